Background: an optimization exercise with open tools, aiming at small area, a short achievable clock period and few clock cycles per item. Do not read the settings as production practice. The RTL was checked by simulation tests, not by an equivalence proof against the original design. Runs are listed by start time; runs that overlapped did not see each other's results, and the first one shown may already differ from the original design. Some runs may be left out. An edit can pass the tests and still lose a function that they never use. In run 9 the design's own scripts or RTL, not TritonCTS, make the clock network. The flow treats the clock pin as an ideal source. Dropping or thinning the clock tree relies on that and would not hold on a real chip.

**design.v**
```verilog
module fst_hash_engine (
    input  wire        clk,
    input  wire        rst_n,
    input  wire        key_wr,
    input  wire [3:0]  key_addr,
    input  wire [31:0] key_data,
    input  wire        in_valid,
    output wire        in_ready,
    input  wire [31:0] in_data,
    input  wire        in_v4,
    output wire        out_valid,
    input  wire        out_ready,
    output wire [31:0] out_hash
);
    reg  [31:0] ring [0:9];
    reg  [3:0]  ph;
    reg  [19:0] mask;                
    wire [3:0]  ph_n  = (ph >= 4'd9) ? 4'd0 : ph + 4'd1;
    wire [3:0]  ph_nn = (ph_n == 4'd9) ? 4'd0 : ph_n + 4'd1;
    wire        kw    = key_wr && (key_addr < 4'd10);
    wire [31:0] wdata = rst_n ? key_data : 32'd0;
    integer s;
    always @(posedge clk) begin
        for (s = 0; s < 10; s = s + 1) begin
            if (!rst_n || (kw && key_addr == ((ph_n + s >= 10) ? ph_n + s - 10 : ph_n + s)))
                ring[s] <= wdata;
            else
                ring[s] <= ring[(s + 1) % 10];
        end
    end
    always @(posedge clk) begin
        if (!rst_n)
            ph <= 4'd0;
        else
            ph <= ph_n;
    end
    always @(posedge clk) begin
        if (!rst_n)
            mask <= 20'd0;
        else if (key_wr && key_addr == 4'd10)
            mask <= key_data[19:0];
    end
    reg  [3:0]  wc;
    reg         v4r;
    reg         rdy;
    reg  [31:0] dr;
    reg         dfirst, dlast, fin;
    reg  [19:0] acc;                 
    reg  [19:0] oreg;
    reg         ov;
    wire        xfer = in_valid && rdy;
    wire        v4e  = (wc == 4'd0) ? in_v4 : v4r;
    wire        w9   = (wc == 4'd9);
    wire        zero_w = v4e && (wc == 4'd0 || wc == 4'd1 || wc == 4'd4 || wc == 4'd5);
    wire        ffff_w = v4e && (wc == 4'd2 || wc == 4'd6);
    wire [31:0] dnorm = w9     ? {in_data[7:0], 24'd0} :
                        zero_w ? 32'd0 :
                        ffff_w ? 32'h0000FFFF : in_data;
    wire [3:0]  wc_n = xfer ? (w9 ? 4'd0 : wc + 4'd1) : wc;
    wire        ov_n = fin ? 1'b1 : (ov && out_ready) ? 1'b0 : ov;
    always @(posedge clk) begin
        dr <= xfer ? dnorm : 32'd0;
        if (xfer && wc == 4'd0)
            v4r <= in_v4;
    end
    always @(posedge clk) begin
        if (!rst_n) begin
            wc     <= 4'd0;
            rdy    <= 1'b0;
            dfirst <= 1'b0;
            dlast  <= 1'b0;
            fin    <= 1'b0;
            ov     <= 1'b0;
        end else begin
            wc     <= wc_n;
            rdy    <= (wc_n == ph_nn) && (wc_n != 4'd9 || !ov_n);
            dfirst <= xfer && (wc == 4'd0);
            dlast  <= xfer && w9;
            fin    <= dlast;
            ov     <= ov_n;
        end
    end
    wire [50:0] win = {ring[1][18:0], ring[0]};
    reg  [19:0] prod;
    integer h, j;
    always @(*) begin
        for (h = 0; h < 20; h = h + 1) begin
            prod[h] = 1'b0;
            for (j = 0; j < 32; j = j + 1)
                prod[h] = prod[h] ^ (dr[j] & win[43 - 8*(j/8) + (j%8) - (19-h)]);
        end
    end
    always @(posedge clk) begin
        acc <= (dfirst ? 20'd0 : acc) ^ prod;
        if (fin)
            oreg <= acc & mask;
    end
    assign in_ready  = rdy;
    assign out_valid = ov;
    assign out_hash  = {12'd0, oreg};
endmodule
```
**run.sh**
```bash
#!/bin/bash
# synth_recipe.tcl (not shown) runs the flow's synth.tcl, then flattens the netlist and writes it again
# the make line also repeats each setting of config.mk as NAME=value (left out here)
make -C /OpenROAD-flow-scripts/flow DESIGN_CONFIG=/design/flow/config.mk WORK_HOME=/design/flow/orfs CLKGATE_MAP_FILE= SYNTH_SCRIPT=/design/flow/synth_recipe.tcl finish
```
**config.mk**
```make
export PLATFORM = sky130hd
export DESIGN_NAME = fst_hash_engine
export DESIGN_NICKNAME = fst_hash_engine
export VERILOG_FILES = /design/flow/design.v
export SDC_FILE = /design/flow/constraint.sdc
export NUM_CORES = 4
export LEC_CHECK = 0
export CAP_MARGIN = 20
export CORE_MARGIN = 2
export CORE_UTILIZATION = 30
export SLEW_MARGIN = 20
```
**constraint.sdc**
```tcl
create_clock -name core_clock -period 6.0 [get_ports {clk}]
set_input_delay 1.2000 -clock core_clock [delete_from_list [all_inputs] [get_ports {clk}]]
set_output_delay 1.2000 -clock core_clock [all_outputs]
set_load 0.01 [all_outputs]
```
==> results.txt, run 1 <==
- Family with the most delay on the worst path: compound AO/OA/AOI/OAI gates
- WL/cell: 19.7 um
- Hold WC Path Type: reg -> reg
- Status: timing/DRC/antenna clean
- Fin util: 34.6%
- Hold Violations, Final: 0
- Min cycle time layout: 5000 ps
- Routed wire length: 82800 um
- RSZ-0062 raised after global routing: false
- Synth cell types: 68
- # IOs: 108
- Die Ht: 295 um
- H-tree levels: 2
- Remaining DRCs: 0
- Largest net degree at the start of global routing: 184
- Area Growth Syn to Fin: 14.0%
- CP max stage delay: 560 ps
- Post_cts resized: 0
- CP Buf/Inv Count: 4
- Seq/Total Area, Yosys: 34.4%
- Critical path's most frequent cell: ha_1
- CTS buffer count: 46
- Initial drt markers: 1986
- Fmax: 0.200 GHz
- Die Span X: 295 um
- Global-route wire length before repair: 125000 um
- Final Net Count: 3137
- Clock Root Buffer: clkbuf_16
- CTS max path bufs: 3
- Avg Inst Size Synth: 8.35 um^2
- Asr flop ratio synth: 0%
- Most used DFF post-synth: dfxtp_1
- Crit path DAT: 5520 ps
- Hold Slack: 440 ps
- Cell count after synthesis: 3045
- I/O Buffers: 95
- Setup Slack @ Placement: 1130 ps
- Worst-path cell chain: inv_1 -> ha_1 -> nor3b_2 -> o21ai_4 -> inv_2 -> ha_1 -> nor2b_1 -> o311ai_2 -> o21ai_0 -> ha_1 -> inv_1 -> a311oi_1 -> a211oi_1 -> xnor2_1 -> nor3_4 -> buf_4 -> mux2i_1
- CTS hold repair buffers: 0
- DR vias: 20500
- Post-DP HPWL: 50000 um
- Clk_skew: 31.7 ps
- Sink Count: 426
- Synth warn: 2
- Clock latency (worst-skew pair): 600 ps
- Clock transition at path regs: 60 ps
- Max-cap violations: 0
- Final setup vio count: 0
- Initial Util: 30.3%
- Routability cong.: 0.888
- Post-DRT Antenna Nets: 0
- Core Footprint: 83800 um^2
- CP max FO: 32
- Synth area leaders: dfxtp_1 32%, xnor2_1 18%, nand2_1 14%
- Most frequent cells after synthesis: 963 x nand2_1, 528 x xnor2_1, 405 x dfxtp_1
- Synthesized cell area: 25400 um^2
- Post-CTS setup buffer count: 0
- Number of synthesized flops with an enable pin: 21
- Total grt overflow: 0
- Seq cells post-synth: 426
- Worst slew pin tran: 1350 ps
- Worst path slowest cell: o311ai_2
- Critical path data required time: 6530 ps
- Critical path type: reg -> reg
- Max_slew headroom: 9.65%
- Vias in the first global route: 19700
- Overall routing resource usage: 18.8%
- Fin Setup TNS: 0 ps
- Die area: 87100 um^2
- Via/cell ratio: 4.88
- Max Slew Vio Count: 0
- Setup WS post-layout: 1000 ps
- Critical path launch point type: flip-flop
- Pre-antenna DRT Iters: 6
- Share of cells above drive strength 1: 5.70%
- CP endpoint kind: flip-flop
- CTS tree: built
- Synth top area share: 31.9%
- Initial antenna violation count: 6
- Cell with the most instances after synthesis: nand2_1
- Final period utilization: 83.3%
- Synth area leader: dfxtp_1
- FP Rows: 106
[state kept, by name, indices dropped and copies added (netlist names), 4 cells and up]
signal / cells
ring: 320
dr: 32
acc: 20
mask: 20
oreg: 20
ph: 4
wc: 4
[cell usage in the layout, fill, tap and decap left out, types with 4 or more instances in the layout]
cell	netlist	layout
buf_4	17	65
ha_1	31	31
a22o_1	10	10
nand3_1	12	12
xnor2_1	528	528
nor2b_1	112	112
and2_1	37	37
dfxtp_1	405	402
inv_2	5	5
inv_1	20	20
o21ai_0	21	21
clkbuf_1	187	11
conb_1	1	12
xor2_1	141	141
a31oi_1	7	7
mux2i_1	328	328
nand4_1	8	8
a21boi_0	20	20
nor3_1	8	7
nand2_1	963	963
a21oi_1	21	21
clkdlybuf4s50_1	0	94
nor2_1	11	11
clkbuf_16	0	48
nand2b_1	18	18
edfxtp_1	21	21
a311oi_1	4	4
clkinv_2	0	8
clkbuf_8	0	7
o21a_1	16	16
[kinds of logic after synthesis]
| kind of cell | synth area share, % |
|---|---|
| buf+inv | 4.41 |
| other cells | 0.0147 |
| compound gates | 3.63 |
| mux | 13.0 |
| fa+ha+maj | 1.60 |
| flops | 34.4 |
| simple gates | 19.9 |
| xor+xnor | 23.1 |
[path summary, 6_finish.rpt]
| check | start | cells past startpoint | slack [ps] | to |
|---|---|---|---|---|
| setup / recovery | ph[0] | 17 | 1000 | ring[1][10] |
| hold / removal | ring[6][18] | 2 | 440 | ring[5][18] |
| setup reg to reg | ph[0] | 17 | 1000 | ring[1][10] |
| hold reg to reg | ring[6][18] | 2 | 440 | ring[5][18] |
[worst min-delay path, cell delays in order, from the launching register on]
cell,delay (ps)
dfxtp_1,300
nand2_1,50
mux2i_1,60
[cell type report]
| class | count | area, um^2 |
|---|---|---|
| clock buffers | 66 | 1340 |
| clock inverters | 19 | 229 |
| fillers | 8716 | 54800 |
| flip-flops and latches | 426 | 8740 |
| diodes | 1 | 2.50 |
| repair buffers | 164 | 1520 |
| inverters | 25 | 93.8 |
| well taps | 1134 | 1420 |
| multi-input cells | 2368 | 15600 |
[metrics by stage]
step | instance area, um^2 | cells
2_1_floorplan | 25500 | 3056
3_3_place_gp | 27400 | 4116
3_5_place_dp | 27400 | 4117
4_1_cts | 29000 | 4202
5_1_grt | 29000 | 4202
6_report | 29000 | 4203
[per-layer routing]
metal	track usage (%)	part of all wire [%]
met5	0	0.085
met4	7.44	4.3
met3	4.33	10
met2	29.2	43
met1	25.2	42
Testbench counts, summed over its fixed seeds: cycles 9,670, items 960.
Power of run 1 is not shown: the default activity estimate is doubtful for this run.
==> run 2, diff against run 1 <==
--- a/config.mk
+++ b/config.mk
@@ -5,7 +5,9 @@
 export SDC_FILE = /design/flow/constraint.sdc
 export NUM_CORES = 4
 export LEC_CHECK = 0
+export ABC_CLOCK_PERIOD_IN_PS = 2000
 export CAP_MARGIN = 20
 export CORE_MARGIN = 2
 export CORE_UTILIZATION = 30
+export SETUP_SLACK_MARGIN = 3.8
 export SLEW_MARGIN = 20
==> results.txt, run 2 <==
- Routability cong.: 0.891 (was 0.888)
- CP max FO: 8 (was 32)
- Crit path DAT: 4390 ps (was 5520 ps)
- Sink Count: 426 (unchanged)
- Pre-antenna DRT Iters: 7 (was 6)
- Clock Root Buffer: clkbuf_16 (unchanged)
- Avg Inst Size Synth: 8.35 um^2 (unchanged)
- Max reg flops: 320 (unchanged)
- Routed wire length: 93800 um (was 82800 um)
- FP Rows: 106 (unchanged)
- Max Slew Vio Count: 0 (unchanged)
- DR vias: 21700 (was 20500)
- Most frequent cells after synthesis: 963 x nand2_1, 528 x xnor2_1, 405 x dfxtp_1 (unchanged)
- Status: timing/DRC/antenna clean (unchanged)
- CTS max path bufs: 3 (unchanged)
- Min cycle time layout: 3870 ps (was 5000 ps)
- Synth area leader: dfxtp_1 (unchanged)
- Hold WC Path Type: reg -> reg (unchanged)
- Post-DRT Antenna Nets: 0 (unchanged)
- Hold Violations, Final: 0 (unchanged)
- CP endpoint kind: flip-flop (unchanged)
- Cell count after synthesis: 3045 (unchanged)
- Commonest non-fill, non-tap cell in the layout: nand2_1 (unchanged)
- Post-DP HPWL: 49600 um (was 50000 um)
- Synth cell types: 68 (unchanged)
- CTS tree: built (unchanged)
- Seq cells post-synth: 426 (unchanged)
- CTS buffer count: 45 (was 46)
- Max_slew headroom: 48.1% (was 9.65%)
- Seq/Total Area, Yosys: 34.4% (unchanged)
- Critical path type: reg -> reg (unchanged)
- Final period utilization: 64.4% (was 83.3%)
- Clk_skew: 46.9 ps (was 31.7 ps)
- Initial antenna violation count: 7 (was 6)
- WL/cell: 21.8 um (was 19.7 um)
- Clock transition at path regs: 60 ps (about the same)
- Synth area leaders: dfxtp_1 32%, xnor2_1 18%, nand2_1 14% (unchanged)
- Clock latency (worst-skew pair): 630 ps (was 600 ps)
- Via/cell ratio: 5.03 (was 4.88)
- Final setup vio count: 0 (unchanged)
- Overall routing resource usage: 20.5% (was 18.8%)
- Fin Setup TNS: 0 ps (unchanged)
- Most frequent cells in the layout: 958 x nand2_1, 522 x xnor2_1, 375 x dfxtp_1 (was 963 x nand2_1, 528 x xnor2_1, 402 x dfxtp_1)
- Area Growth Syn to Fin: 23.0% (was 14.0%)
- Die Ht: 295 um (unchanged)
- Global-route wire length before repair: 135000 um (was 125000 um)
- Asr flop ratio synth: 0% (unchanged)
- Synthesized cell area: 25400 um^2 (unchanged)
- Cell with the most instances after synthesis: nand2_1 (unchanged)
- Max-cap violations: 0 (unchanged)
- # IOs: 108 (unchanged)
- Vias in the first global route: 20600 (was 19700)
- Remaining DRCs: 0 (unchanged)
- Die area: 87100 um^2 (unchanged)
- Synth top area share: 31.9% (unchanged)
- Synth warn: 2 (unchanged)
- Worst slew pin tran: 777 ps (was 1350 ps)
- Largest net degree at the start of global routing: 146 (was 184)
- I/O Buffers: 95 (unchanged)
- Share of cells above drive strength 1: 13.1% (was 5.70%)
- Initial Util: 30.3% (unchanged)
- Initial drt markers: 2219 (was 1986)
- Fmax: 0.259 GHz (was 0.200 GHz)
- CTS hold repair buffers: 0 (unchanged)
- Largest registers: ring x320, dr x32 (unchanged)
- H-tree levels: 2 (unchanged)
- Number of synthesized flops with an enable pin: 21 (unchanged)
- Most used DFF post-synth: dfxtp_1 (unchanged)
- Critical path launch point type: flip-flop (unchanged)
- Core Footprint: 83800 um^2 (unchanged)
- Die Span X: 295 um (unchanged)
- Biggest register: ring (unchanged)
- Critical path data required time: 6520 ps (was 6530 ps)
- Total grt overflow: 0 (unchanged)
- RSZ-0062 raised after global routing: true (was false)
- Final Net Count: 3247 (was 3137)
==> run 2: cell counts after synthesis <==
No cell type changed its count.
==> run 2: final timing paths <==
kind              start  cells after the start         end  slack [ps]
hold / removal    dlast                      1         fin         430
setup reg to reg  ph[0]                     24  ring[5][1]        2130
hold reg to reg   dlast                      1         fin         430
setup / recovery  ph[0]                     24  ring[5][1]        2130
==> run 2: routing by layer <==
metal  vias up  global-route usage [%]  share of wire, %
met5         -                       0             0.071
met3       371                    4.25               9.6
met4        12                    9.71               5.5
li1       9788                       -                 -
met2      1187                    32.7                44
met1     10300                    26.5                41
==> run 2: cell type report <==
cell class / instances / area [um^2]
timing repair buffer: 273 / 3090
antenna: 1 / 2.50
tap: 1134 / 1420
fill: 8418 / 52500
inverter: 25 / 126
clock buffer: 56 / 1230
clock inverter: 25 / 343
multi-input combinational: 2370 / 16300
sequential: 426 / 8800
==> run 2: logic make-up after synthesis <==
group	count (synthesis)	synth area share [%]
compound gates	130	3.63
xor+xnor	670	23.1
fa+ha+maj	32	1.60
buf+inv	262	4.41
flops	426	34.4
mux	330	13.0
other cells	1	0.0147
simple gates	1194	19.9
==> run 2: through the flow <==
step	cell area [um^2]	worst slack [ps]	hold slack, ps	utilization [%]	cells
after detailed placement	27500	1520	423	32.8	4108
final	31300	2130	432	37.3	4310
after floorplan	25700	2410	412	-	3056
after CTS	30800	2340	436	36.8	4289
after global routing	31300	2040	450	37.3	4309
after global placement	27500	1590	416	32.7	4108
==> run 2: worst max-delay path: stages, from the launching register on <==
cell       delay (ps)
dfxtp_4           390
inv_4              50
ha_4              160
nor3b_4           160
buf_6             140
o21ai_4           190
inv_4              60
ha_4              170
buf_4             130
buf_6             120
nand2_4            50
o211a_4           170
buf_4             110
buf_6             100
inv_8              40
o21ai_4           130
ha_4              180
inv_1              70
nand2_1            80
nor2_1             50
a311oi_1          350
nand4b_1          190
buf_6             220
clkbuf_16         230
mux2i_1           200
==> run 2: repair_timing <==
action | 4_1_cts | 5_1_grt
endpoints found under the setup margin | 400 | 378
pin swaps | 34 | 29
gates resized for setup | 262 | 73
gates cloned | 23 | 5
setup buffers | 77 | 15
Power of run 2 is not shown: the default activity estimate is doubtful for this run.
==> run 3, diff against run 2 <==
--- a/design.v
+++ b/design.v
@@ -13,37 +13,44 @@
     output wire [31:0] out_hash
 );
     reg  [31:0] ring [0:9];
+    reg  [9:0]  kv;
+    reg  [9:0]  wsel;
     reg  [3:0]  ph;
     reg  [19:0] mask;                
+    reg  [31:0] dr;                  
     wire [3:0]  ph_n  = (ph >= 4'd9) ? 4'd0 : ph + 4'd1;
-    wire [3:0]  ph_nn = (ph_n == 4'd9) ? 4'd0 : ph_n + 4'd1;
+    wire [4:0]  tdiff = {1'b0, key_addr} + 5'd8 - {1'b0, ph};    
+    wire [3:0]  tslot = (tdiff >= 5'd10) ? tdiff - 5'd10 : tdiff;
     wire        kw    = key_wr && (key_addr < 4'd10);
-    wire [31:0] wdata = rst_n ? key_data : 32'd0;
     integer s;
     always @(posedge clk) begin
         for (s = 0; s < 10; s = s + 1) begin
-            if (!rst_n || (kw && key_addr == ((ph_n + s >= 10) ? ph_n + s - 10 : ph_n + s)))
-                ring[s] <= wdata;
+            if (wsel[s])
+                ring[s] <= (s % 2) ? ~dr : dr;
             else
-                ring[s] <= ring[(s + 1) % 10];
+                ring[s] <= ~ring[(s + 1) % 10];
         end
     end
     always @(posedge clk) begin
-        if (!rst_n)
-            ph <= 4'd0;
-        else
+        if (!rst_n) begin
+            ph   <= 4'd0;
+            wsel <= 10'd0;
+            kv   <= 10'd0;
+            mask <= 20'd0;
+        end else begin
             ph <= ph_n;
-    end
-    always @(posedge clk) begin
-        if (!rst_n)
-            mask <= 20'd0;
-        else if (key_wr && key_addr == 4'd10)
-            mask <= key_data[19:0];
+            for (s = 0; s < 10; s = s + 1) begin
+                wsel[s] <= kw && (tslot == s);
+                kv[s]   <= wsel[s] | kv[(s + 1) % 10];
+            end
+            if (key_wr && key_addr == 4'd10)
+                mask <= key_data[19:0];
+        end
     end
     reg  [3:0]  wc;
+    reg  [3:0]  dl;
     reg         v4r;
     reg         rdy;
-    reg  [31:0] dr;
     reg         dfirst, dlast, fin;
     reg  [19:0] acc;                 
     reg  [19:0] oreg;
@@ -57,15 +64,18 @@
                         zero_w ? 32'd0 :
                         ffff_w ? 32'h0000FFFF : in_data;
     wire [3:0]  wc_n = xfer ? (w9 ? 4'd0 : wc + 4'd1) : wc;
+    wire [3:0]  dl_m = (dl == 4'd0 || dl > 4'd9) ? 4'd9 : dl - 4'd1;
+    wire [3:0]  dl_n = xfer ? dl : dl_m;
     wire        ov_n = fin ? 1'b1 : (ov && out_ready) ? 1'b0 : ov;
     always @(posedge clk) begin
-        dr <= xfer ? dnorm : 32'd0;
+        dr <= xfer ? dnorm : key_wr ? key_data : 32'd0;
         if (xfer && wc == 4'd0)
             v4r <= in_v4;
     end
     always @(posedge clk) begin
         if (!rst_n) begin
             wc     <= 4'd0;
+            dl     <= 4'd0;
             rdy    <= 1'b0;
             dfirst <= 1'b0;
             dlast  <= 1'b0;
@@ -73,14 +83,15 @@
             ov     <= 1'b0;
         end else begin
             wc     <= wc_n;
-            rdy    <= (wc_n == ph_nn) && (wc_n != 4'd9 || !ov_n);
+            dl     <= dl_n;
+            rdy    <= (dl_n == 4'd1) && (wc_n != 4'd9 || !ov_n);
             dfirst <= xfer && (wc == 4'd0);
             dlast  <= xfer && w9;
             fin    <= dlast;
             ov     <= ov_n;
         end
     end
-    wire [50:0] win = {ring[1][18:0], ring[0]};
+    wire [50:0] win = {~ring[1][18:0] & {19{kv[1]}}, ring[0] & {32{kv[0]}}};
     reg  [19:0] prod;
     integer h, j;
     always @(*) begin
--- a/config.mk
+++ b/config.mk
@@ -5,9 +5,7 @@
 export SDC_FILE = /design/flow/constraint.sdc
 export NUM_CORES = 4
 export LEC_CHECK = 0
-export ABC_CLOCK_PERIOD_IN_PS = 2000
 export CAP_MARGIN = 20
 export CORE_MARGIN = 2
 export CORE_UTILIZATION = 30
-export SETUP_SLACK_MARGIN = 3.8
 export SLEW_MARGIN = 20
==> results.txt, run 3 <==
- Status: timing/DRC/antenna clean (unchanged)
- WL/cell: 19.2 um (was 21.8 um)
- Synth area leader: dfxtp_1 (unchanged)
- Hold Startpoint: ring[4][25] (was dlast)
- Most frequent cells in the layout: 604 x nand2_1, 474 x xnor2_1, 416 x dfxtp_1 (was 958 x nand2_1, 522 x xnor2_1, 375 x dfxtp_1)
- Max reg flops: 320 (unchanged)
- I/O Buffers: 95 (unchanged)
- Share of cells above drive strength 1: 5.60% (was 13.1%)
- Post-DRT Antenna Nets: 0 (unchanged)
- Largest registers: ring x320, dr x32 (unchanged)
- Worst r2r path cells: 7 (was 24)
- # IOs: 108 (unchanged)
- Synthesized cell area: 24300 um^2 (was 25400 um^2)
- Worst R2R Setup Slack: 2910 ps (was 2130 ps)
- Max Slew Vio Count: 0 (unchanged)
- CP max FO: 5 (was 8)
- Post-DP HPWL: 44100 um (was 49600 um)
- Commonest non-fill, non-tap cell in the layout: nand2_1 (unchanged)
- Overall routing resource usage: 17.1% (was 20.5%)
- Setup WS post-layout: 2510 ps (was 2130 ps)
- Capture point of the worst reg-to-reg path: acc[11] (was ring[5][1])
- Largest net degree at the start of global routing: 63 (was 146)
- Hold WC Path Type: reg -> reg (unchanged)
- Critical path data required time: 6510 ps (was 6520 ps)
- Total grt overflow: 0 (unchanged)
- CTS tree: built (unchanged)
- Worst slew pin tran: 1320 ps (was 777 ps)
- Die area: 83200 um^2 (was 87100 um^2)
- Fillers: 8193 (was 8418)
- Asr flop ratio synth: 0% (unchanged)
- Synth area leaders: dfxtp_1 35%, xnor2_1 17%, mux2i_1 12% (was dfxtp_1 32%, xnor2_1 18%, nand2_1 14%)
- Max-cap violations: 0 (unchanged)
- CP endpoint kind: flip-flop (unchanged)
- Routability cong.: 0.866 (was 0.891)
- FP Rows: 104 (was 106)
- Final setup vio count: 0 (unchanged)
- Area Growth Syn to Fin: 13.6% (was 23.0%)
- Number of synthesized flops with an enable pin: 21 (unchanged)
- CTS buffer count: 47 (was 45)
- Biggest register: ring (unchanged)
- Crit path DAT: 4000 ps (was 4390 ps)
- Initial Util: 30.2% (was 30.3%)
- Most used DFF post-synth: dfxtp_1 (unchanged)
- Global-route wire length before repair: 108000 um (was 135000 um)
- Max_slew headroom: 11.6% (was 48.1%)
- Core Footprint: 80300 um^2 (was 83800 um^2)
- Fmax: 0.287 GHz (was 0.259 GHz)
- Initial antenna violation count: 1 (was 7)
- DP Cell Count: 3692 (was 4108)
- Initial drt markers: 1425 (was 2219)
- RSZ-0062 raised after global routing: false (was true)
- Synth warn: 2 (unchanged)
- Hold Violations, Final: 0 (unchanged)
- Clk_skew: 14.4 ps (was 46.9 ps)
- Die Span X: 288 um (was 295 um)
- H-tree levels: 2 (unchanged)
- Avg Inst Size Synth: 9.04 um^2 (was 8.35 um^2)
- Most frequent cells after synthesis: 604 x nand2_1, 474 x xnor2_1, 429 x dfxtp_1 (was 963 x nand2_1, 528 x xnor2_1, 405 x dfxtp_1)
- Via/cell ratio: 4.66 (was 5.03)
- Critical path type: in -> reg (was reg -> reg)
- Synth top area share: 35.4% (was 31.9%)
- Layout Cells excl Fill: 3774 (was 4310)
- N_diodes: 0 (was 1)
- Clock transition at path regs: 60 ps (about the same)
- Routed wire length: 72300 um (was 93800 um)
- Final period utilization: 58.2% (was 64.4%)
- Min cycle time layout: 3490 ps (was 3870 ps)
- Die Ht: 288 um (was 295 um)
- Critical path launch point type: input pin (was flip-flop)
- Hold endpoint: ring[3][25] (was fin)
- Vias in the first global route: 16700 (was 20600)
- Cell count after synthesis: 2685 (was 3045)
- Synth cell types: 41 (was 68)
- Post_cts resized: 0 (was 262)
- Worst reg2reg path startpoint: ring[0][27] (was ph[0])
- Remaining DRCs: 0 (unchanged)
- Clock latency (worst-skew pair): 590 ps (was 630 ps)
- Seq/Total Area, Yosys: 38.0% (was 34.4%)
- Hold Path Depth: 1 (unchanged)
- Fin Setup TNS: 0 ps (unchanged)
- Pre-antenna DRT Iters: 9 (was 7)
- CTS hold repair buffers: 0 (unchanged)
- DR vias: 17600 (was 21700)
- Post-CTS setup buffer count: 0 (was 77)
- Sink Count: 450 (was 426)
- Setup Slack @ Placement: 1960 ps (was 1520 ps)
- Final Net Count: 2769 (was 3247)
- Cell with the most instances after synthesis: nand2_1 (unchanged)
- CTS max path bufs: 3 (unchanged)
- Seq cells post-synth: 450 (was 426)
- Clock Root Buffer: clkbuf_16 (unchanged)
[run 3: cell types whose count changed after synthesis, sizes merged, moves of 21 or more]
cell / change
nand2: -357
clkbuf: -92
buf: +81
xnor2: -55
nor2: +50
xor2: -44
mux2i: -38
xnor3: +38
inv: +34
o21ai: +31
nor2b: +29
dfxtp: +24
nand2b: +21
[run 3: how the worst max path moves through the flow]
stage / from / end / slack [ps] / depth (start not counted)
floorplan: key_addr[1] / wsel[3] / 2690 / 11
global placement: key_addr[0] / wsel[0] / 1990 / 14
detailed placement: key_addr[0] / wsel[4] / 1960 / 14
CTS: key_addr[0] / wsel[0] / 2570 / 14
global route: key_addr[0] / wsel[4] / 2360 / 14
finish: key_addr[0] / wsel[0] / 2510 / 14
[run 3: final cells by class]
| cell class | count | area, um^2 | area share, % |
|---|---|---|---|
| Inverter | 59 | 221 | 0.803 |
| Sequential cell | 450 | 9240 | 33.5 |
| Clock buffer | 72 | 1410 | 5.12 |
| Tap cell | 1060 | 1330 | 4.81 |
| Clock inverter | 10 | 104 | 0.377 |
| Timing Repair Buffer | 162 | 1450 | 5.27 |
| Multi-Input combinational cell | 1961 | 13800 | 50.1 |
[run 3: worst max-delay path: stages]
cell and delay (ps):
clkdlybuf4s50_1 480, inv_1 50, ha_1 180, inv_1 50, ha_1 160, inv_1 60
fa_1 550, ha_1 250, inv_1 70, a31oi_1 40, o21a_1 220, xnor2_1 350
nand3_1 190, nor2_1 140
[run 3: cell families (layout without fill, tap and decap cells)]
kind of cell    Yosys count  count (layout)  share of synthesized area (%)
xor+xnor                609             609                           24.1
mux                     291             291                           12.0
flops                   450             450                           38.0
simple gates            912             912                           16.6
fa+ha+maj                14              14                          0.753
buf+inv                 285             303                           5.20
compound gates          123             123                           3.30
other cells               1              12                         0.0155
[run 3: layer usage]
| metal | vias to the layer above | GRT usage, % | wire, um |
|---|---|---|---|
| met4 | 0 | 5.06 | 1840 |
| li1 | 8398 | - | - |
| met3 | 132 | 2.99 | 5320 |
| met5 | - | 0 | 0 |
| met2 | 619 | 27.3 | 32700 |
| met1 | 8424 | 23.5 | 32500 |
[run 3: per-stage QoR]
stage / utilization (%) / hold slack (ps) / instance area [um^2]
3_5_place_dp: 32.5 / 392 / 26100
6_report: 34.4 / 392 / 27600
3_3_place_gp: 32.5 / 388 / 26100
5_1_grt: 34.4 / 404 / 27600
4_1_cts: 34.4 / 394 / 27600
2_1_floorplan: - / 387 / 24300
Testbench counts for the RTL of run 3, summed over its fixed seeds: cycles 9,670, items 960.
Power of run 3 is not shown: the default activity estimate is doubtful for this run.
==> run 4, diff against run 3 <==
--- a/design.v
+++ b/design.v
@@ -15,14 +15,20 @@
     reg  [31:0] ring [0:9];
     reg  [9:0]  kv;
     reg  [9:0]  wsel;
-    reg  [3:0]  ph;
+    reg  [9:0]  ph;                  
     reg  [19:0] mask;                
     reg  [31:0] dr;                  
-    wire [3:0]  ph_n  = (ph >= 4'd9) ? 4'd0 : ph + 4'd1;
-    wire [4:0]  tdiff = {1'b0, key_addr} + 5'd8 - {1'b0, ph};    
-    wire [3:0]  tslot = (tdiff >= 5'd10) ? tdiff - 5'd10 : tdiff;
+    integer s;
     wire        kw    = key_wr && (key_addr < 4'd10);
-    integer s;
+    reg  [9:0]  tsel;
+    integer t;
+    always @(*) begin
+        for (s = 0; s < 10; s = s + 1) begin
+            tsel[s] = 1'b0;
+            for (t = 0; t < 10; t = t + 1)
+                tsel[s] = tsel[s] | ((key_addr == t) & ph[(t + 18 - s) % 10]);
+        end
+    end
     always @(posedge clk) begin
         for (s = 0; s < 10; s = s + 1) begin
             if (wsel[s])
@@ -33,14 +39,14 @@
     end
     always @(posedge clk) begin
         if (!rst_n) begin
-            ph   <= 4'd0;
+            ph   <= 10'd1;
             wsel <= 10'd0;
             kv   <= 10'd0;
             mask <= 20'd0;
         end else begin
-            ph <= ph_n;
+            ph <= {ph[8:0], ph[9]};
             for (s = 0; s < 10; s = s + 1) begin
-                wsel[s] <= kw && (tslot == s);
+                wsel[s] <= kw && tsel[s];
                 kv[s]   <= wsel[s] | kv[(s + 1) % 10];
             end
             if (key_wr && key_addr == 4'd10)
--- a/config.mk
+++ b/config.mk
@@ -8,4 +8,5 @@
 export CAP_MARGIN = 20
 export CORE_MARGIN = 2
 export CORE_UTILIZATION = 30
+export SETUP_SLACK_MARGIN = 3.2
 export SLEW_MARGIN = 20
==> results.txt, run 4 <==
- Clock Root Buffer: clkbuf_16 (unchanged)
- Post-CTS setup buffer count: 0 (unchanged)
- Post-DP HPWL: 44500 um (was 44100 um)
- Share of cells above drive strength 1: 6.55% (was 5.60%)
- CTS buffer count: 47 (unchanged)
- Synthesized cell area: 24600 um^2 (was 24300 um^2)
- Clk_skew: 17.0 ps (was 14.4 ps)
- Worst slew pin tran: 1130 ps (was 1320 ps)
- Core Footprint: 81600 um^2 (was 80300 um^2)
- Synth cell types: 48 (was 41)
- Avg Inst Size Synth: 8.88 um^2 (was 9.04 um^2)
- Overall routing resource usage: 17.1% (about the same)
- Asr flop ratio synth: 0% (unchanged)
- Max reg flops: 320 (unchanged)
- Capture point of the worst reg-to-reg path: acc[9] (was acc[11])
- Final Net Count: 2817 (was 2769)
- Crit path DAT: 3240 ps (was 4000 ps)
- Seq/Total Area, Yosys: 38.0% (about the same)
- CP max FO: 19 (was 5)
- Post-DRT Antenna Nets: 0 (unchanged)
- Largest registers: ring x320, dr x32 (unchanged)
- Largest net degree at the start of global routing: 63 (unchanged)
- # IOs: 108 (unchanged)
- I/O Buffers: 95 (unchanged)
- Fmax: 0.360 GHz (was 0.287 GHz)
- Final setup vio count: 0 (unchanged)
- Vias in the first global route: 17700 (was 16700)
- Hold endpoint: ring[5][5] (was ring[3][25])
- Seq cells post-synth: 456 (was 450)
- Critical path type: reg -> reg (was in -> reg)
- Hold WC Path Type: reg -> reg (unchanged)
- CP endpoint kind: flip-flop (unchanged)
- Worst R2R Setup Slack: 3220 ps (was 2910 ps)
- Clock transition at path regs: 60 ps (about the same)
- Worst reg2reg path startpoint: ring[0][17] (was ring[0][27])
- Hold Violations, Final: 0 (unchanged)
- Commonest non-fill, non-tap cell in the layout: nand2_1 (unchanged)
- Initial Util: 30.1% (was 30.2%)
- Hold Startpoint: ring[6][5] (was ring[4][25])
- H-tree levels: 2 (unchanged)
- Number of synthesized flops with an enable pin: 21 (unchanged)
- Area Growth Syn to Fin: 12.4% (was 13.6%)
- Synth warn: 2 (unchanged)
- Synth top area share: 35.4% (about the same)
- Most frequent cells in the layout: 593 x nand2_1, 547 x xnor2_1, 415 x dfxtp_1 (was 604 x nand2_1, 474 x xnor2_1, 416 x dfxtp_1)
- Sink Count: 456 (was 450)
- Biggest register: ring (unchanged)
- Die Ht: 290 um (was 288 um)
- Status: timing/DRC/antenna clean (unchanged)
- Initial antenna violation count: 2 (was 1)
- DR vias: 18300 (was 17600)
- Die area: 84300 um^2 (was 83200 um^2)
- Die Span X: 290 um (was 288 um)
- Routed wire length: 74100 um (was 72300 um)
- CTS max path bufs: 3 (unchanged)
- Global-route wire length before repair: 112000 um (was 108000 um)
- Fin util: 33.9% (was 34.4%)
- Worst r2r path cells: 8 (was 7)
- CTS tree: built (unchanged)
- Final period utilization: 46.3% (was 58.2%)
- Fin Setup TNS: 0 ps (unchanged)
- Max Slew Vio Count: 0 (unchanged)
- Cell count after synthesis: 2769 (was 2685)
- Hold Path Depth: 1 (unchanged)
- Cell with the most instances after synthesis: nand2_1 (unchanged)
- WL/cell: 19.3 um (was 19.2 um)
- Min cycle time layout: 2780 ps (was 3490 ps)
- Total grt overflow: 0 (unchanged)
- Most used DFF post-synth: dfxtp_1 (unchanged)
- Via/cell ratio: 4.76 (was 4.66)
- CTS hold repair buffers: 0 (unchanged)
- FP Rows: 105 (was 104)
- RSZ-0062 raised after global routing: true (was false)
- Synth area leaders: dfxtp_1 35%, xnor2_1 19%, mux2i_1 12% (was dfxtp_1 35%, xnor2_1 17%, mux2i_1 12%)
- Max_slew headroom: 24.6% (was 11.6%)
- Clock latency (worst-skew pair): 590 ps (about the same)
- Initial drt markers: 1582 (was 1425)
- Critical path launch point type: flip-flop (was input pin)
- Pre-antenna DRT Iters: 7 (was 9)
- Max-cap violations: 0 (unchanged)
- Critical path data required time: 6470 ps (was 6510 ps)
- Remaining DRCs: 0 (unchanged)
- Routability cong.: 0.863 (was 0.866)
- Most frequent cells after synthesis: 593 x nand2_1, 547 x xnor2_1, 435 x dfxtp_1 (was 604 x nand2_1, 474 x xnor2_1, 429 x dfxtp_1)
- Synth area leader: dfxtp_1 (unchanged)
==> run 4: cell count changes after synthesis, sizes merged, moves of 10 or more <==
cell / before / now
nor2: 63 / 125
nand2: 606 / 595
clkbuf: 95 / 78
buf: 131 / 165
a221oi: 0 / 20
a22oi: 0 / 10
inv: 59 / 42
xnor2: 474 / 547
ha: 13 / 2
a22o: 8 / 28
nor2b: 141 / 76
xnor3: 38 / 0
==> run 4: stage by stage <==
stage / area, um^2 / std cells / setup WS, ps / hold WS (ps)
floorplan: 24600 / 2780 / 3420 / 387
global placement: 26000 / 3760 / 2510 / 388
global route: 27700 / 3848 / 3160 / 403
detailed placement: 26000 / 3761 / 2580 / 392
CTS: 27600 / 3846 / 3200 / 396
finish: 27700 / 3848 / 3220 / 397
==> run 4: cell families (layout without fill, tap and decap cells) <==
family                     Yosys count  count (layout)  share of synthesized area (%)
muxes                              291             291                           11.8
buffers and inverters              286             283                           6.16
and+or+nand+nor                    916             916                           16.1
xor gates and xnor gates           642             642                           22.9
adders and majority gates            2               2                          0.102
other                                1              13                         0.0152
AOI/OAI and AO/OA                  175             175                           5.00
DFF                                456             456                           38.0
==> run 4: area by class of cell <==
cell class / instances / area [um^2]
multi-input combinational: 2038 / 13800
tap: 1070 / 1340
clock buffer: 66 / 1360
antenna: 1 / 2.50
inverter: 43 / 161
timing repair buffer: 155 / 1390
sequential: 456 / 9360
clock inverter: 19 / 193
fill: 8266 / 53900
==> run 4: repair_timing <==
action / 4_1_cts / 5_1_grt
cloned: 0 / 0
resized for setup: 3 / 19
setup endpoints to repair: 8 / 29
==> run 4: critical path, stage by stage (launching register included) <==
cell and delay, ps:
dfxtp_1 990, nand2_1 150, xnor2_1 220, xnor2_1 160, xnor2_1 100, xnor2_1 420
xnor2_1 290, nand2_1 170, xnor2_1 160
==> run 4: worst max path at each step <==
stage | from | endpoint
6_report | ring[0][17] | acc[9]
5_1_grt | ring[0][17] | acc[9]
4_1_cts | ring[0][16] | acc[9]
3_5_place_dp | in_valid | dr[24]
3_3_place_gp | key_addr[0] | wsel[7]
2_1_floorplan | key_addr[1] | wsel[0]
==> run 4: routing by layer <==
layer | track usage [%] | up-vias | routed length [um]
met3 | 2.55 | 156 | 5020
met4 | 6.03 | 0 | 2290
met2 | 28.1 | 663 | 34200
met1 | 22.9 | 8816 | 32700
met5 | 0 | - | 0
li1 | - | 8674 | -
Testbench counts for the RTL of run 4, summed over its fixed seeds: cycles 9,670, items 960.
Power of run 4 is not shown: the default activity estimate is doubtful for this run.
==> run 5, diff against run 4 <==
--- a/design.v
+++ b/design.v
@@ -98,13 +98,34 @@
         end
     end
     wire [50:0] win = {~ring[1][18:0] & {19{kv[1]}}, ring[0] & {32{kv[0]}}};
+    wire [31:0] x;
+    genvar gj;
+    generate
+        for (gj = 0; gj < 32; gj = gj + 1) begin : g_x
+            assign x[24 - 8*(gj/8) + (gj%8)] = dr[gj];
+        end
+    endgenerate
+    wire [9:0]  xs = x[9:0] ^ x[19:10];
+    wire [18:0] ka = win[18:0] ^ win[28:10];
+    wire [18:0] kc = win[38:20] ^ win[28:10];
+    reg  [9:0]  kp, kq, kr;
     reg  [19:0] prod;
     integer h, j;
     always @(*) begin
+        for (h = 0; h < 10; h = h + 1) begin
+            kp[h] = 1'b0;
+            kq[h] = 1'b0;
+            kr[h] = 1'b0;
+            for (j = 0; j < 10; j = j + 1) begin
+                kp[h] = kp[h] ^ (xs[j] & win[10 + h + j]);
+                kq[h] = kq[h] ^ (x[j] & ka[h + j]);
+                kr[h] = kr[h] ^ (x[10 + j] & kc[h + j]);
+            end
+        end
         for (h = 0; h < 20; h = h + 1) begin
-            prod[h] = 1'b0;
-            for (j = 0; j < 32; j = j + 1)
-                prod[h] = prod[h] ^ (dr[j] & win[43 - 8*(j/8) + (j%8) - (19-h)]);
+            prod[h] = (h < 10) ? kp[h] ^ kq[h] : kp[h - 10] ^ kr[h - 10];
+            for (j = 20; j < 32; j = j + 1)
+                prod[h] = prod[h] ^ (x[j] & win[j + h]);
         end
     end
     always @(posedge clk) begin
==> results.txt, run 5 <==
- Min cycle time layout: 2760 ps (was 2780 ps)
- Fmax: 0.362 GHz (was 0.360 GHz)
- Worst slew pin tran: 896 ps (was 1130 ps)
- H-tree levels: 2 (unchanged)
- Clock transition at path regs: 60 ps (about the same)
- Hold WC Path Type: reg -> reg (unchanged)
- Crit path DAT: 3230 ps (was 3240 ps)
- Post-DP HPWL: 45600 um (was 44500 um)
- Die Ht: 285 um (was 290 um)
- DR vias: 17900 (was 18300)
- Synth cell types: 46 (was 48)
- Die Span X: 285 um (was 290 um)
- Synth top area share: 36.8% (was 35.4%)
- Biggest register: ring (unchanged)
- N_diodes: 0 (was 1)
- Pre-antenna DRT Iters: 8 (was 7)
- Clock Root Buffer: clkbuf_16 (unchanged)
- Largest net degree at the start of global routing: 63 (unchanged)
- Max_slew headroom: 40.3% (was 24.6%)
- Avg Inst Size Synth: 9.10 um^2 (was 8.88 um^2)
- Area Growth Syn to Fin: 17.3% (was 12.4%)
- Hold Slack: 386 ps (was 397 ps)
- Commonest non-fill, non-tap cell in the layout: nand2_1 (unchanged)
- Final period utilization: 46.1% (was 46.3%)
- Sink Count: 456 (unchanged)
- Seq cells post-synth: 456 (unchanged)
- Most frequent cells in the layout: 497 x nand2_1, 442 x xnor2_1, 405 x dfxtp_1 (was 593 x nand2_1, 547 x xnor2_1, 415 x dfxtp_1)
- Vias in the first global route: 17300 (was 17700)
- Initial drt markers: 1823 (was 1582)
- CTS hold repair buffers: 0 (unchanged)
- FP Rows: 103 (was 105)
- Routed wire length: 72600 um (was 74100 um)
- Critical path launch point type: flip-flop (unchanged)
- Overall routing resource usage: 17.5% (was 17.1%)
- Critical path type: reg -> reg (unchanged)
- Post-DRT Antenna Nets: 0 (unchanged)
- Cell with the most instances after synthesis: nand2_1 (unchanged)
- Initial antenna violation count: 1 (was 2)
- Share of cells above drive strength 1: 8.78% (was 6.55%)
- Most used DFF post-synth: dfxtp_1 (unchanged)
- CP max FO: 38 (was 19)
- Final setup vio count: 0 (unchanged)
- Max-cap violations: 0 (unchanged)
- I/O Buffers: 95 (unchanged)
- RSZ-0062 raised after global routing: true (unchanged)
- Synth warn: 2 (unchanged)
- CP endpoint kind: flip-flop (unchanged)
- Fin Setup TNS: 0 ps (unchanged)
- Clock latency (worst-skew pair): 590 ps (about the same)
- Max reg flops: 320 (unchanged)
- Seq/Total Area, Yosys: 39.4% (was 38.0%)
- Most frequent cells after synthesis: 498 x nand2_1, 443 x xnor2_1, 435 x dfxtp_1 (was 593 x nand2_1, 547 x xnor2_1, 435 x dfxtp_1)
- WL/cell: 19.5 um (was 19.3 um)
- Total grt overflow: 0 (unchanged)
- Asr flop ratio synth: 0% (unchanged)
- Synthesized cell area: 23700 um^2 (was 24600 um^2)
- Max Slew Vio Count: 0 (unchanged)
- Clk_skew: 19.3 ps (was 17.0 ps)
- Cell count after synthesis: 2603 (was 2769)
- Fillers: 8023 (was 8266)
- CTS max path bufs: 3 (unchanged)
- Global-route wire length before repair: 109000 um (was 112000 um)
- Routability cong.: 0.896 (was 0.863)
- Critical path data required time: 6470 ps (about the same)
- Fin util: 35.3% (was 33.9%)
- Core Footprint: 78600 um^2 (was 81600 um^2)
- Via/cell ratio: 4.79 (was 4.76)
- Remaining DRCs: 0 (unchanged)
- # IOs: 108 (unchanged)
- CTS buffer count: 47 (unchanged)
- Die area: 81200 um^2 (was 84300 um^2)
- Final Net Count: 2718 (was 2817)
- Synth area leaders: dfxtp_1 37%, xnor2_1 16%, mux2i_1 12% (was dfxtp_1 35%, xnor2_1 19%, mux2i_1 12%)
- Hold Violations, Final: 0 (unchanged)
- CTS tree: built (unchanged)
- Initial Util: 30.1% (about the same)
- Synth area leader: dfxtp_1 (unchanged)
- Largest registers: ring x320, dr x32 (unchanged)
- Status: timing/DRC/antenna clean (unchanged)
- Number of synthesized flops with an enable pin: 21 (unchanged)
-- run 5: cell types whose count changed after synthesis, sizes merged, moves of 5 or more --
cell / before / now
clkbuf: 78 / 142
and2: 36 / 44
nor2: 125 / 103
nand2: 595 / 500
nand2b: 44 / 49
and2b: 6 / 0
xor2: 95 / 112
nand3: 14 / 38
xnor2: 547 / 444
buf: 165 / 60
xnor3: 0 / 17
nor2b: 76 / 99
-- run 5: final cells by class --
class	count	area, um^2	share of cell area [%]
clock buffers	66	1380	4.98
repair buffers	181	1640	5.89
multi-input cells	1912	13600	49.1
well taps	1050	1310	4.73
flip-flops and latches	456	9390	33.8
clock inverters	18	268	0.964
inverters	44	165	0.594
-- run 5: what timing repair did --
action                     in CTS  in global routing
pin swaps                       3                  5
gates resized for setup        34                 22
setup endpoints to repair      31                 56
setup buffers                   6                 16
cloned                          0                  0
-- run 5: logic make-up after synthesis --
logic type	synth area share (%)
and+or+nand+nor	16.0
xor gates and xnor gates	22.6
DFF	39.4
muxes	12.3
buffers and inverters	4.29
AOI/OAI and AO/OA	5.28
adders and majority gates	0.106
other	0.0158
-- run 5: per-stage QoR --
stage	std cells	worst slack, ps	cell area, um^2
2_1_floorplan	2614	3250	23700
3_3_place_gp	3621	1900	25600
6_report	3727	3240	27800
3_5_place_dp	3621	2490	25700
5_1_grt	3727	3150	27800
4_1_cts	3711	3120	27600
-- run 5: path summary, 6_finish.rpt --
| path | startpoint | end | slack, ps | cells after the start |
|---|---|---|---|---|
| max | kv[1] | acc[13] | 3240 | 10 |
| min | ring[5][17] | ring[4][17] | 390 | 1 |
| max reg2reg | kv[1] | acc[13] | 3240 | 10 |
| min reg2reg | ring[5][17] | ring[4][17] | 390 | 1 |
-- run 5: critical path: stages (launching register included) --
cell,delay (ps)
dfxtp_2,420
buf_8,270
nor2b_2,330
xnor2_1,150
buf_4,180
nand2_1,80
xnor2_1,210
xnor3_1,400
xnor2_1,160
xor2_1,150
xnor2_1,270
-- run 5: routing by layer --
layer | global-route usage, % | part of all wire [%] | vias to the layer above
met5 | 0 | 0 | -
met2 | 27.9 | 45 | 643
met4 | 5.84 | 3.0 | 0
li1 | - | - | 8374
met1 | 24.1 | 45 | 8679
met3 | 2.62 | 6.9 | 157
Testbench counts for the RTL of run 5, summed over its fixed seeds: cycles 9,670, items 960.
Power of run 5 is not shown: the default activity estimate is doubtful for this run.
==> run 6, diff against run 5 <==
--- a/design.v
+++ b/design.v
@@ -13,7 +13,6 @@
     output wire [31:0] out_hash
 );
     reg  [31:0] ring [0:9];
-    reg  [9:0]  kv;
     reg  [9:0]  wsel;
     reg  [9:0]  ph;                  
     reg  [19:0] mask;                
@@ -40,14 +39,12 @@
     always @(posedge clk) begin
         if (!rst_n) begin
             ph   <= 10'd1;
-            wsel <= 10'd0;
-            kv   <= 10'd0;
+            wsel <= 10'h3FF;
             mask <= 20'd0;
         end else begin
             ph <= {ph[8:0], ph[9]};
             for (s = 0; s < 10; s = s + 1) begin
                 wsel[s] <= kw && tsel[s];
-                kv[s]   <= wsel[s] | kv[(s + 1) % 10];
             end
             if (key_wr && key_addr == 4'd10)
                 mask <= key_data[19:0];
@@ -57,7 +54,8 @@
     reg  [3:0]  dl;
     reg         v4r;
     reg         rdy;
-    reg         dfirst, dlast, fin;
+    reg         dfirst, dlast, pfirst, plast, fin;
+    reg  [19:0] preg;                
     reg  [19:0] acc;                 
     reg  [19:0] oreg;
     reg         ov;
@@ -85,6 +83,8 @@
             rdy    <= 1'b0;
             dfirst <= 1'b0;
             dlast  <= 1'b0;
+            pfirst <= 1'b0;
+            plast  <= 1'b0;
             fin    <= 1'b0;
             ov     <= 1'b0;
         end else begin
@@ -93,11 +93,13 @@
             rdy    <= (dl_n == 4'd1) && (wc_n != 4'd9 || !ov_n);
             dfirst <= xfer && (wc == 4'd0);
             dlast  <= xfer && w9;
-            fin    <= dlast;
+            pfirst <= dfirst;
+            plast  <= dlast;
+            fin    <= plast;
             ov     <= ov_n;
         end
     end
-    wire [50:0] win = {~ring[1][18:0] & {19{kv[1]}}, ring[0] & {32{kv[0]}}};
+    wire [50:0] win = {~ring[1][18:0], ring[0]};
     wire [31:0] x;
     genvar gj;
     generate
@@ -129,7 +131,8 @@
         end
     end
     always @(posedge clk) begin
-        acc <= (dfirst ? 20'd0 : acc) ^ prod;
+        preg <= prod;
+        acc  <= (pfirst ? 20'd0 : acc) ^ preg;
         if (fin)
             oreg <= acc & mask;
     end
==> flow/run.sh (new file) <==
#!/bin/bash
# Layout: the standard flow (standard.sh) unchanged, except that the
# port buffers are plain buf_2 cells instead of the delay buffers that
# buffer_ports picks by default. Every port still gets its own buffer.
set -euo pipefail
bash standard.sh finish "BUFFER_PORTS_ARGS=-buffer_cell sky130_fd_sc_hd__buf_2" > standard.log 2>&1
==> standard.sh (new file) <==
#!/bin/bash
# synth_recipe.tcl (not shown) runs the flow's synth.tcl, then flattens the netlist and writes it again
# the make line also repeats each setting of config.mk as NAME=value (left out here)
make -C /OpenROAD-flow-scripts/flow DESIGN_CONFIG=/design/flow/config.mk WORK_HOME=/design/flow/orfs CLKGATE_MAP_FILE= SYNTH_SCRIPT=/design/flow/synth_recipe.tcl "${@:-finish}"
--- a/config.mk
+++ b/config.mk
@@ -8,5 +8,7 @@
 export CAP_MARGIN = 20
 export CORE_MARGIN = 2
 export CORE_UTILIZATION = 30
-export SETUP_SLACK_MARGIN = 3.2
+export CTS_CLUSTER_DIAMETER = 150
+export CTS_CLUSTER_SIZE = 30
+export SETUP_SLACK_MARGIN = 3.62
 export SLEW_MARGIN = 20
removed: run.sh
==> results.txt, run 6 <==
- Commonest non-fill, non-tap cell in the layout: nand2_1 (unchanged)
- Biggest register: ring (unchanged)
- CP max FO: 18 (was 38)
- Min cycle time layout: 2370 ps (was 2760 ps)
- Worst R2R Setup Slack: 3630 ps (was 3240 ps)
- CTS max path bufs: 3 (unchanged)
- Fin util: 33.9% (was 35.3%)
- Synthesized cell area: 24200 um^2 (was 23700 um^2)
- Most frequent cells after synthesis: 482 x nand2_1, 447 x dfxtp_1, 413 x xnor2_1 (was 498 x nand2_1, 443 x xnor2_1, 435 x dfxtp_1)
- Clk_skew: 21.8 ps (was 19.3 ps)
- Die Ht: 288 um (was 285 um)
- Final Net Count: 2643 (was 2718)
- Synth warn: 2 (unchanged)
- Critical path type: reg -> reg (unchanged)
- Synth area leader: dfxtp_1 (unchanged)
- Fin Setup TNS: 0 ps (unchanged)
- Seq cells post-synth: 468 (was 456)
- # IOs: 108 (unchanged)
- Placed inst area: 25400 um^2 (was 25700 um^2)
- Area Growth Syn to Fin: 12.3% (was 17.3%)
- RSZ-0062 raised after global routing: true (unchanged)
- DP Cell Count: 3553 (was 3621)
- CTS tree: built (unchanged)
- FP Rows: 104 (was 103)
- CP endpoint kind: flip-flop (unchanged)
- Cell with the most instances after synthesis: nand2_1 (unchanged)
- Initial antenna violation count: 0 (was 1)
- Final cell area excluding filler cells: 27200 um^2 (was 27800 um^2)
- Remaining DRCs: 0 (unchanged)
- Global-route wire length before repair: 98800 um (was 109000 um)
- Hold Violations, Final: 0 (unchanged)
- Crit path DAT: 2800 ps (was 3230 ps)
- Synth top area share: 37.0% (was 36.8%)
- Max-cap violations: 0 (unchanged)
- Synth cell types: 57 (was 46)
- WL/cell: 17.9 um (was 19.5 um)
- Max reg flops: 320 (unchanged)
- Max Slew Vio Count: 0 (unchanged)
- Critical path launch point type: flip-flop (unchanged)
- Final period utilization: 39.4% (was 46.1%)
- Via/cell ratio: 4.61 (was 4.79)
- Largest registers: ring x320, dr x32 (unchanged)
- Seq/Total Area, Yosys: 39.6% (was 39.4%)
- Layout Cells excl Fill: 3634 (was 3727)
- Share of cells above drive strength 1: 13.0% (was 8.78%)
- Overall routing resource usage: 15.4% (was 17.5%)
- Synth area leaders: dfxtp_1 37%, xnor2_1 15%, mux2i_1 12% (was dfxtp_1 37%, xnor2_1 16%, mux2i_1 12%)
- Die area: 82900 um^2 (was 81200 um^2)
- Die Span X: 288 um (was 285 um)
- Most used DFF post-synth: dfxtp_1 (unchanged)
- Most frequent cells in the layout: 482 x nand2_1, 406 x xnor2_1, 400 x dfxtp_1 (was 497 x nand2_1, 442 x xnor2_1, 405 x dfxtp_1)
- Clock transition at path regs: 110 ps (was 60 ps)
- Max_slew headroom: 43.4% (was 40.3%)
- Status: timing/DRC/antenna clean (unchanged)
- Clock latency (worst-skew pair): 560 ps (was 590 ps)
- Initial drt markers: 1314 (was 1823)
- Largest net degree at the start of global routing: 62 (was 63)
- Asr flop ratio synth: 0% (unchanged)
- Number of synthesized flops with an enable pin: 21 (unchanged)
- Vias in the first global route: 15900 (was 17300)
- Critical path data required time: 6430 ps (was 6470 ps)
- Post-DRT Antenna Nets: 0 (unchanged)
- Core Footprint: 80200 um^2 (was 78600 um^2)
- Avg Inst Size Synth: 9.53 um^2 (was 9.10 um^2)
- Total grt overflow: 0 (unchanged)
- Fmax: 0.423 GHz (was 0.362 GHz)
- Worst slew pin tran: 848 ps (was 896 ps)
- Initial Util: 30.2% (was 30.1%)
- Post-DP HPWL: 42200 um (was 45600 um)
- Sink Count: 468 (was 456)
- Cell count after synthesis: 2536 (was 2603)
- Pre-antenna DRT Iters: 6 (was 8)
- Routed wire length: 65200 um (was 72600 um)
- H-tree levels: 1 (was 2)
- DR vias: 16800 (was 17900)
- Hold WC Path Type: reg -> reg (unchanged)
- Final setup vio count: 0 (unchanged)
- Routability cong.: 0.882 (was 0.896)
- CTS buffer count: 20 (was 47)
- I/O Buffers: 95 (unchanged)
- Clock Root Buffer: clkbuf_16 (unchanged)
[run 6: cell types whose count changed after synthesis, sizes merged, moves of 14 or more]
| cell | delta |
|---|---|
| nor2b | +22 |
| nand3 | -30 |
| xnor2 | -23 |
| clkbuf | -54 |
| a21oi | +16 |
| a221oi | -14 |
| nand2 | -16 |
| nand2b | +19 |
| buf | +49 |
| nor2 | -69 |
| a22o | -19 |
[run 6: critical path: stages, from the launching register on]
cell and delay (ps):
dfxtp_1 370, buf_8 230, xor2_4 170, buf_4 180, nand2_1 100, xnor2_2 210, xnor2_2 130, xnor3_2 440
xnor3_1 390
[run 6: final timing paths]
path / from / end / cells past startpoint
min: ring[5][1] / ring[4][1] / 1
min reg2reg: ring[5][1] / ring[4][1] / 1
max reg2reg: dr[22] / preg[15] / 8
max: dr[22] / preg[15] / 8
[run 6: timing repair]
action | CTS | global route
pin swaps | 13 | 15
hold buffers | 0 | 0
resized for setup | 92 | 67
setup buffers | 23 | 29
endpoints found under the setup margin | 44 | 46
cloned | 0 | 0
[run 6: layer usage]
metal / global-route usage, % / wire, um
met4: 4.15 / 1630
met5: 0 / 0
met3: 1.58 / 3390
met1: 20.9 / 28900
met2: 25.8 / 31300
[run 6: kinds of logic after synthesis]
logic type / share of synthesized area [%]
and+or+nand+nor: 14.9
xor gates and xnor gates: 23.5
DFF: 39.6
muxes: 12.5
buffers and inverters: 4.73
AOI/OAI and AO/OA: 4.66
adders and majority gates: 0.103
other: 0.0155
[run 6: area by class of cell]
| cell class | count | area [um^2] |
|---|---|---|
| diodes | 1 | 2.50 |
| flip-flops and latches | 468 | 9660 |
| clock buffers | 25 | 541 |
| well taps | 1060 | 1330 |
| clock inverters | 3 | 48.8 |
| repair buffers | 195 | 1580 |
| fillers | 8159 | 53000 |
| multi-input cells | 1833 | 13800 |
| inverters | 49 | 188 |
[run 6: through the flow]
step / setup slack [ps] / hold slack, ps
after floorplan: 3510 / 387
after global placement: 2700 / 388
after detailed placement: 2620 / 392
after CTS: 3580 / 386
after global routing: 3570 / 392
final: 3630 / 378
Testbench counts for the RTL of run 6, summed over its fixed seeds: cycles 9,671, items 960.
Power of run 6 is not shown: the default activity estimate is doubtful for this run.
==> run 7, diff against run 6 <==
--- a/design.v
+++ b/design.v
@@ -28,23 +28,24 @@
                 tsel[s] = tsel[s] | ((key_addr == t) & ph[(t + 18 - s) % 10]);
         end
     end
+    reg  [9:0]  wkeep;
+    wire [31:0] dr_n = ~dr;
     always @(posedge clk) begin
-        for (s = 0; s < 10; s = s + 1) begin
-            if (wsel[s])
-                ring[s] <= (s % 2) ? ~dr : dr;
-            else
-                ring[s] <= ~ring[(s + 1) % 10];
-        end
+        for (s = 0; s < 10; s = s + 1)
+            ring[s] <= ~((ring[(s + 1) % 10] & {32{wkeep[s]}}) |
+                         (((s % 2) ? dr : dr_n) & {32{wsel[s]}}));
     end
     always @(posedge clk) begin
         if (!rst_n) begin
             ph   <= 10'd1;
             wsel <= 10'h3FF;
+            wkeep <= 10'h000;
             mask <= 20'd0;
         end else begin
             ph <= {ph[8:0], ph[9]};
             for (s = 0; s < 10; s = s + 1) begin
-                wsel[s] <= kw && tsel[s];
+                wsel[s]  <= kw && tsel[s];
+                wkeep[s] <= !(kw && tsel[s]);
             end
             if (key_wr && key_addr == 4'd10)
                 mask <= key_data[19:0];
@@ -57,8 +58,10 @@
     reg         dfirst, dlast, pfirst, plast, fin;
     reg  [19:0] preg;                
     reg  [19:0] acc;                 
-    reg  [19:0] oreg;
-    reg         ov;
+    reg  [19:0] oreg;                
+    reg         ov;                  
+    reg  [19:0] oq;                  
+    reg         ovq;                 
     wire        xfer = in_valid && rdy;
     wire        v4e  = (wc == 4'd0) ? in_v4 : v4r;
     wire        w9   = (wc == 4'd9);
@@ -70,7 +73,8 @@
     wire [3:0]  wc_n = xfer ? (w9 ? 4'd0 : wc + 4'd1) : wc;
     wire [3:0]  dl_m = (dl == 4'd0 || dl > 4'd9) ? 4'd9 : dl - 4'd1;
     wire [3:0]  dl_n = xfer ? dl : dl_m;
-    wire        ov_n = fin ? 1'b1 : (ov && out_ready) ? 1'b0 : ov;
+    wire        take = ovq && out_ready;
+    wire        ov_n = fin ? 1'b1 : take ? 1'b0 : ov;
     always @(posedge clk) begin
         dr <= xfer ? dnorm : key_wr ? key_data : 32'd0;
         if (xfer && wc == 4'd0)
@@ -87,6 +91,7 @@
             plast  <= 1'b0;
             fin    <= 1'b0;
             ov     <= 1'b0;
+            ovq    <= 1'b0;
         end else begin
             wc     <= wc_n;
             dl     <= dl_n;
@@ -97,37 +102,17 @@
             plast  <= dlast;
             fin    <= plast;
             ov     <= ov_n;
+            ovq    <= ov && !take;
         end
     end
     wire [50:0] win = {~ring[1][18:0], ring[0]};
-    wire [31:0] x;
-    genvar gj;
-    generate
-        for (gj = 0; gj < 32; gj = gj + 1) begin : g_x
-            assign x[24 - 8*(gj/8) + (gj%8)] = dr[gj];
-        end
-    endgenerate
-    wire [9:0]  xs = x[9:0] ^ x[19:10];
-    wire [18:0] ka = win[18:0] ^ win[28:10];
-    wire [18:0] kc = win[38:20] ^ win[28:10];
-    reg  [9:0]  kp, kq, kr;
     reg  [19:0] prod;
     integer h, j;
     always @(*) begin
-        for (h = 0; h < 10; h = h + 1) begin
-            kp[h] = 1'b0;
-            kq[h] = 1'b0;
-            kr[h] = 1'b0;
-            for (j = 0; j < 10; j = j + 1) begin
-                kp[h] = kp[h] ^ (xs[j] & win[10 + h + j]);
-                kq[h] = kq[h] ^ (x[j] & ka[h + j]);
-                kr[h] = kr[h] ^ (x[10 + j] & kc[h + j]);
-            end
-        end
         for (h = 0; h < 20; h = h + 1) begin
-            prod[h] = (h < 10) ? kp[h] ^ kq[h] : kp[h - 10] ^ kr[h - 10];
-            for (j = 20; j < 32; j = j + 1)
-                prod[h] = prod[h] ^ (x[j] & win[j + h]);
+            prod[h] = 1'b0;
+            for (j = 0; j < 32; j = j + 1)
+                prod[h] = prod[h] ^ (dr[j] & win[24 - 8*(j/8) + (j%8) + h]);
         end
     end
     always @(posedge clk) begin
@@ -135,8 +120,9 @@
         acc  <= (pfirst ? 20'd0 : acc) ^ preg;
         if (fin)
             oreg <= acc & mask;
+        oq <= oreg;
     end
     assign in_ready  = rdy;
-    assign out_valid = ov;
-    assign out_hash  = {12'd0, oreg};
+    assign out_valid = ovq;
+    assign out_hash  = {12'd0, oq};
 endmodule
--- a/config.mk
+++ b/config.mk
@@ -10,5 +10,5 @@
 export CORE_UTILIZATION = 30
 export CTS_CLUSTER_DIAMETER = 150
 export CTS_CLUSTER_SIZE = 30
-export SETUP_SLACK_MARGIN = 3.62
+export SETUP_SLACK_MARGIN = 3.75
 export SLEW_MARGIN = 20
==> results.txt, run 7 <==
- Max Slew Vio Count: 0 (unchanged)
- Asr flop ratio synth: 0% (unchanged)
- CP Buf/Inv Count: 1 (was 2)
- Largest registers: ring x320, dr x32 (unchanged)
- Critical path launch point type: flip-flop (unchanged)
- CTS max path bufs: 3 (unchanged)
- Cell count after synthesis: 2781 (was 2536)
- Max_slew headroom: 27.9% (was 43.4%)
- Hold WC Path Type: reg -> reg (unchanged)
- FP Rows: 105 (was 104)
- Worst R2R Setup Slack: 3760 ps (was 3630 ps)
- Commonest non-fill, non-tap cell in the layout: xnor2_1 (was nand2_1)
- Pre-antenna DRT Iters: 6 (unchanged)
- CTS hold repair buffers: 0 (unchanged)
- Worst-path cell chain: buf_6 (was buf_8 -> xor2_4 -> buf_4 -> nand2_1 -> xnor2_2 -> xnor2_2 -> xnor3_2 -> xnor3_1)
- DR vias: 19300 (was 16800)
- Fillers: 8478 (was 8159)
- Max-cap violations: 0 (unchanged)
- Seq/Total Area, Yosys: 41.1% (was 39.6%)
- Fin Setup TNS: 0 ps (unchanged)
- Worst slew pin tran: 1080 ps (was 848 ps)
- Vias in the first global route: 19000 (was 15900)
- Setup WS post-layout: 3750 ps (was 3630 ps)
- Overall routing resource usage: 18.2% (was 15.4%)
- RSZ-0062 raised after global routing: true (unchanged)
- CP max stage delay: 350 ps (was 440 ps)
- Die area: 85000 um^2 (was 82900 um^2)
- Initial Util: 30.3% (was 30.2%)
- Max reg flops: 320 (unchanged)
- Fin util: 32.5% (was 33.9%)
- Worst reg2reg path startpoint: dr[6] (was dr[22])
- WL/cell: 21.0 um (was 17.9 um)
- Critical path data required time: 4800 ps (was 6430 ps)
- CP endpoint kind: primary output (was flip-flop)
- Status: timing/DRC/antenna clean (unchanged)
- Routability cong.: 0.827 (was 0.882)
- Min cycle time layout: 2250 ps (was 2370 ps)
- CP max FO: 2 (was 18)
- Worst r2r path cells: 7 (was 8)
- Most used DFF post-synth: dfxtp_1 (unchanged)
- Largest net degree at the start of global routing: 65 (was 62)
- Clock Root Buffer: clkbuf_16 (unchanged)
- DP Cell Count: 3749 (was 3553)
- Avg Inst Size Synth: 8.92 um^2 (was 9.53 um^2)
- Share of cells above drive strength 1: 8.86% (was 13.0%)
- Synth warn: 2 (unchanged)
- Synth area leader: dfxtp_1 (unchanged)
- Core Footprint: 82000 um^2 (was 80200 um^2)
- H-tree levels: 1 (unchanged)
- Initial drt markers: 2150 (was 1314)
- I/O Buffers: 95 (unchanged)
- Synth area leaders: dfxtp_1 39%, xnor2_1 20%, a22oi_1 9.8% (was dfxtp_1 37%, xnor2_1 15%, mux2i_1 12%)
- Most frequent cells after synthesis: 572 x xnor2_1, 528 x nand2_1, 478 x dfxtp_1 (was 482 x nand2_1, 447 x dfxtp_1, 413 x xnor2_1)
- Synth cell types: 56 (was 57)
- Hold Violations, Final: 0 (unchanged)
- Number of synthesized flops with an enable pin: 21 (unchanged)
- Biggest register: ring (unchanged)
- Sink Count: 499 (was 468)
- CTS buffer count: 20 (unchanged)
- Synth top area share: 38.6% (was 37.0%)
- Final Net Count: 2780 (was 2643)
- Hold Path Depth: 0 (was 1)
- Crit path DAT: 1050 ps (was 2800 ps)
- Seq cells post-synth: 499 (was 468)
- Area Growth Syn to Fin: 7.58% (was 12.3%)
- Remaining DRCs: 0 (unchanged)
- Capture point of the worst reg-to-reg path: preg[19] (was preg[15])
- Hold endpoint: oq[3] (was ring[4][1])
- Initial antenna violation count: 1 (was 0)
- Synthesized cell area: 24800 um^2 (was 24200 um^2)
- Cell with the most instances after synthesis: xnor2_1 (was nand2_1)
- Setup Slack @ Placement: 2290 ps (was 2620 ps)
- Critical path type: reg -> out (was reg -> reg)
- Total grt overflow: 0 (unchanged)
- Final setup vio count: 0 (unchanged)
- Worst path slowest cell: dfxtp_2 (was xnor3_2)
- N_diodes: 0 (was 1)
- Post-DP HPWL: 44000 um (was 42200 um)
- Clk_skew: 29.0 ps (was 21.8 ps)
- Family with the most delay on the worst path: flip-flops (was XOR/XNOR gates)
- Die Span X: 292 um (was 288 um)
- Post-DRT Antenna Nets: 0 (unchanged)
- Most frequent cells in the layout: 571 x xnor2_1, 528 x nand2_1, 428 x dfxtp_1 (was 482 x nand2_1, 406 x xnor2_1, 400 x dfxtp_1)
- Via/cell ratio: 5.12 (was 4.61)
- Hold Startpoint: oreg[3] (was ring[5][1])
- Layout Cells excl Fill: 3779 (was 3634)
- Clock latency (worst-skew pair): 610 ps (was 560 ps)
- # IOs: 108 (unchanged)
- CTS tree: built (unchanged)
- Fmax: 0.445 GHz (was 0.423 GHz)
- Final period utilization: 37.5% (was 39.4%)
- Die Ht: 292 um (was 288 um)
- Clock transition at path regs: 110 ps (about the same)
- Global-route wire length before repair: 121000 um (was 98800 um)
- Routed wire length: 79400 um (was 65200 um)
[run 7: how the worst max path moves through the flow]
| stage | end | from | cells past startpoint |
|---|---|---|---|
| after floorplan | wsel[8] | key_addr[0] | 7 |
| after global placement | mask[3] | key_addr[1] | 5 |
| after detailed placement | mask[14] | key_addr[1] | 5 |
| after CTS | preg[19] | dr[14] | 6 |
| after global routing | out_hash[15] | oq[15] | 1 |
| final | out_valid | ovq | 1 |
[run 7: area by class of cell]
cell class	instances	area (um^2)	area share [%]
Tap cell	1070	1340	5.02
Clock buffer	25	519	1.95
Sequential cell	499	10300	38.5
Multi-Input combinational cell	1992	13400	50.1
Inverter	49	184	0.689
Clock inverter	2	46.3	0.173
Timing Repair Buffer	142	948	3.55
[run 7: per-layer routing]
layer,GRT usage (%),routed length (um)
met3,3.29,7580
met2,29.1,34700
met1,25.1,34800
met4,5.00,2310
met5,0,0
[run 7: logic make-up after synthesis]
group	share of synthesized area [%]
compound gates	13.6
flops	41.1
fa+ha+maj	0.101
other cells	0.0151
mux	0.711
simple gates	16.4
xor+xnor	22.7
buf+inv	5.45
[run 7: what timing repair did]
action | 4_1_cts | 5_1_grt
setup buffers | 1 | 1
pin swaps | 1 | 1
cloned | 0 | 1
endpoints found under the setup margin | 68 | 68
gates resized for setup | 31 | 28
[run 7: stage by stage]
step	area (um^2)	hold WS (ps)
2_1_floorplan	24900	323
3_3_place_gp	25900	325
3_5_place_dp	25900	328
4_1_cts	26500	354
5_1_grt	26700	360
6_report	26700	347
Testbench counts for the RTL of run 7, summed over its fixed seeds: cycles 9,669, items 960.
Power of run 7 is not shown: the default activity estimate is doubtful for this run.
==> run 8, diff against run 7 <==
--- a/config.mk
+++ b/config.mk
@@ -7,8 +7,9 @@
 export LEC_CHECK = 0
 export CAP_MARGIN = 20
 export CORE_MARGIN = 2
-export CORE_UTILIZATION = 30
+export CORE_UTILIZATION = 60
 export CTS_CLUSTER_DIAMETER = 150
-export CTS_CLUSTER_SIZE = 30
-export SETUP_SLACK_MARGIN = 3.75
-export SLEW_MARGIN = 20
+export CTS_CLUSTER_SIZE = 24
+export PLACE_DENSITY = 0.72
+export SETUP_SLACK_MARGIN = 3.78
+export SLEW_MARGIN = 40
==> results.txt, run 8 <==
- Final setup vio count: 0 (unchanged)
- Cell count after synthesis: 2781 (unchanged)
- Initial antenna violation count: 0 (was 1)
- Max-cap violations: 0 (unchanged)
- Placed inst area: 25200 um^2 (was 25900 um^2)
- Critical path data required time: 4800 ps (about the same)
- Synth area leader: dfxtp_1 (unchanged)
- DR vias: 20200 (was 19300)
- H-tree levels: 1 (unchanged)
- Remaining DRCs: 0 (unchanged)
- Via/cell ratio: 6.21 (was 5.12)
- Status: timing/DRC/antenna clean (unchanged)
- RSZ-0062 raised after global routing: true (unchanged)
- Family with the most delay on the worst path: flip-flops (unchanged)
- Most used DFF post-synth: dfxtp_1 (unchanged)
- Pre-antenna DRT Iters: 6 (unchanged)
- Met2 WL post-DR: 35500 um (was 34700 um)
- CP max FO: 3 (was 2)
- Hold WC Path Type: reg -> reg (unchanged)
- Seq cells post-synth: 499 (unchanged)
- Cell with the most instances after synthesis: xnor2_1 (unchanged)
- I/O Buffers: 95 (unchanged)
- Final Net Count: 2791 (was 2780)
- Worst path slowest cell: dfxtp_2 (unchanged)
- # IOs: 108 (unchanged)
- Asr flop ratio synth: 0% (unchanged)
- CTS tree: built (unchanged)
- CTS max path bufs: 3 (unchanged)
- CTS buffer count: 24 (was 20)
- Clock transition at path regs: 100 ps (was 110 ps)
- Post-DRT Antenna Nets: 0 (unchanged)
- DRT met1 WL: 29600 um (was 34800 um)
- Critical path launch point type: flip-flop (unchanged)
- Commonest non-fill, non-tap cell in the layout: xnor2_1 (unchanged)
- Synth top area share: 38.6% (unchanged)
- Hold Violations, Final: 0 (unchanged)
- Area Growth Syn to Fin: 5.64% (was 7.58%)
- Most frequent cells after synthesis: 572 x xnor2_1, 528 x nand2_1, 478 x dfxtp_1 (unchanged)
- Fmax: 0.445 GHz (about the same)
- WL/cell: 23.8 um (was 21.0 um)
- Top layer in use: met4 (unchanged)
- Synth area leaders: dfxtp_1 39%, xnor2_1 20%, a22oi_1 9.8% (unchanged)
- CP endpoint kind: primary output (unchanged)
- Met3 wire length: 8260 um (was 7580 um)
- Routability cong.: 0.866 (was 0.827)
- Largest registers: ring x320, dr x32 (unchanged)
- Worst-path cell chain: buf_6 (unchanged)
- Number of synthesized flops with an enable pin: 21 (unchanged)
- CTS hold repair buffers: 0 (unchanged)
- Global-route wire length before repair: 118000 um (was 121000 um)
- FP Rows: 74 (was 105)
- Avg Inst Size Synth: 8.92 um^2 (unchanged)
- CP max stage delay: 340 ps (was 350 ps)
- Synth cell types: 56 (unchanged)
- Max reg flops: 320 (unchanged)
- Synthesized cell area: 24800 um^2 (unchanged)
- Die area: 43000 um^2 (was 85000 um^2)
- N_diodes: 0 (unchanged)
- Seq/Total Area, Yosys: 41.1% (unchanged)
- Fin util: 64.2% (was 32.5%)
- Synth warn: 2 (unchanged)
- Routed wire length: 77400 um (was 79400 um)
- Largest net degree at the start of global routing: 65 (unchanged)
- Most frequent cells in the layout: 571 x xnor2_1, 527 x nand2_1, 433 x dfxtp_1 (was 571 x xnor2_1, 528 x nand2_1, 428 x dfxtp_1)
- Initial drt markers: 2402 (was 2150)
- Post-DP HPWL: 44200 um (was 44000 um)
- Max Slew Vio Count: 0 (unchanged)
- Vias in the first global route: 20000 (was 19000)
- Share of cells above drive strength 1: 9.15% (was 8.86%)
- Final cell area excluding filler cells: 26200 um^2 (was 26700 um^2)
- Die Span X: 207 um (was 292 um)
- Max_slew headroom: 40.8% (was 27.9%)
- Initial Util: 60.7% (was 30.3%)
- Worst slew pin tran: 888 ps (was 1080 ps)
- Min cycle time layout: 2250 ps (about the same)
- Crit path DAT: 1050 ps (about the same)
- Clk_skew: 23.3 ps (was 29.0 ps)
- Total grt overflow: 0 (unchanged)
- Biggest register: ring (unchanged)
- Die Ht: 207 um (was 292 um)
- Critical path type: reg -> out (unchanged)
- Final period utilization: 37.4% (was 37.5%)
- Fin Setup TNS: 0 ps (unchanged)
- Clock latency (worst-skew pair): 600 ps (was 610 ps)
- Clock Root Buffer: clkbuf_16 (unchanged)
- Sink Count: 499 (unchanged)
- CP Buf/Inv Count: 1 (unchanged)
- Core Footprint: 40800 um^2 (was 82000 um^2)
- Overall routing resource usage: 34.9% (was 18.2%)
run 8: worst paths after layout:
| kind | start | end | slack (ps) | depth (start not counted) |
|---|---|---|---|---|
| max | rdy | in_ready | 3750 | 1 |
| min | oreg[2] | oq[2] | 350 | 0 |
| max reg2reg | ring[0][14] | preg[5] | 3790 | 6 |
| min reg2reg | oreg[2] | oq[2] | 350 | 0 |
run 8: cell type report:
type	count	area, um^2
fillers	3382	14600
well taps	532	666
clock buffers	30	623
flip-flops and latches	499	10300
repair buffers	148	1010
inverters	49	188
multi-input cells	1993	13400
clock inverters	2	37.5
run 8: kinds of logic after synthesis:
group	count (synthesis)	share of synthesized area, %
compound gates	456	13.6
xor+xnor	642	22.7
fa+ha+maj	2	0.101
buf+inv	301	5.45
flops	499	41.1
mux	13	0.711
other cells	1	0.0151
simple gates	867	16.4
run 8: stage by stage:
stage	setup slack, ps	std cells	hold WS, ps
2_1_floorplan	3420	2792	323
3_3_place_gp	2610	3210	324
3_5_place_dp	2540	3210	327
4_1_cts	3660	3242	343
5_1_grt	3720	3253	356
6_report	3750	3253	348
run 8: what timing repair did:
action	4_1_cts	5_1_grt
pin swaps	0	4
setup endpoints to repair	62	65
gates cloned	0	3
resized for setup	23	19
setup buffers	0	7
run 8: routing by layer:
metal | vias to the layer above | global-route usage, %
li1 | 8886 | -
met1 | 9679 | 44.0
met2 | 1275 | 58.0
met3 | 347 | 6.75
met4 | 0 | 15.8
met5 | - | 0
Power of run 8 is not shown: the default activity estimate is doubtful for this run.
==> run 9, diff against run 8 <==
--- a/design.v
+++ b/design.v
@@ -13,42 +13,44 @@
     output wire [31:0] out_hash
 );
     reg  [31:0] ring [0:9];
-    reg  [9:0]  wsel;
     reg  [9:0]  ph;                  
+    reg  [9:0]  ka;                  
+    reg         km;                  
+    reg         clr;                 
     reg  [19:0] mask;                
     reg  [31:0] dr;                  
-    integer s;
-    wire        kw    = key_wr && (key_addr < 4'd10);
-    reg  [9:0]  tsel;
-    integer t;
+    integer s, t;
+    reg  [9:0]  wsel;
     always @(*) begin
         for (s = 0; s < 10; s = s + 1) begin
-            tsel[s] = 1'b0;
+            wsel[s] = 1'b0;
             for (t = 0; t < 10; t = t + 1)
-                tsel[s] = tsel[s] | ((key_addr == t) & ph[(t + 18 - s) % 10]);
+                wsel[s] = wsel[s] | (ka[t] & ph[(t + 19 - s) % 10]);
+            wsel[s] = clr | wsel[s];
         end
     end
-    reg  [9:0]  wkeep;
-    wire [31:0] dr_n = ~dr;
     always @(posedge clk) begin
-        for (s = 0; s < 10; s = s + 1)
-            ring[s] <= ~((ring[(s + 1) % 10] & {32{wkeep[s]}}) |
-                         (((s % 2) ? dr : dr_n) & {32{wsel[s]}}));
+        if (km || clr)
+            mask <= dr[19:0];
+        for (s = 0; s < 10; s = s + 1) begin
+            if (wsel[s])
+                ring[s] <= (s % 2) ? ~dr : dr;
+            else
+                ring[s] <= ~ring[(s + 1) % 10];
+        end
     end
     always @(posedge clk) begin
         if (!rst_n) begin
             ph   <= 10'd1;
-            wsel <= 10'h3FF;
-            wkeep <= 10'h000;
-            mask <= 20'd0;
+            ka   <= 10'd0;
+            km   <= 1'b0;
+            clr  <= 1'b1;
         end else begin
-            ph <= {ph[8:0], ph[9]};
-            for (s = 0; s < 10; s = s + 1) begin
-                wsel[s]  <= kw && tsel[s];
-                wkeep[s] <= !(kw && tsel[s]);
-            end
-            if (key_wr && key_addr == 4'd10)
-                mask <= key_data[19:0];
+            ph   <= {ph[8:0], ph[9]};
+            for (t = 0; t < 10; t = t + 1)
+                ka[t] <= key_wr && (key_addr == t);
+            km   <= key_wr && (key_addr == 4'd10);
+            clr  <= 1'b0;
         end
     end
     reg  [3:0]  wc;
@@ -56,6 +58,7 @@
     reg         v4r;
     reg         rdy;
     reg         dfirst, dlast, pfirst, plast, fin;
+    reg         dkill, pkill;
     reg  [19:0] preg;                
     reg  [19:0] acc;                 
     reg  [19:0] oreg;                
@@ -68,7 +71,6 @@
     wire        zero_w = v4e && (wc == 4'd0 || wc == 4'd1 || wc == 4'd4 || wc == 4'd5);
     wire        ffff_w = v4e && (wc == 4'd2 || wc == 4'd6);
     wire [31:0] dnorm = w9     ? {in_data[7:0], 24'd0} :
-                        zero_w ? 32'd0 :
                         ffff_w ? 32'h0000FFFF : in_data;
     wire [3:0]  wc_n = xfer ? (w9 ? 4'd0 : wc + 4'd1) : wc;
     wire [3:0]  dl_m = (dl == 4'd0 || dl > 4'd9) ? 4'd9 : dl - 4'd1;
@@ -76,7 +78,7 @@
     wire        take = ovq && out_ready;
     wire        ov_n = fin ? 1'b1 : take ? 1'b0 : ov;
     always @(posedge clk) begin
-        dr <= xfer ? dnorm : key_wr ? key_data : 32'd0;
+        dr <= (key_wr || !rst_n) ? key_data & {32{rst_n}} : dnorm;
         if (xfer && wc == 4'd0)
             v4r <= in_v4;
     end
@@ -87,6 +89,8 @@
             rdy    <= 1'b0;
             dfirst <= 1'b0;
             dlast  <= 1'b0;
+            dkill  <= 1'b1;
+            pkill  <= 1'b1;
             pfirst <= 1'b0;
             plast  <= 1'b0;
             fin    <= 1'b0;
@@ -98,6 +102,8 @@
             rdy    <= (dl_n == 4'd1) && (wc_n != 4'd9 || !ov_n);
             dfirst <= xfer && (wc == 4'd0);
             dlast  <= xfer && w9;
+            dkill  <= !xfer || zero_w;
+            pkill  <= dkill;
             pfirst <= dfirst;
             plast  <= dlast;
             fin    <= plast;
@@ -117,7 +123,7 @@
     end
     always @(posedge clk) begin
         preg <= prod;
-        acc  <= (pfirst ? 20'd0 : acc) ^ preg;
+        acc  <= (pfirst ? 20'd0 : acc) ^ (pkill ? 20'd0 : preg);
         if (fin)
             oreg <= acc & mask;
         oq <= oreg;
==> flow/run.sh (replaced) <==
#!/bin/bash
# Layout: the standard flow (standard.sh), with two changes:
#  - the port buffers are plain buf_2 cells instead of the delay buffers
#    that buffer_ports picks by default (every port still gets a buffer);
#  - the clock tree is built by flow/clock_tree.tcl, run as the CTS step's
#    pre-hook: two buffer levels (four root buffers on the clock port, one
#    leaf buffer per cluster of nearby flip-flops) in place of TritonCTS's
#    three. Every flip-flop is behind one root and one leaf buffer.
# ORFS writes each step's full log under orfs/logs; make's own output goes
# to standard.log here.
set -euo pipefail
bash standard.sh finish \
  "BUFFER_PORTS_ARGS=-buffer_cell sky130_fd_sc_hd__buf_2" \
  "PRE_CTS_TCL=$PWD/flow/clock_tree.tcl" > standard.log 2>&1
==> flow/clock_tree.tcl (new file) <==
# Clock tree of two buffer levels, built before ORFS's CTS step (which is
# then skipped). The die is split into quadrants of flip-flops; the clock
# port feeds four root buffers, one per quadrant; each root feeds the leaf
# buffers of its quadrant, one per cluster of nearby flip-flops; each leaf
# feeds its cluster's clock pins. Every flip-flop sits behind exactly one
# root and one leaf buffer.
set lcols 2
set lrows 3
set bufm [[ord::get_db] findMaster sky130_fd_sc_hd__clkbuf_16]
set block [ord::get_db_block]
set clk_net [$block findNet clk]

proc split_even {items idx parts} {
  set items [lsort -integer -index $idx $items]
  set n [llength $items]
  set out {}
  for {set k 0} {$k < $parts} {incr k} {
    set a [expr {int(round($k * double($n) / $parts))}]
    set b [expr {int(round(($k + 1) * double($n) / $parts)) - 1}]
    lappend out [lrange $items $a $b]
  }
  return $out
}

set sinks {}
foreach it [$clk_net getITerms] {
  if {[$it isInputSignal]} {
    set loc [[$it getInst] getLocation]
    lappend sinks [list [lindex $loc 0] [lindex $loc 1] $it]
  }
}
puts "clock_tree: [llength $sinks] sinks"

set nl 0
set q 0
foreach half [split_even $sinks 0 2] {
  foreach quad [split_even $half 1 2] {
    set rnet [odb::dbNet_create $block clknet_root_$q]
    $rnet setSigType CLOCK
    set root [odb::dbInst_create $block $bufm clkbuf_root_$q]
    [$root findITerm A] connect $clk_net
    [$root findITerm X] connect $rnet
    set sx 0; set sy 0; set k 0
    foreach col [split_even $quad 0 $lcols] {
      foreach g [split_even $col 1 $lrows] {
        set gx 0; set gy 0
        foreach s $g { incr gx [lindex $s 0]; incr gy [lindex $s 1] }
        set gx [expr {$gx / [llength $g]}]
        set gy [expr {$gy / [llength $g]}]
        incr sx $gx; incr sy $gy; incr k
        set net [odb::dbNet_create $block clknet_leaf_$nl]
        $net setSigType CLOCK
        set buf [odb::dbInst_create $block $bufm clkbuf_leaf_$nl]
        $buf setLocation $gx $gy
        $buf setPlacementStatus PLACED
        [$buf findITerm A] connect $rnet
        [$buf findITerm X] connect $net
        foreach s $g {
          set it [lindex $s 2]
          $it disconnect
          $it connect $net
        }
        incr nl
      }
    }
    $root setLocation [expr {$sx / $k}] [expr {$sy / $k}]
    $root setPlacementStatus PLACED
    incr q
  }
}
puts "clock_tree: $q root and $nl leaf buffers"

# ORFS's clock_tree_synthesis call in cts.tcl becomes a no-op
rename clock_tree_synthesis orfs_clock_tree_synthesis_unused
proc clock_tree_synthesis {args} { puts "clock_tree_synthesis skipped: tree built by clock_tree.tcl" }
set_propagated_clock [all_clocks]
--- a/config.mk
+++ b/config.mk
@@ -8,8 +8,6 @@
 export CAP_MARGIN = 20
 export CORE_MARGIN = 2
 export CORE_UTILIZATION = 60
-export CTS_CLUSTER_DIAMETER = 150
-export CTS_CLUSTER_SIZE = 24
 export PLACE_DENSITY = 0.72
-export SETUP_SLACK_MARGIN = 3.78
+export SETUP_SLACK_MARGIN = 4.0
 export SLEW_MARGIN = 40
==> results.txt, run 9 <==
- Commonest non-fill, non-tap cell in the layout: xnor2_1 (unchanged)
- Vias in the first global route: 18600 (was 20000)
- Core Footprint: 40800 um^2 (unchanged)
- Min cycle time layout: 2020 ps (was 2250 ps)
- FP Rows: 74 (unchanged)
- Cell with the most instances after synthesis: xnor2_1 (unchanged)
- Critical path type: reg -> reg (was reg -> out)
- Fin util: 65.3% (was 64.2%)
- Routability cong.: 0.896 (was 0.866)
- Clk_skew: 33.9 ps (was 23.3 ps)
- Pre-antenna DRT Iters: 8 (was 6)
- Area Growth Syn to Fin: 7.36% (was 5.64%)
- Asr flop ratio synth: 0% (unchanged)
- Max_slew headroom: 56.5% (was 40.8%)
- Initial Util: 60.9% (was 60.7%)
- Fmax: 0.496 GHz (was 0.445 GHz)
- Die Span X: 208 um (was 207 um)
- Synth top area share: 36.4% (was 38.6%)
- Setup WS post-layout: 3980 ps (was 3750 ps)
- I/O Buffers: 95 (unchanged)
- Hold Violations, Final: 0 (unchanged)
- Share of cells above drive strength 1: 9.60% (was 9.15%)
- Most used DFF post-synth: dfxtp_1 (unchanged)
- Setup Slack @ Placement: 3330 ps (was 2540 ps)
- Hold Startpoint: oreg[18] (was oreg[2])
- Cell count after synthesis: 2809 (was 2781)
- Status: timing/DRC/antenna clean (unchanged)
- Seq cells post-synth: 493 (was 499)
- Initial antenna violation count: 1 (was 0)
- Post-DRT Antenna Nets: 0 (unchanged)
- Worst reg2reg path startpoint: ring[1][1] (was ring[0][14])
- Via/cell ratio: 5.82 (was 6.21)
- Synth area leaders: dfxtp_1 36%, xnor2_1 21%, nand2_1 7.8% (was dfxtp_1 39%, xnor2_1 20%, a22oi_1 9.8%)
- Fin Setup TNS: 0 ps (unchanged)
- Critical path's most frequent cell: xnor2_1
- Hold endpoint: oq[18] (was oq[2])
- Most frequent cells in the layout: 580 x xnor2_1, 516 x nand2_1, 396 x dfxtp_1 (was 571 x xnor2_1, 527 x nand2_1, 433 x dfxtp_1)
- Crit path DAT: 2280 ps (was 1050 ps)
- DR vias: 19200 (was 20200)
- Worst r2r path cells: 6 (unchanged)
- CP endpoint kind: flip-flop (was primary output)
- Initial drt markers: 2091 (was 2402)
- Worst path slowest cell: dfxtp_2 (unchanged)
- Die Ht: 208 um (was 207 um)
- Largest net degree at the start of global routing: 65 (unchanged)
- Routed wire length: 71800 um (was 77400 um)
- Synth area leader: dfxtp_1 (unchanged)
- Most frequent cells after synthesis: 583 x xnor2_1, 516 x nand2_1, 452 x dfxtp_1 (was 572 x xnor2_1, 528 x nand2_1, 478 x dfxtp_1)
- Hold WC Path Type: reg -> reg (unchanged)
- # IOs: 108 (unchanged)
- WL/cell: 21.8 um (was 23.8 um)
- Total grt overflow: 0 (unchanged)
- Max Slew Vio Count: 0 (unchanged)
- Post-DP HPWL: 40200 um (was 44200 um)
- Largest registers: ring x320, dr x32 (unchanged)
- Critical path launch point type: flip-flop (unchanged)
- Max-cap violations: 0 (unchanged)
- Global-route wire length before repair: 108000 um (was 118000 um)
- Biggest register: ring (unchanged)
- Final setup vio count: 0 (unchanged)
- CP max stage delay: 750 ps (was 340 ps)
- Clock latency (worst-skew pair): 360 ps (was 600 ps)
- Worst-path cell chain: nor2b_1 -> xnor2_1 -> xnor2_1 -> xnor2_1 -> xnor2_2 -> xnor2_1 (was buf_6)
- Final period utilization: 33.6% (was 37.4%)
- CP max FO: 19 (was 3)
- Hold Path Depth: 0 (unchanged)
- Number of synthesized flops with an enable pin: 41 (was 21)
- Die area: 43100 um^2 (was 43000 um^2)
- Critical path data required time: 6260 ps (was 4800 ps)
- Synth cell types: 43 (was 56)
- Max reg flops: 320 (unchanged)
- Overall routing resource usage: 31.4% (was 34.9%)
- CTS hold repair buffers: 0 (unchanged)
- RSZ-0062 raised after global routing: true (unchanged)
- Worst slew pin tran: 652 ps (was 888 ps)
- Synth warn: 2 (unchanged)
- Capture point of the worst reg-to-reg path: preg[15] (was preg[5])
- Clock transition at path regs: 80 ps (was 100 ps)
- Final Net Count: 2838 (was 2791)
- Seq/Total Area, Yosys: 41.4% (was 41.1%)
- Synthesized cell area: 24900 um^2 (was 24800 um^2)
- Worst R2R Setup Slack: 3980 ps (was 3790 ps)
- Remaining DRCs: 0 (unchanged)
- Avg Inst Size Synth: 8.85 um^2 (was 8.92 um^2)
- N_diodes: 0 (unchanged)
[run 9: worst max-delay path by stage]
stage / endpoint / cells after the start / slack (ps) / start
CTS: preg[15] / 7 / 3970 / dr[12]
global placement: dr[26] / 5 / 3410 / rst_n
detailed placement: dr[29] / 5 / 3330 / rst_n
floorplan: rdy / 6 / 3780 / in_valid
global route: dr[26] / 7 / 3940 / key_wr
finish: preg[15] / 6 / 3980 / ring[1][1]
[run 9: layout make-up]
class / count / area, um^2
timing repair buffer: 157 / 1410
tap: 532 / 666
buffer: 28 / 701
sequential: 493 / 10400
multi-input combinational: 2071 / 13500
inverter: 11 / 42.5
fill: 3260 / 14100
[run 9: cell families (layout without fill, tap and decap cells)]
family / Yosys count / after routing / share of synthesized area (%)
fa+ha+maj: 2 / 2 / 0.101
simple gates: 995 / 995 / 18.1
flops: 493 / 493 / 41.4
mux: 161 / 161 / 6.49
xor+xnor: 642 / 642 / 22.6
buf+inv: 256 / 196 / 5.18
compound gates: 259 / 259 / 6.09
other cells: 1 / 12 / 0.0151
[run 9: per-layer routing]
| layer | track usage (%) | wire, um |
|---|---|---|
| met2 | 51.3 | 31400 |
| met5 | 0 | 0 |
| met1 | 41.5 | 28500 |
| met4 | 15.4 | 4880 |
| met3 | 3.52 | 6980 |
[run 9: repair_timing]
action,in CTS,in global routing
resized for setup,49,86
setup buffers,9,13
setup endpoints to repair,193,190
pin swaps,2,9
cloned,1,2
[run 9: stage by stage]
stage                     cell area (um^2)  hold slack [ps]  cells
after floorplan                      25000              323   2820
after CTS                            26100              346   3277
after global routing                 26700              351   3292
final                                26700              345   3292
after global placement               25200              325   3239
after detailed placement             25200              328   3239
[run 9: worst max-delay path, delay by kind of cell (launching register included)]
| family | cells | cell delay [ps] |
|---|---|---|
| xor gates and xnor gates | 5 | 1050 |
| DFF | 1 | 750 |
| and+or+nand+nor | 1 | 130 |
Testbench counts for the RTL of run 9, summed over its fixed seeds: cycles 9,669, items 960.
Power of run 9 is not shown: the default activity estimate is doubtful for this run.

re-timing with driven ports:
Ports are ideal in the flow. The routed layouts listed here were re-timed in OpenROAD.
Step 1, drivers: a clkbuf_16 drives clk and a buf_2 each remaining input, both assumed.
Step 2 moves the port delays by t, midway between the first and last clock arrival at a register: inputs arrive t later, outputs are due t later. That takes back most of the time a late clock gives input paths.
Three values: ideal ports, drivers, drivers and shift; two values: the first two.
run	shift t [ns]	slack for setup (ns)	slew at the worst register clock pin (ns)
run 1	0.645	1.003 / 1.003 / 1.003	0.07 / 0.07
run 2	0.663	2.134 / 2.134 / 2.134	0.08 / 0.08
run 3	0.644	2.511 / 2.548 / 1.904	0.06 / 0.06
run 4	0.647	3.223 / 3.200 / 2.771	0.07 / 0.07
run 5	0.642	3.236 / 3.236 / 2.638	0.06 / 0.06
run 6	0.614	3.634 / 3.609 / 3.120	0.12 / 0.12
run 7	0.653	3.752 / 3.694 / 3.057	0.12 / 0.12
run 8	0.647	3.754 / 3.697 / 3.110	0.11 / 0.11
run 9	0.467	3.983 / 3.889 / 3.563	0.11 / 0.11
After both steps setup and hold are still met in every run listed. For run 7, which loses most, drivers alone change the setup slack by -0.058 ns; drivers and shift together by -0.695 ns.
